Context: an optimization exercise on an open-source flow, tuned for small area, a short achievable clock period and few clock cycles per item. The choices shown serve that exercise and are no tape-out recipe.
Where RTL was checked, it was by simulation tests only, not by an equivalence proof against the original.
Order is by start time. A run may have started before the one above it ended, and the first run may already hold edits.
The series may have gaps, and a smaller design here may also do less where the tests do not look.
No functional check of the RTL was part of runs 2 and 3.
No activity file was given, so power comes from the tool's default toggle rates.

==> flow/design.v <==
module ghmc_core (
    input  wire         clk,
    input  wire         rst,             
    input  wire         in_valid,
    output wire         in_ready,
    input  wire [31:0]  in_cmd,
    input  wire [127:0] in_din,
    output wire         ciph_req_valid,
    output wire         ciph_req_dec,
    output wire [127:0] ciph_req_data,
    input  wire         ciph_resp_valid,
    input  wire [127:0] ciph_resp_data,
    output reg          out_valid,
    output reg  [7:0]   out_err,
    output wire [127:0] out_dout,
    output wire [127:0] out_chain,
    output wire [127:0] out_s,
    output wire [127:0] out_tag,
    output wire [7:0]   out_status,      
    output wire [11:0]  out_cfg          
);
    localparam [7:0] OP_NOP    = 8'h00;
    localparam [7:0] OP_START  = 8'h01;
    localparam [7:0] OP_BLOCK  = 8'h02;
    localparam [7:0] OP_IV     = 8'h03;
    localparam [7:0] OP_IVEND  = 8'h04;
    localparam [7:0] OP_AAD    = 8'h05;
    localparam [7:0] OP_FINISH = 8'h06;
    localparam [7:0] OP_LOADH  = 8'h10;
    localparam [7:0] OP_CLEAR  = 8'h11;
    localparam [7:0] OP_SETS   = 8'h12;
    localparam [7:0] OP_STEP   = 8'h13;
    localparam [7:0] OP_MULREF = 8'h14;
    localparam [7:0] OP_MULTBL = 8'h15;
    localparam [7:0] OP_MULX   = 8'h16;
    localparam [7:0] OP_INC32  = 8'h20;
    localparam [2:0] M_CBC = 3'd1;
    localparam [2:0] M_CFB = 3'd2;
    localparam [2:0] M_OFB = 3'd3;
    localparam [2:0] M_CTR = 3'd4;
    localparam [2:0] M_GCM = 3'd5;
    localparam [2:0] P_IDLE     = 3'd0;
    localparam [2:0] P_TEXT     = 3'd1;
    localparam [2:0] P_GCM_IV   = 3'd2;
    localparam [2:0] P_GCM_AAD  = 3'd3;
    localparam [2:0] P_GCM_TEXT = 3'd4;
    localparam [2:0] P_GCM_DONE = 3'd5;
    localparam [7:0] E_NONE      = 8'd0;
    localparam [7:0] E_ILL_OP    = 8'd1;
    localparam [7:0] E_ILL_FIELD = 8'd2;
    localparam [7:0] E_NO_STREAM = 8'd3;
    localparam [7:0] E_WRONG_MODE= 8'd4;
    localparam [7:0] E_SEQUENCE  = 8'd5;
    localparam [7:0] E_NO_IV     = 8'd6;
    localparam [7:0] E_NO_PRIOR  = 8'd7;
    localparam [7:0] E_TAG_LEN   = 8'd8;
    localparam [7:0] E_NO_KEY    = 8'd9;
    localparam [2:0] S_IDLE   = 3'd0;
    localparam [2:0] S_REQ1   = 3'd1;
    localparam [2:0] S_WAIT1  = 3'd2;
    localparam [2:0] S_MULGO  = 3'd3;
    localparam [2:0] S_MUL    = 3'd4;
    localparam [2:0] S_REQ2   = 3'd5;
    localparam [2:0] S_WAIT2  = 3'd6;
    localparam [2:0] S_COMMIT = 3'd7;
    localparam [127:0] R_POLY = {8'he1, 120'd0};
    reg [2:0]   phase;
    reg         pcl, chv, tblv, tagchk, tagok;
    reg [2:0]   cfg_mode;
    reg         cfg_dir;
    reg [7:0]   cfg_tlen;
    reg [127:0] dout, chain, h, s, j0, tag, tagexp;
    reg [63:0]  aadlen, clen, ivlen;
    assign out_dout   = dout;
    assign out_chain  = chain;
    assign out_s      = s;
    assign out_tag    = tag;
    assign out_status = {tagok, tagchk, tblv, chv, pcl, phase};
    assign out_cfg    = {cfg_tlen, cfg_dir, cfg_mode};
    function [127:0] mulx;
        input [127:0] a;
        begin
            mulx = (a >> 1) ^ (a[0] ? R_POLY : 128'd0);
        end
    endfunction
    function [127:0] mask;
        input [127:0] a;
        input [4:0]   n;
        integer k;
        begin
            for (k = 0; k < 16; k = k + 1)
                mask[127 - 8*k -: 8] = (k < n) ? a[127 - 8*k -: 8] : 8'h00;
        end
    endfunction
    function [127:0] inc32;
        input [127:0] a;
        begin
            inc32 = {a[127:32], a[31:0] + 32'd1};
        end
    endfunction
    wire [7:0] w_op   = in_cmd[7:0];
    wire [2:0] w_mode = in_cmd[10:8];
    wire       w_dir  = in_cmd[11];
    wire       w_leg  = in_cmd[12];
    wire [4:0] w_nb   = in_cmd[20:16];
    wire [7:0] w_tlen = in_cmd[31:24];
    wire w_is_stream = (w_op >= OP_START) && (w_op <= OP_FINISH);
    wire w_nb_cmd    = (w_op == OP_BLOCK) || (w_op == OP_IV) || (w_op == OP_AAD) || (w_op == OP_STEP);
    wire [7:0] w_tlen_eff = (w_tlen == 8'd0) ? 8'd128 : w_tlen;
    reg [7:0] chk_err;
    always @* begin
        chk_err = E_NONE;
        if (!(w_op <= OP_FINISH || (w_op >= OP_LOADH && w_op <= OP_MULX) || w_op == OP_INC32))
            chk_err = E_ILL_OP;
        else if (in_cmd[15:13] != 3'd0 || in_cmd[23:21] != 3'd0)
            chk_err = E_ILL_FIELD;
        else if (w_op != OP_START && (in_cmd[12:8] != 5'd0 || in_cmd[31:24] != 8'd0))
            chk_err = E_ILL_FIELD;
        else if (w_nb_cmd && (w_nb == 5'd0 || w_nb > 5'd16))
            chk_err = E_ILL_FIELD;
        else if (!w_nb_cmd && w_op != OP_START && w_nb != 5'd0)
            chk_err = E_ILL_FIELD;
        else if (w_op == OP_START) begin
            if (w_mode == 3'd0 || w_mode > M_GCM)
                chk_err = E_ILL_FIELD;
            else if (w_nb > 5'd16)
                chk_err = E_ILL_FIELD;
            else if (w_mode != M_GCM && (w_tlen != 8'd0 || w_nb != 5'd0))
                chk_err = E_ILL_FIELD;
            else if (w_mode == M_GCM && w_tlen != 8'd0 &&
                     (w_tlen[2:0] != 3'd0 || w_tlen > 8'd128))
                chk_err = E_ILL_FIELD;
            else if (w_mode == M_GCM && !w_dir && w_nb != 5'd0)
                chk_err = E_ILL_FIELD;
            else if (w_leg && w_mode != M_CBC)
                chk_err = E_NO_IV;
            else if (w_leg && !chv)
                chk_err = E_NO_PRIOR;
            else if (w_mode == M_GCM && w_dir && {w_nb, 3'd0} != w_tlen_eff)
                chk_err = E_TAG_LEN;
        end
        else if ((w_op == OP_STEP || w_op == OP_MULREF || w_op == OP_MULTBL) && !tblv)
            chk_err = E_NO_KEY;
        else if (w_is_stream && phase == P_IDLE)
            chk_err = E_NO_STREAM;
        else if ((w_op == OP_IV || w_op == OP_IVEND || w_op == OP_AAD || w_op == OP_FINISH) &&
                 cfg_mode != M_GCM)
            chk_err = E_WRONG_MODE;
        else begin
            case (w_op)
                OP_BLOCK:
                    if (cfg_mode == M_GCM) begin
                        if (phase == P_GCM_IV)
                            chk_err = E_NO_IV;
                        else if (phase == P_GCM_DONE || (phase == P_GCM_TEXT && pcl))
                            chk_err = E_SEQUENCE;
                    end else begin
                        if (pcl)
                            chk_err = E_SEQUENCE;
                        else if (cfg_mode == M_CBC && w_nb != 5'd16)
                            chk_err = E_ILL_FIELD;
                    end
                OP_IV:
                    if (!(phase == P_GCM_IV && !pcl)) chk_err = E_SEQUENCE;
                OP_IVEND:
                    if (phase != P_GCM_IV) chk_err = E_SEQUENCE;
                OP_AAD:
                    if (phase == P_GCM_IV)
                        chk_err = E_NO_IV;
                    else if (!(phase == P_GCM_AAD && !pcl))
                        chk_err = E_SEQUENCE;
                OP_FINISH:
                    if (phase == P_GCM_IV)
                        chk_err = E_NO_IV;
                    else if (phase == P_GCM_DONE)
                        chk_err = E_SEQUENCE;
                default: ;
            endcase
        end
    end
    reg [2:0]   state;
    reg [7:0]   c_op;
    reg [2:0]   c_mode;      
    reg         c_dir;
    reg         c_leg;
    reg [4:0]   c_nb;
    reg [7:0]   c_tlen;      
    reg [127:0] c_din;
    reg         c_mul;       
    reg [127:0] ks;          
    reg [127:0] e2;          
    reg [127:0] prod;        
    reg [6:0]   cnt;
    reg [127:0] x, v, z;
    wire [127:0] z_next = x[127] ? (z ^ v) : z;
    assign in_ready = (state == S_IDLE);
    wire accept = in_valid && in_ready;
    wire req1_cbc = (c_op == OP_BLOCK) && (cfg_mode == M_CBC);
    assign ciph_req_valid = (state == S_REQ1) || (state == S_REQ2);
    assign ciph_req_dec   = (state == S_REQ1) && req1_cbc && cfg_dir;
    assign ciph_req_data  = (state == S_REQ2)              ? j0 :
                            (c_op == OP_START)             ? 128'd0 :
                            (req1_cbc && !cfg_dir)         ? (c_din ^ chain) :
                            (req1_cbc &&  cfg_dir)         ? c_din :
                                                             chain;
    reg [127:0] mul_x;
    always @* begin
        case (c_op)
            OP_MULREF, OP_MULTBL: mul_x = c_din;
            OP_IVEND:             mul_x = s ^ {64'd0, ivlen[60:0], 3'd0};
            OP_FINISH:            mul_x = s ^ {aadlen, clen[60:0], 3'd0};
            OP_BLOCK:             mul_x = cfg_dir ? (s ^ mask(c_din, c_nb))
                                                  : (s ^ mask(c_din ^ ks, c_nb));
            default:              mul_x = s ^ mask(c_din, c_nb);    
        endcase
    end
    wire a_c1  = (w_op == OP_START && w_mode == M_GCM) || (w_op == OP_BLOCK);
    wire a_mul = (w_op == OP_STEP) || (w_op == OP_MULREF) || (w_op == OP_MULTBL) ||
                 (w_op == OP_IV) || (w_op == OP_AAD) || (w_op == OP_FINISH) ||
                 (w_op == OP_BLOCK && cfg_mode == M_GCM) ||
                 (w_op == OP_IVEND && ivlen != 64'd12);
    always @(posedge clk) begin
        if (rst) begin
            state <= S_IDLE;
        end else begin
            case (state)
                S_IDLE:
                    if (accept && chk_err == E_NONE) begin
                        if (a_c1)       state <= S_REQ1;
                        else if (a_mul) state <= S_MULGO;
                        else            state <= S_COMMIT;
                    end
                S_REQ1:   state <= S_WAIT1;
                S_WAIT1:
                    if (ciph_resp_valid)
                        state <= c_mul ? S_MULGO : S_COMMIT;
                S_MULGO:  state <= S_MUL;
                S_MUL:
                    if (cnt == 7'd127)
                        state <= (c_op == OP_FINISH) ? S_REQ2 : S_COMMIT;
                S_REQ2:   state <= S_WAIT2;
                S_WAIT2:
                    if (ciph_resp_valid) state <= S_COMMIT;
                default:  state <= S_IDLE;    
            endcase
        end
    end
    always @(posedge clk) begin
        if (accept) begin
            c_op   <= w_op;
            c_mode <= w_mode;
            c_dir  <= w_dir;
            c_leg  <= w_leg;
            c_nb   <= w_nb;
            c_tlen <= (w_mode == M_GCM) ? w_tlen_eff : 8'd0;
            c_din  <= in_din;
            c_mul  <= a_mul;
        end
        if (state == S_WAIT1 && ciph_resp_valid)
            ks <= ciph_resp_data;
        if (state == S_WAIT2 && ciph_resp_valid)
            e2 <= ciph_resp_data;
        if (state == S_MULGO) begin
            x   <= mul_x;
            v   <= h;
            z   <= 128'd0;
            cnt <= 7'd0;
        end else if (state == S_MUL) begin
            x   <= {x[126:0], 1'b0};
            v   <= mulx(v);
            z   <= z_next;
            cnt <= cnt + 7'd1;
            if (cnt == 7'd127)
                prod <= z_next;
        end
    end
    reg [127:0] blk_o;       
    reg [127:0] ivend_j0;
    reg [127:0] fin_tag;
    always @* begin
        blk_o    = mask(c_din ^ ks, c_nb);
        ivend_j0 = (ivlen == 64'd12) ? {j0[127:32], 32'd1} : prod;
        fin_tag  = mask(prod ^ e2, cfg_tlen[7:3]);
    end
    always @(posedge clk) begin
        if (rst) begin
            out_valid <= 1'b0;
            out_err   <= E_NONE;
            phase     <= P_IDLE;
            pcl       <= 1'b0;
            chv       <= 1'b0;
            tblv      <= 1'b0;
            tagchk    <= 1'b0;
            tagok     <= 1'b0;
            cfg_mode  <= 3'd0;
            cfg_dir   <= 1'b0;
            cfg_tlen  <= 8'd0;
            dout      <= 128'd0;
            chain     <= 128'd0;
            h         <= 128'd0;
            s         <= 128'd0;
            j0        <= 128'd0;
            tag       <= 128'd0;
            tagexp    <= 128'd0;
            aadlen    <= 64'd0;
            clen      <= 64'd0;
            ivlen     <= 64'd0;
        end else begin
            out_valid <= 1'b0;
            if (state == S_IDLE && accept && chk_err != E_NONE) begin
                out_valid <= 1'b1;
                out_err   <= chk_err;
                if (w_is_stream) begin       
                    phase <= P_IDLE;
                    pcl   <= 1'b0;
                end
            end else if (state == S_COMMIT) begin
                out_valid <= 1'b1;
                out_err   <= E_NONE;
                case (c_op)
                    OP_START: begin
                        cfg_mode <= c_mode;
                        cfg_dir  <= c_dir;
                        cfg_tlen <= c_tlen;
                        pcl      <= 1'b0;
                        tagchk   <= 1'b0;
                        tagok    <= 1'b0;
                        case (c_mode)
                            M_CBC: begin
                                if (!c_leg) chain <= c_din;
                                chv   <= 1'b1;
                                phase <= P_TEXT;
                            end
                            M_GCM: begin
                                h      <= ks;
                                tblv   <= 1'b1;
                                chain  <= 128'd0;
                                chv    <= 1'b0;
                                s      <= 128'd0;
                                j0     <= 128'd0;
                                tag    <= 128'd0;
                                aadlen <= 64'd0;
                                clen   <= 64'd0;
                                ivlen  <= 64'd0;
                                tagexp <= c_dir ? mask(c_din, c_nb) : 128'd0;
                                phase  <= P_GCM_IV;
                            end
                            default: begin    
                                chain <= c_din;
                                chv   <= 1'b0;
                                phase <= P_TEXT;
                            end
                        endcase
                    end
                    OP_BLOCK: begin
                        pcl <= (c_nb < 5'd16);
                        case (cfg_mode)
                            M_CBC: begin
                                if (!cfg_dir) begin
                                    dout  <= ks;
                                    chain <= ks;
                                end else begin
                                    dout  <= ks ^ chain;
                                    chain <= c_din;
                                end
                                chv <= 1'b1;
                            end
                            M_CFB: begin
                                dout  <= blk_o;
                                chain <= cfg_dir ? mask(c_din, c_nb) : blk_o;
                            end
                            M_OFB: begin
                                dout  <= blk_o;
                                chain <= ks;
                            end
                            M_CTR: begin
                                dout  <= blk_o;
                                chain <= inc32(chain);
                            end
                            default: begin    
                                dout  <= blk_o;
                                chain <= inc32(chain);
                                s     <= prod;
                                clen  <= clen + {59'd0, c_nb};
                                phase <= P_GCM_TEXT;
                            end
                        endcase
                    end
                    OP_IV: begin
                        j0    <= mask(c_din, c_nb);
                        s     <= prod;
                        ivlen <= ivlen + {59'd0, c_nb};
                        pcl   <= (c_nb < 5'd16);
                    end
                    OP_IVEND: begin
                        j0    <= ivend_j0;
                        chain <= inc32(ivend_j0);
                        s     <= 128'd0;
                        phase <= P_GCM_AAD;
                        pcl   <= 1'b0;
                    end
                    OP_AAD: begin
                        s      <= prod;
                        aadlen <= aadlen + {56'd0, c_nb, 3'd0};
                        pcl    <= (c_nb < 5'd16);
                    end
                    OP_FINISH: begin
                        s     <= prod;
                        tag   <= fin_tag;
                        if (cfg_dir) begin
                            tagchk <= 1'b1;
                            tagok  <= (fin_tag == tagexp);
                        end
                        phase <= P_GCM_DONE;
                        pcl   <= 1'b0;
                    end
                    OP_LOADH: begin
                        h    <= c_din;
                        tblv <= 1'b1;
                    end
                    OP_CLEAR:             s    <= 128'd0;
                    OP_SETS:              s    <= c_din;
                    OP_STEP:              s    <= prod;
                    OP_MULREF, OP_MULTBL: dout <= prod;
                    OP_MULX:              dout <= mulx(c_din);
                    OP_INC32:             dout <= inc32(c_din);
                    default: ;            
                endcase
            end
        end
    end
endmodule
==> flow/run.sh <==
#!/bin/bash
# synth_recipe.tcl (not shown) runs the flow's synth.tcl, then flattens the netlist and writes it again
# the make line also repeats each setting of config.mk as NAME=value (left out here)
make -C /OpenROAD-flow-scripts/flow DESIGN_CONFIG=/design/flow/config.mk WORK_HOME=/design/flow/orfs CLKGATE_MAP_FILE= SYNTH_SCRIPT=/design/flow/synth_recipe.tcl finish
==> flow/config.mk <==
export PLATFORM = sky130hd
export DESIGN_NAME = ghmc_core
export DESIGN_NICKNAME = ghmc_core
export VERILOG_FILES = /design/flow/design.v
export SDC_FILE = /design/flow/constraint.sdc
export NUM_CORES = 4
export LEC_CHECK = 0
export CAP_MARGIN = 20
export CORE_MARGIN = 2
export CORE_UTILIZATION = 30
export SLEW_MARGIN = 20
==> flow/constraint.sdc <==
create_clock -name core_clock -period 6.0 [get_ports {clk}]
set_input_delay 1.2000 -clock core_clock [delete_from_list [all_inputs] [get_ports {clk}]]
set_output_delay 1.2000 -clock core_clock [all_outputs]
set_load 0.01 [all_outputs]
==> results of run 1 <==
metal layers:
metal | routed length, um | share of wire [%] | up-vias
li1 | - | - | 45700
met1 | 215000 | 37 | 52100
met2 | 242000 | 41 | 7643
met3 | 72900 | 12 | 1873
met4 | 56400 | 9.6 | 56
met5 | 351 | 0.060 | -
cell usage in the layout (no fill, tap or decap), types with 381 or more instances in the layout:
cell	count
sky130_fd_sc_hd__a21oi_1	783
sky130_fd_sc_hd__clkdlybuf4s50_1	947
sky130_fd_sc_hd__dfxtp_1	1239
sky130_fd_sc_hd__edfxtp_1	795
sky130_fd_sc_hd__nand2_1	1949
sky130_fd_sc_hd__nor2_1	1355
sky130_fd_sc_hd__nor3_1	381
sky130_fd_sc_hd__o21ai_0	594
sky130_fd_sc_hd__xnor2_1	730
sky130_fd_sc_hd__xor2_1	490
how the worst max path moves through the flow:
stage                    from            endpoint  slack, ns  cells after the start
finish                c_op[4]   ciph_req_data[49]       0.24                      9
global route          c_op[4]  ciph_req_data[111]       0.15                      7
CTS                   c_op[4]  ciph_req_data[121]       0.35                      8
detailed placement  in_cmd[0]          out_err[0]       1.11                      9
global placement    in_cmd[0]          out_err[0]       1.20                      9
floorplan            state[0]                v[0]       0.07                      8
flip-flops by register name, indices dropped and copies added, names as in the netlist, 8 cells and up:
register,cells
c_din,128
chain,128
dout,128
e2,128
h,128
j0,128
ks,128
prod,128
s,128
tag,128
tagexp,128
v,128
x,128
z,128
ivlen,64
aadlen,61
clen,61
c_op,8
c_tlen,8
cfg_tlen,8
cell type report:
cell class | instances | area, um2 | share of cell area (%)
clock inverter | 106 | 1090 | 0.832
tap | 4773 | 5970 | 4.55
clock buffer | 343 | 6980 | 5.32
multi-input combinational | 9231 | 55200 | 42.1
antenna | 28 | 70.1 | 0.0534
sequential | 2040 | 48800 | 37.2
inverter | 68 | 264 | 0.201
timing repair buffer | 1285 | 12800 | 9.73
per-stage QoR:
| step | setup slack, ns | hold slack [ns] |
|---|---|---|
| 2_1_floorplan | 0.0725 | 0.432 |
| 3_3_place_gp | 1.20 | 0.439 |
| 3_5_place_dp | 1.11 | 0.444 |
| 4_1_cts | 0.345 | 0.453 |
| 5_1_grt | 0.154 | 0.473 |
| 6_report | 0.245 | 0.451 |
power breakdown:
group	switching, mW	total, mW	internal, mW	leakage (nW)
logic	0.957	1.49	0.535	23.0
registers	0.221	14.7	14.4	16.2
clock network	6.63	15.4	8.77	3.96
total	7.80	31.6	23.8	43.2
cell usage after synthesis (124+ instances only):
cell and count:
sky130_fd_sc_hd__a22o_1 315, sky130_fd_sc_hd__nand3_1 219, sky130_fd_sc_hd__mux2i_1 225, sky130_fd_sc_hd__nand4_1 173, sky130_fd_sc_hd__xor2_1 490, sky130_fd_sc_hd__a21oi_1 786, sky130_fd_sc_hd__o21ai_0 599, sky130_fd_sc_hd__a211oi_1 209
sky130_fd_sc_hd__nor3_1 388, sky130_fd_sc_hd__a221oi_1 284, sky130_fd_sc_hd__clkbuf_1 1055, sky130_fd_sc_hd__dfxtp_1 1245, sky130_fd_sc_hd__xnor2_1 733, sky130_fd_sc_hd__nand2_1 1958, sky130_fd_sc_hd__nor2b_1 124, sky130_fd_sc_hd__nor2_1 1383
sky130_fd_sc_hd__edfxtp_1 795, sky130_fd_sc_hd__a22oi_1 191
kinds of logic (layout without fill, tap and decap cells):
group,Yosys count,in the layout,share of synthesized area (%)
other,1,32,0.00347
flip-flops,2040,2040,45.1
AO/OA/AOI/OAI,3167,3167,19.8
buffers and inverters,1234,1802,4.36
multiplexers,232,232,2.16
XOR/XNOR,1223,1223,9.91
AND/OR/NAND/NOR,4580,4580,18.3
adder cells (fa/ha/maj),25,25,0.310
worst max-delay path, cell delays in order (launching register included):
cell and delay, ns:
sky130_fd_sc_hd__edfxtp_1 0.62, sky130_fd_sc_hd__nor3_4 0.47, sky130_fd_sc_hd__nand4_1 0.22, sky130_fd_sc_hd__buf_4 0.27
sky130_fd_sc_hd__nor2_4 0.16, sky130_fd_sc_hd__buf_12 0.40, sky130_fd_sc_hd__nand2_1 0.18, sky130_fd_sc_hd__xor2_1 0.18
sky130_fd_sc_hd__a22o_1 0.20, sky130_fd_sc_hd__clkdlybuf4s50_1 0.47
==> out/qor.yml, run 1 <==
cap_viol_max_count: 0
placed_area_mm2: 0.123
synth.ff_latch_count: 2040
viasPerCell: 6.01
maxClockFrequency_mhz: 174
synth.cell_area_mm2: 0.108
final_cell_count_no_fill: 17900
distinct_cells_synth: 93
cp.arrival_ns: 4.56
fin_crit_sh_pct: 95.9
worst-slew-pin-transition_ns: 1.33
count_of_cells_along_the_worst_register_to_register_path: 13
number_of_synthesized_flops_with_an_enable_pin: 795
netlist_top_cells_area: "sky130_fd_sc_hd__dfxtp_1, sky130_fd_sc_hd__edfxtp_1, sky130_fd_sc_hd__nand2_1, sky130_fd_sc_hd__xnor2_1, sky130_fd_sc_hd__nor2_1"
clk_pin_slew_ns: 0.06
clockBufferDepth: 4
drt_drc_violations_left: 0
core.rowCount: 220
outcome: "finished clean"
maximum_number_of_pins_on_one_net_before_global_route_repair: 147
ir_worst_vdd_mv: 0.229
post_synth.cell_area_avg_um2: 8.65
initial_antenna_violation_count: 71
final-hold-violation-count: 0
grt_pass1_wl_um: 800000
final_design_area_no_fill_mm2: 0.131
setup.worst_path.start_class: "flop"
post_cts_resize_count: 0
endpoint_kind: "output port"
timing.hold.worst.start: "dout[17]"
dieWidth_um: 604
finalSetupViolCount: 0
grt_setup_unrepaired: "false"
critical_path.max_fanout: 104
clock_sinks: 2040
syn_to_final_growth_pct: 21.3
tns_ns: 0
synth-seq-area-share_pct: 45.1
gr-total-overflow: 0
skew_ns: 0.113
layout.nets: 13200
place.detailed.instances: 17400
drt_iter0_drc: 16800
path_class: "reg -> out"
use_met2_pct: 44.9
initial_core_util_pct: 30.1
htree_levels: 4
ant_nets: 0
pin_count: 964
synth_top_area_share_pct: 23.1
layout_min_cycle_time_ns: 5.76
fraction_of_registers_with_async_set_reset_pct: 0
clockRootBuffer: "sky130_fd_sc_hd__clkbuf_16"
gp_congestion: 0.954
final-max-slew-violation-count: 0
reg2reg_setup_slack_ns: 1.42
synthesis.yosys.warnings: 1
placeableCoreArea_mm2: 0.359
slew_headroom_pct: 10.2
gr-usage-all-layers_pct: 30.7
hold_path_end: "dout[17]"
post_synth_top_area_cell: "sky130_fd_sc_hd__dfxtp_1"
cts_made_buffers: 238
r2r_end: "chain[20]"
final_layout_size_suffix_gt1_share_pct: 6.52
worst_skew_pair.late_latency_ns: 1.03
detailedRoute.firstPassIterationCount: 10
total_power_mw: 31.6
grt_pass1_vias: 97900
finish.utilization_pct: 36.5
num_vias: 107000
netlist_instances: 12500
grt.met3_usage_pct: 9.22
gr-max-usage-layer: "met2"
critPathRequiredTime_ns: 4.80
hold-path-cell-count: 2
layout.filler_cells: 36600
postSynth.topFlopCell: "sky130_fd_sc_hd__dfxtp_1"
postRouteWirelength_um: 587000
port_buffers: 959
global_route.usage.met1_pct: 37.5
power.static_leakage_nw: 43.2
placed_wire_length_estimate_after_detailed_placement_um: 410000
avgRoutedWirePerCell_um: 32.8
tightest_hold_check_type: "reg -> reg"
power_per_cell_area_mw_per_mm2: 241
tritoncts: "done"
worst_r2r_startpoint: "ivlen[6]"
chipHeight_um: 604
cts_hold_repair.buffers: 0
design.die.area_mm2: 0.365
post_cts_buffers: 0
Testbench counts, summed over its fixed seeds: cycles 64,968, items 680.
==> inputs of run 2 (changes only) <==
==> flow/design.v (replaced) <==
module ghmc_core (
    input  wire         clk,
    input  wire         rst,             
    input  wire         in_valid,
    output wire         in_ready,
    input  wire [31:0]  in_cmd,
    input  wire [127:0] in_din,
    output wire         ciph_req_valid,
    output wire         ciph_req_dec,
    output wire [127:0] ciph_req_data,
    input  wire         ciph_resp_valid,
    input  wire [127:0] ciph_resp_data,
    output reg          out_valid,
    output reg  [7:0]   out_err,
    output wire [127:0] out_dout,
    output wire [127:0] out_chain,
    output wire [127:0] out_s,
    output wire [127:0] out_tag,
    output wire [7:0]   out_status,      
    output wire [11:0]  out_cfg          
);
    localparam integer D  = 16;
    localparam integer M  = 128 / D;
    localparam [7:0] OP_NOP    = 8'h00;
    localparam [7:0] OP_START  = 8'h01;
    localparam [7:0] OP_BLOCK  = 8'h02;
    localparam [7:0] OP_IV     = 8'h03;
    localparam [7:0] OP_IVEND  = 8'h04;
    localparam [7:0] OP_AAD    = 8'h05;
    localparam [7:0] OP_FINISH = 8'h06;
    localparam [7:0] OP_LOADH  = 8'h10;
    localparam [7:0] OP_CLEAR  = 8'h11;
    localparam [7:0] OP_SETS   = 8'h12;
    localparam [7:0] OP_STEP   = 8'h13;
    localparam [7:0] OP_MULREF = 8'h14;
    localparam [7:0] OP_MULTBL = 8'h15;
    localparam [7:0] OP_MULX   = 8'h16;
    localparam [7:0] OP_INC32  = 8'h20;
    localparam [2:0] M_CBC = 3'd1;
    localparam [2:0] M_CFB = 3'd2;
    localparam [2:0] M_OFB = 3'd3;
    localparam [2:0] M_CTR = 3'd4;
    localparam [2:0] M_GCM = 3'd5;
    localparam [2:0] P_IDLE     = 3'd0;
    localparam [2:0] P_TEXT     = 3'd1;
    localparam [2:0] P_GCM_IV   = 3'd2;
    localparam [2:0] P_GCM_AAD  = 3'd3;
    localparam [2:0] P_GCM_TEXT = 3'd4;
    localparam [2:0] P_GCM_DONE = 3'd5;
    localparam [7:0] E_NONE      = 8'd0;
    localparam [7:0] E_ILL_OP    = 8'd1;
    localparam [7:0] E_ILL_FIELD = 8'd2;
    localparam [7:0] E_NO_STREAM = 8'd3;
    localparam [7:0] E_WRONG_MODE= 8'd4;
    localparam [7:0] E_SEQUENCE  = 8'd5;
    localparam [7:0] E_NO_IV     = 8'd6;
    localparam [7:0] E_NO_PRIOR  = 8'd7;
    localparam [7:0] E_TAG_LEN   = 8'd8;
    localparam [7:0] E_NO_KEY    = 8'd9;
    localparam [127:0] R_POLY = {8'he1, 120'd0};
    reg [2:0]   phase;
    reg         pcl, chv, tblv, tagchk, tagok;
    reg [2:0]   cfg_mode;
    reg         cfg_dir;
    reg [7:0]   cfg_tlen;
    reg [127:0] dout, chain, h, s, tag, tagexp;
    reg [159:0] lr;
    assign out_dout   = dout;
    assign out_chain  = chain;
    assign out_s      = s;
    assign out_tag    = tag;
    assign out_status = {tagok, tagchk, tblv, chv, pcl, phase};
    assign out_cfg    = {cfg_tlen, cfg_dir, cfg_mode};
    function [127:0] mulx;
        input [127:0] a;
        begin
            mulx = (a >> 1) ^ (a[0] ? R_POLY : 128'd0);
        end
    endfunction
    function [127:0] bmask;
        input [4:0] n;
        integer k;
        begin
            for (k = 0; k < 16; k = k + 1)
                bmask[127 - 8*k -: 8] = (k < n) ? 8'hff : 8'h00;
        end
    endfunction
    function [127:0] inc32;
        input [127:0] a;
        begin
            inc32 = {a[127:32], a[31:0] + 32'd1};
        end
    endfunction
    reg         qv;          
    reg [31:0]  qcmd;
    reg [127:0] qdin;
    reg         qpend;       
    reg         qresp;       
    wire accept = in_valid && in_ready;
    integer k;
    wire [7:0] w_op   = qcmd[7:0];
    wire [2:0] w_mode = qcmd[10:8];
    wire       w_dir  = qcmd[11];
    wire       w_leg  = qcmd[12];
    wire [4:0] w_nb   = qcmd[20:16];
    wire [7:0] w_tlen = qcmd[31:24];
    wire w_is_stream = (w_op >= OP_START) && (w_op <= OP_FINISH);
    wire w_nb_cmd    = (w_op == OP_BLOCK) || (w_op == OP_IV) || (w_op == OP_AAD) || (w_op == OP_STEP);
    wire [7:0] w_tlen_eff = (w_tlen == 8'd0) ? 8'd128 : w_tlen;
    wire [7:0] i_op   = in_cmd[7:0];
    wire [2:0] i_mode = in_cmd[10:8];
    wire       i_dir  = in_cmd[11];
    wire       i_leg  = in_cmd[12];
    wire [4:0] i_nb   = in_cmd[20:16];
    wire [7:0] i_tlen = in_cmd[31:24];
    wire       i_nb_cmd   = (i_op == OP_BLOCK) || (i_op == OP_IV) || (i_op == OP_AAD) || (i_op == OP_STEP);
    wire [7:0] i_tlen_eff = (i_tlen == 8'd0) ? 8'd128 : i_tlen;
    reg [7:0] i_err;         
    always @* begin
        i_err = E_NONE;
        if (!(i_op <= OP_FINISH || (i_op >= OP_LOADH && i_op <= OP_MULX) || i_op == OP_INC32))
            i_err = E_ILL_OP;
        else if (in_cmd[15:13] != 3'd0 || in_cmd[23:21] != 3'd0)
            i_err = E_ILL_FIELD;
        else if (i_op != OP_START && (in_cmd[12:8] != 5'd0 || in_cmd[31:24] != 8'd0))
            i_err = E_ILL_FIELD;
        else if (i_nb_cmd && (i_nb == 5'd0 || i_nb > 5'd16))
            i_err = E_ILL_FIELD;
        else if (!i_nb_cmd && i_op != OP_START && i_nb != 5'd0)
            i_err = E_ILL_FIELD;
        else if (i_op == OP_START) begin
            if (i_mode == 3'd0 || i_mode > M_GCM)
                i_err = E_ILL_FIELD;
            else if (i_nb > 5'd16)
                i_err = E_ILL_FIELD;
            else if (i_mode != M_GCM && (i_tlen != 8'd0 || i_nb != 5'd0))
                i_err = E_ILL_FIELD;
            else if (i_mode == M_GCM && i_tlen != 8'd0 &&
                     (i_tlen[2:0] != 3'd0 || i_tlen > 8'd128))
                i_err = E_ILL_FIELD;
            else if (i_mode == M_GCM && !i_dir && i_nb != 5'd0)
                i_err = E_ILL_FIELD;
            else if (i_leg && i_mode != M_CBC)
                i_err = E_NO_IV;
        end
    end
    reg [2:0] phase_n;
    reg       pcl_n, chv_n, tblv_n;
    reg [2:0] cfg_mode_n;
    reg [7:0] i_chk;
    always @* begin
        i_chk = i_err;
        if (i_err != E_NONE)
            ;
        else if (i_op == OP_START) begin
            if (i_leg && !chv_n)
                i_chk = E_NO_PRIOR;
            else if (i_mode == M_GCM && i_dir && {i_nb, 3'd0} != i_tlen_eff)
                i_chk = E_TAG_LEN;
        end
        else if ((i_op == OP_STEP || i_op == OP_MULREF || i_op == OP_MULTBL) && !tblv_n)
            i_chk = E_NO_KEY;
        else if (i_op >= OP_BLOCK && i_op <= OP_FINISH && phase_n == P_IDLE)
            i_chk = E_NO_STREAM;
        else if ((i_op == OP_IV || i_op == OP_IVEND || i_op == OP_AAD || i_op == OP_FINISH) &&
                 cfg_mode_n != M_GCM)
            i_chk = E_WRONG_MODE;
        else begin
            case (i_op)
                OP_BLOCK:
                    if (cfg_mode_n == M_GCM) begin
                        if (phase_n == P_GCM_IV)
                            i_chk = E_NO_IV;
                        else if (phase_n == P_GCM_DONE || (phase_n == P_GCM_TEXT && pcl_n))
                            i_chk = E_SEQUENCE;
                    end else begin
                        if (pcl_n)
                            i_chk = E_SEQUENCE;
                        else if (cfg_mode_n == M_CBC && i_nb != 5'd16)
                            i_chk = E_ILL_FIELD;
                    end
                OP_IV:
                    if (!(phase_n == P_GCM_IV && !pcl_n)) i_chk = E_SEQUENCE;
                OP_IVEND:
                    if (phase_n != P_GCM_IV) i_chk = E_SEQUENCE;
                OP_AAD:
                    if (phase_n == P_GCM_IV)
                        i_chk = E_NO_IV;
                    else if (!(phase_n == P_GCM_AAD && !pcl_n))
                        i_chk = E_SEQUENCE;
                OP_FINISH:
                    if (phase_n == P_GCM_IV)
                        i_chk = E_NO_IV;
                    else if (phase_n == P_GCM_DONE)
                        i_chk = E_SEQUENCE;
                default: ;
            endcase
        end
    end
    reg [3:0]  q_err;        
    reg        q_bad;        
    reg [15:0] q_bm;         
    always @(posedge clk) begin
        if (accept) begin
            q_err <= i_chk[3:0];
            q_bad <= (i_chk != E_NONE);
            for (k = 0; k < 16; k = k + 1) q_bm[k] <= (5'd15 - k[4:0]) < i_nb;
        end
    end
    wire [7:0] chk_err = {4'd0, q_err};
    localparam [3:0] K_GSTART = 4'd0;    
    localparam [3:0] K_CBCE   = 4'd1;
    localparam [3:0] K_CBCD   = 4'd2;
    localparam [3:0] K_CFB    = 4'd3;
    localparam [3:0] K_OFB    = 4'd4;
    localparam [3:0] K_CTR    = 4'd5;
    localparam [3:0] K_GCME   = 4'd6;    
    localparam [3:0] K_GCMD   = 4'd7;    
    localparam [3:0] K_FIN    = 4'd8;    
    localparam [3:0] K_IVEND  = 4'd9;    
    localparam [3:0] K_MUL    = 4'd10;   
    reg         busy;        
    reg         creq;        
    reg         rdec;        
    reg         rj0;         
    reg         cpend;       
    reg         mrun;        
    reg         mdst;        
    reg [3:0]   kind;
    reg         post;        
    reg         iv12;        
    reg [15:0]  bm;          
    reg [127:0] z;           
    reg [$clog2(M)-1:0] mcnt;
    assign in_ready       = !qv || (!busy && !qpend);
    assign ciph_req_valid = creq;
    assign ciph_req_dec   = rdec;
    assign ciph_req_data  = {chain[127:32], rj0 ? lr[95:64] : chain[31:0]};
    wire qresp_now = qpend && ciph_resp_valid;
    wire deq       = qv && !busy && !qresp_now;
    wire ok        = deq && !q_bad;
    wire bad       = deq && q_bad;
    wire [127:0] hx [0:D-1];
    wire [127:0] zx [0:D];
    assign hx[0] = h;
    assign zx[0] = z;
    genvar g;
    generate
        for (g = 1; g < D; g = g + 1) begin : g_hx
            assign hx[g] = mulx(hx[g-1]);
        end
        for (g = 1; g <= D; g = g + 1) begin : g_zx
            assign zx[g] = mulx(zx[g-1]);
        end
    endgenerate
    wire [D-1:0] mdig = mdst ? dout[D-1:0] : s[D-1:0];
    reg  [127:0] acc;
    integer j;
    always @* begin
        acc = zx[D];
        for (j = 0; j < D; j = j + 1)
            acc = acc ^ (mdig[j] ? hx[D-1-j] : 128'd0);
    end
    wire mlast = mrun && (mcnt == M - 1);
    reg  [127:0] bm128;
    always @* for (k = 0; k < 16; k = k + 1) bm128[8*k +: 8] = {8{bm[k]}};
    wire [127:0] ksm   = ciph_resp_data & bm128;
    wire [127:0] o_blk = dout ^ ksm;
    wire         resp  = cpend && ciph_resp_valid;
    reg  [127:0] w_mask;
    always @* for (k = 0; k < 16; k = k + 1) w_mask[8*k +: 8] = {8{q_bm[k]}};
    wire [127:0] w_dinm  = qdin & w_mask;
    wire m_done_now = !mrun || mlast;
    wire c_done_now = !cpend || ciph_resp_valid;
    wire gcme_wait  = (kind == K_GCME) && cpend;    
    wire finish_now = busy && (
        (kind == K_FIN)   ? (!mrun && !cpend && post) :
        (kind == K_IVEND) ? (!mrun) :
                            (m_done_now && c_done_now && !gcme_wait &&
                             !(resp && kind == K_GCME)));
    wire q_ok   = qv && !qpend && !qresp && !q_bad;
    wire earlyA = busy && resp && finish_now && q_ok &&
                  ((w_op == OP_BLOCK && cfg_mode != M_CBC) || w_op == OP_FINISH);
    wire earlyB = busy && mrun && !cpend && !creq && kind != K_IVEND && q_ok &&
                  w_op == OP_BLOCK && cfg_mode == M_GCM && !cfg_dir;
    wire earlyC = busy && resp && kind == K_GCME && q_ok &&
                  w_op == OP_BLOCK && cfg_mode == M_GCM && !cfg_dir;
    wire early  = earlyA || earlyB || earlyC;
    always @* begin
        phase_n    = phase;
        pcl_n      = pcl;
        chv_n      = chv;
        tblv_n     = tblv;
        cfg_mode_n = cfg_mode;
        if (rst) begin
            phase_n    = P_IDLE;
            pcl_n      = 1'b0;
            chv_n      = 1'b0;
            tblv_n     = 1'b0;
            cfg_mode_n = 3'd0;
        end else if (bad) begin
            if (w_is_stream) begin
                phase_n = P_IDLE;
                pcl_n   = 1'b0;
            end
        end else if (ok) begin
            case (w_op)
                OP_START: begin
                    cfg_mode_n = w_mode;
                    pcl_n      = 1'b0;
                    case (w_mode)
                        M_CBC: begin chv_n = 1'b1; phase_n = P_TEXT; end
                        M_GCM: begin tblv_n = 1'b1; chv_n = 1'b0; phase_n = P_GCM_IV; end
                        default: begin chv_n = 1'b0; phase_n = P_TEXT; end
                    endcase
                end
                OP_BLOCK: begin
                    pcl_n = (w_nb < 5'd16);
                    if (cfg_mode == M_CBC) chv_n = 1'b1;
                    if (cfg_mode == M_GCM) phase_n = P_GCM_TEXT;
                end
                OP_IV, OP_AAD: pcl_n = (w_nb < 5'd16);
                OP_IVEND:  begin phase_n = P_GCM_AAD; pcl_n = 1'b0; end
                OP_FINISH: begin phase_n = P_GCM_DONE; pcl_n = 1'b0; end
                OP_LOADH:  tblv_n = 1'b1;
                default: ;
            endcase
        end
    end
    always @(posedge clk) begin
        phase    <= phase_n;
        pcl      <= pcl_n;
        chv      <= chv_n;
        tblv     <= tblv_n;
        cfg_mode <= cfg_mode_n;
    end
    always @(posedge clk) begin
        if (rst) begin
            qv    <= 1'b0;
            qpend <= 1'b0;
            qresp <= 1'b0;
        end else begin
            if (deq) begin
                qv    <= 1'b0;
                qpend <= 1'b0;
                qresp <= 1'b0;
            end
            if (accept) begin
                qv   <= 1'b1;
                qcmd <= in_cmd;
            end
            if (qresp_now) begin
                qresp <= 1'b1;
                qpend <= 1'b0;
            end
            if (early)
                qpend <= 1'b1;
        end
    end
    always @(posedge clk) begin
        if (rst) begin
            busy      <= 1'b0;
            creq      <= 1'b0;
            cpend     <= 1'b0;
            mrun      <= 1'b0;
            post      <= 1'b0;
            iv12      <= 1'b0;
            out_valid <= 1'b0;
            out_err   <= E_NONE;
            tagchk    <= 1'b0;
            tagok     <= 1'b0;
            cfg_dir   <= 1'b0;
            cfg_tlen  <= 8'd0;
            tagexp    <= 128'd0;
        end else begin
            out_valid <= 1'b0;
            creq      <= 1'b0;
            iv12      <= (lr[63:0] == 64'd12);
            if (bad) begin
                out_valid <= 1'b1;
                out_err   <= chk_err;
            end
            if (ok) begin
                out_err <= E_NONE;
                mdst    <= 1'b0;
                post    <= 1'b0;
                rdec    <= 1'b0;
                rj0     <= 1'b0;
                bm      <= q_bm;
                case (w_op)
                    OP_START: begin
                        cfg_dir  <= w_dir;
                        cfg_tlen <= (w_mode == M_GCM) ? w_tlen_eff : 8'd0;
                        tagchk   <= 1'b0;
                        tagok    <= 1'b0;
                        case (w_mode)
                            M_CBC: begin
                                out_valid <= 1'b1;
                            end
                            M_GCM: begin
                                tagexp <= w_dir ? w_dinm : 128'd0;
                                busy   <= 1'b1;
                                creq   <= 1'b1;
                                cpend  <= 1'b1;
                                kind   <= K_GSTART;
                            end
                            default: begin
                                out_valid <= 1'b1;
                            end
                        endcase
                    end
                    OP_BLOCK: begin
                        busy  <= 1'b1;
                        if (!qpend && !qresp) begin
                            creq  <= 1'b1;
                            cpend <= 1'b1;
                        end
                        if (qpend)
                            cpend <= 1'b1;
                        case (cfg_mode)
                            M_CBC: begin
                                if (!cfg_dir) begin
                                    kind  <= K_CBCE;
                                end else begin
                                    rdec  <= 1'b1;
                                    kind  <= K_CBCD;
                                end
                            end
                            M_CFB: begin kind <= K_CFB; end
                            M_OFB: begin kind <= K_OFB; end
                            M_CTR: begin kind <= K_CTR; end
                            default: begin
                                if (cfg_dir) begin
                                    mrun <= 1'b1;
                                    mcnt <= 0;
                                    kind <= K_GCMD;
                                end else begin
                                    kind <= K_GCME;
                                    if (qresp) begin     
                                        mrun  <= 1'b1;
                                        mcnt  <= 0;
                                    end
                                end
                            end
                        endcase
                    end
                    OP_IV: begin
                        busy  <= 1'b1;
                        mrun  <= 1'b1;
                        mcnt  <= 0;
                        kind  <= K_MUL;
                    end
                    OP_IVEND: begin
                        if (iv12) begin
                            out_valid <= 1'b1;
                        end else begin
                            busy <= 1'b1;
                            mrun <= 1'b1;
                            mcnt <= 0;
                            kind <= K_IVEND;
                        end
                    end
                    OP_AAD, OP_STEP: begin
                        if (w_op == OP_AAD) begin
                        end
                        busy  <= 1'b1;
                        mrun  <= 1'b1;
                        mcnt  <= 0;
                        kind  <= K_MUL;
                    end
                    OP_FINISH: begin
                        busy   <= 1'b1;
                        if (!qpend) creq <= 1'b1;
                        cpend  <= 1'b1;
                        rj0    <= 1'b1;
                        mrun   <= 1'b1;
                        mcnt   <= 0;
                        kind   <= K_FIN;
                    end
                    OP_LOADH: begin
                        out_valid <= 1'b1;
                    end
                    OP_CLEAR: begin out_valid <= 1'b1; end
                    OP_SETS:  begin out_valid <= 1'b1; end
                    OP_MULREF, OP_MULTBL: begin
                        mdst <= 1'b1;
                        busy <= 1'b1;
                        mrun <= 1'b1;
                        mcnt <= 0;
                        kind <= K_MUL;
                    end
                    OP_MULX:  begin out_valid <= 1'b1; end
                    OP_INC32: begin out_valid <= 1'b1; end
                    default:  out_valid <= 1'b1;    
                endcase
            end
            if (resp) begin
                cpend <= 1'b0;
                case (kind)
                    K_GSTART: ;
                    K_GCME: begin
                        mrun  <= 1'b1;
                        mcnt  <= 0;
                    end
                    K_FIN: ;
                    default: ;
                endcase
            end
            if (mrun) begin
                mcnt <= mcnt + 1'b1;
                if (mlast)
                    mrun <= 1'b0;
            end
            if (busy && kind == K_FIN && !mrun && !cpend) begin
                post <= 1'b1;
                if (!post)
                    ;
                else if (cfg_dir) begin
                    tagchk <= 1'b1;
                    tagok  <= (tag == tagexp);
                end
            end
            if (finish_now) begin
                busy      <= 1'b0;
                out_valid <= 1'b1;
            end
            if (early) begin
                creq <= 1'b1;
                rdec <= 1'b0;
                rj0  <= (w_op == OP_FINISH);
            end
        end
    end
    reg s_keep, s_xd, s_xl, s_xo;
    reg d_keep, d_yd, d_yc, d_ym, d_yi, d_yk;
    reg c_keep, c_wq, c_wj, c_wk, c_wd, c_wo, c_wi, c_ws;
    always @* begin
        s_keep = 1'b1; s_xd = 1'b0; s_xl = 1'b0; s_xo = 1'b0;
        d_keep = 1'b1; d_yd = 1'b0; d_yc = 1'b0; d_ym = 1'b0; d_yi = 1'b0; d_yk = 1'b0;
        c_keep = 1'b1; c_wq = 1'b0; c_wj = 1'b0; c_wk = 1'b0; c_wd = 1'b0; c_wo = 1'b0;
        c_wi = 1'b0; c_ws = 1'b0;
        if (ok) begin
            case (w_op)
                OP_START:
                    if (w_mode == M_GCM) begin
                        c_keep = 1'b0;
                        s_keep = 1'b0;
                    end else if (w_mode != M_CBC || !w_leg) begin
                        c_keep = 1'b0;
                        c_wq   = 1'b1;
                    end
                OP_BLOCK: begin
                    d_keep = 1'b0;                   
                    if (cfg_mode == M_CBC) begin
                        c_wq = 1'b1;                 
                        if (cfg_dir) begin           
                            c_keep = 1'b0;
                            d_yc   = 1'b1;
                        end
                    end else begin
                        d_yd = 1'b1;
                        if (cfg_mode == M_GCM && (cfg_dir || qresp))
                            s_xd = 1'b1;
                        if (cfg_mode == M_GCM && !cfg_dir && qresp)
                            c_wi = 1'b1;
                    end
                end
                OP_IV, OP_AAD, OP_STEP: s_xd = 1'b1;
                OP_IVEND:
                    if (iv12) begin
                        c_keep = 1'b0;
                        c_wj   = 1'b1;
                        s_keep = 1'b0;
                    end else
                        s_xl = 1'b1;
                OP_FINISH: s_xl = 1'b1;
                OP_CLEAR:  s_keep = 1'b0;
                OP_SETS:   begin s_keep = 1'b0; s_xd = 1'b1; end
                OP_MULREF, OP_MULTBL: begin d_keep = 1'b0; d_yd = 1'b1; end
                OP_MULX:   begin d_keep = 1'b0; d_ym = 1'b1; end
                OP_INC32:  begin d_keep = 1'b0; d_yi = 1'b1; end
                default: ;
            endcase
        end
        if (resp) begin
            case (kind)
                K_CBCE, K_OFB: begin d_yk = 1'b1; c_keep = 1'b0; c_wk = 1'b1; end
                K_CBCD:        d_yk = 1'b1;
                K_CFB: begin
                    d_yk   = 1'b1;
                    c_keep = 1'b0;
                    if (cfg_dir) c_wd = 1'b1;
                    else         c_wo = 1'b1;
                end
                K_CTR, K_GCMD: begin d_yk = 1'b1; c_wi = 1'b1; end
                K_GCME:        begin d_yk = 1'b1; c_wi = 1'b1; s_xo = 1'b1; end
                default: ;
            endcase
        end
        if (busy && kind == K_IVEND && !mrun) begin
            c_keep = 1'b0;
            c_ws   = 1'b1;
            s_keep = 1'b0;
        end
    end
    wire         q_full = (w_op == OP_SETS) || (w_op == OP_MULREF) || (w_op == OP_MULTBL);
    wire [127:0] qdx    = q_full ? qdin : w_dinm;
    wire [127:0] lens   = {(w_op == OP_FINISH) ? lr[159:96] : 64'd0, lr[60:0], 3'd0};
    wire [31:0]  c_inc  = chain[31:0] + 32'd1;
    wire [127:0] s_x  = ({128{s_xd}} & qdx) | ({128{s_xl}} & lens) | ({128{s_xo}} & o_blk);
    wire [127:0] d_y  = ({128{d_yd}} & qdx) | ({128{d_yc}} & chain) |
                        ({128{d_ym}} & mulx(qdin)) | ({128{d_yi}} & inc32(qdin)) |
                        ({128{d_yk}} & ksm);
    wire [127:0] c_w  = ({128{c_wq}} & qdin) | ({128{c_wj}} & {lr[159:64], 32'd2}) |
                        ({128{c_wk}} & ciph_resp_data) | ({128{c_wd}} & dout) |
                        ({128{c_wo}} & o_blk) | ({128{c_wi}} & {96'd0, chain[31:0] ^ c_inc}) |
                        ({128{c_ws}} & inc32(s));
    always @(posedge clk) begin
        if (rst) begin
            s     <= 128'd0;
            dout  <= 128'd0;
            chain <= 128'd0;
        end else begin
            if (mrun && !mdst) s <= mlast ? acc : (s >> D);
            else               s <= ({128{s_keep}} & s) ^ s_x;
            if (mrun && mdst)  dout <= mlast ? acc : (dout >> D);
            else               dout <= ({128{d_keep}} & dout) ^ d_y;
            chain <= ({128{c_keep}} & chain) ^ c_w;
        end
    end
    always @(posedge clk)
        qdin <= ({128{!accept}} & qdin) ^ ({128{accept}} & in_din) ^
                ({128{qresp_now}} & ciph_resp_data);
    wire h_q    = ok && w_op == OP_LOADH;
    wire h_k    = resp && kind == K_GSTART;
    wire gstart = ok && w_op == OP_START && w_mode == M_GCM;
    wire t_k    = resp && kind == K_FIN;
    wire t_post = busy && kind == K_FIN && !mrun && !cpend && !post;
    wire [127:0] t_m = bmask(cfg_tlen[7:3]);
    wire l_iv   = ok && w_op == OP_IV;
    wire l_iv12 = ok && w_op == OP_IVEND && iv12;
    wire l_blk  = ok && w_op == OP_BLOCK && cfg_mode == M_GCM;
    wire l_aad  = ok && w_op == OP_AAD;
    wire l_post = busy && kind == K_IVEND && !mrun;
    wire l_hi0  = gstart || l_iv12 || l_post;
    wire [63:0] l_hi_add = lr[159:96] + {56'd0, w_nb, 3'd0};
    wire [63:0] l_lo_add = lr[63:0] + {59'd0, w_nb};
    always @(posedge clk) begin
        if (rst) begin
            h   <= 128'd0;
            tag <= 128'd0;
            lr  <= 160'd0;
        end else begin
            h   <= ({128{!h_q && !h_k}} & h) | ({128{h_q}} & qdin) | ({128{h_k}} & ciph_resp_data);
            tag <= ({128{!gstart && !t_k}} & (t_post ? t_m : {128{1'b1}}) & tag) ^
                   ({128{t_post}} & t_m & s) ^ ({128{t_k}} & ciph_resp_data);
            lr[159:96] <= ({64{!l_hi0 && !l_iv && !l_aad}} & lr[159:96]) |
                          ({64{l_iv}} & w_dinm[127:64]) | ({64{l_aad}} & l_hi_add);
            lr[95:64]  <= ({32{!gstart && !l_iv && !l_iv12 && !l_post}} & lr[95:64]) |
                          ({32{l_iv}} & w_dinm[63:32]) | {31'd0, l_iv12} |
                          ({32{l_post}} & s[31:0]);
            lr[63:0]   <= ({64{!l_hi0 && !l_iv && !l_blk}} & lr[63:0]) |
                          ({64{l_iv || l_blk}} & l_lo_add);
        end
    end
    always @(posedge clk) begin
        if (rst || !mrun || mlast)
            z <= 128'd0;
        else
            z <= acc;
    end
endmodule
--- a/flow/config.mk
+++ b/flow/config.mk
@@ -8,4 +8,6 @@
 export CAP_MARGIN = 20
 export CORE_MARGIN = 2
-export CORE_UTILIZATION = 30
+export CORE_UTILIZATION = 60
+export PLACE_DENSITY = 0.72
+export SETUP_SLACK_MARGIN = 2.5
 export SLEW_MARGIN = 20
==> out/qor.yml, run 2 <==
synth-seq-area-share_pct: 26.3  # -19 points
pin_count: 964  # unchanged
synth.ff_latch_count: 1291  # -37%
yosys.cell_count.top_type: "sky130_fd_sc_hd__nand2_1"
gr-usage-all-layers_pct: 66.5
netlist_top_cells_area: "sky130_fd_sc_hd__dfxtp_1, sky130_fd_sc_hd__xnor2_1, sky130_fd_sc_hd__nand2_1, sky130_fd_sc_hd__xor2_1, sky130_fd_sc_hd__nor2_1"
core.rowCount: 150  # -32%
synthesis.yosys.warnings: 1  # unchanged
clock_sinks: 1291  # -37%
initial_core_util_pct: 60.4  # +30 points
cts_made_buffers: 150  # -37%
number_of_synthesized_flops_with_an_enable_pin: 73  # -91%
fraction_of_registers_with_async_set_reset_pct: 0  # unchanged
gp_congestion: 1.12  # +17%
port_buffers: 959  # unchanged
postSynth.topFlopCell: "sky130_fd_sc_hd__dfxtp_1"
maximum_number_of_pins_on_one_net_before_global_route_repair: 208
error_message: "[ERROR GRT-0232] Routing congestion too high. Check the congestion heatmap in the GUI."
place_worst_setup_slack_ns: 1.17  # +0.0602 ns
synth_top_area_share_pct: 24.1  # +1.0 points
post_synth.cell_area_avg_um2: 7.56  # -13%
netlist_instances: 13400  # +7.0%
post_synth_top_area_cell: "sky130_fd_sc_hd__dfxtp_1"
gr-total-overflow: 25
htree_levels: 4  # unchanged
synth.cell_area_mm2: 0.101  # -6.4%
placed_wire_length_estimate_after_detailed_placement_um: 387000  # -5.5%
clockRootBuffer: "sky130_fd_sc_hd__clkbuf_16"
distinct_cells_synth: 101  # +8.6%
last-stage-reached: "global routing (5_1_grt)"
post_synth_most_frequent_cells: "sky130_fd_sc_hd__nand2_1, sky130_fd_sc_hd__xnor2_1, sky130_fd_sc_hd__dfxtp_1"
clockBufferDepth: 3  # -1
chipHeight_um: 415  # -31%
dieWidth_um: 415  # -31%
outcome: "aborted with a tool error"
## run 2: cell count changes after synthesis, moves of 115 or more
cell                       change
sky130_fd_sc_hd__a222oi_1    +118
sky130_fd_sc_hd__a22o_1      -211
sky130_fd_sc_hd__a22oi_1     +115
sky130_fd_sc_hd__xnor2_1    +1456
sky130_fd_sc_hd__nor3_1      -325
sky130_fd_sc_hd__xor2_1      +400
sky130_fd_sc_hd__nor2_1      -380
sky130_fd_sc_hd__edfxtp_1    -722
sky130_fd_sc_hd__o21ai_0     -447
sky130_fd_sc_hd__a21oi_1     -201
sky130_fd_sc_hd__clkbuf_1    -144
sky130_fd_sc_hd__nand2_1    +1298
sky130_fd_sc_hd__buf_2       +214
## run 2: cell families after synthesis
family / synth area share, %
xor gates and xnor gates: 28.5
AOI/OAI and AO/OA: 16.0
other: 0.00371
buffers and inverters: 6.27
adders and majority gates: 0.235
DFF: 26.3
and+or+nand+nor: 20.7
muxes: 2.04
## run 2: what timing repair did
action | CTS
endpoints found under the setup margin | 753
gates resized for setup | 289
hold buffers | 0
pin swaps | 17
endpoints found under the hold margin | 0
gates cloned | 51
setup buffers | 73
## run 2: through the flow
stage / instance area (um2) / utilization, % / instances
after floorplan: 101000 / - / 13400
after global placement: 111000 / 66.2 / 15400
after detailed placement: 111000 / 66.2 / 15400
after CTS: 119000 / 70.9 / 15800
## run 2: power groups by stage
stage	clock network, mW	logic, mW	registers (mW)
after CTS	9.70	1.07	9.09
after detailed placement	0	1.04	9.29
after global placement	0	1.02	9.28
after floorplan	0	0.626	8.98
## run 2: worst min path at each step
stage	slack, ns	to	depth (start not counted)	startpoint
3_3_place_gp	0.44	h[116]	2	h[116]
2_1_floorplan	0.42	bm[10]	0	q_bm[10]
4_1_cts	0.46	out_err[0]	2	out_err[0]
3_5_place_dp	0.45	out_err[0]	2	out_err[0]
## run 2: routing by layer
layer  track usage [%]  GRT overflow
met1              72.8             1
met2              84.1             0
met3              42.2             2
met4              64.6             0
met5              10.0            22
==> inputs of run 3 (changes only) <==
--- a/flow/design.v
+++ b/flow/design.v
@@ -208,4 +208,26 @@
         end
     end
+    reg [12:0] qo;
+    always @(posedge clk)
+        if (accept) begin
+            qo[0]  <= (i_op == OP_START);
+            qo[1]  <= (i_op == OP_BLOCK);
+            qo[2]  <= (i_op == OP_IV);
+            qo[3]  <= (i_op == OP_IVEND);
+            qo[4]  <= (i_op == OP_AAD);
+            qo[5]  <= (i_op == OP_FINISH);
+            qo[6]  <= (i_op == OP_LOADH);
+            qo[7]  <= (i_op == OP_CLEAR);
+            qo[8]  <= (i_op == OP_SETS);
+            qo[9]  <= (i_op == OP_STEP);
+            qo[10] <= (i_op == OP_MULREF) || (i_op == OP_MULTBL);
+            qo[11] <= (i_op == OP_MULX);
+            qo[12] <= (i_op == OP_INC32);
+        end
+    wire op_start = qo[0],  op_block = qo[1],  op_iv    = qo[2],  op_ivend = qo[3];
+    wire op_aad   = qo[4],  op_finish = qo[5], op_loadh = qo[6],  op_clear = qo[7];
+    wire op_sets  = qo[8],  op_step  = qo[9],  op_mulref = qo[10], op_mulx = qo[11];
+    wire op_inc32 = qo[12];
+    wire op_stream = op_start | op_block | op_iv | op_ivend | op_aad | op_finish;
     wire [7:0] chk_err = {4'd0, q_err};
     localparam [3:0] K_GSTART = 4'd0;    
@@ -281,9 +303,9 @@
     wire q_ok   = qv && !qpend && !qresp && !q_bad;
     wire earlyA = busy && resp && finish_now && q_ok &&
-                  ((w_op == OP_BLOCK && cfg_mode != M_CBC) || w_op == OP_FINISH);
+                  ((op_block && cfg_mode != M_CBC) || op_finish);
     wire earlyB = busy && mrun && !cpend && !creq && kind != K_IVEND && q_ok &&
-                  w_op == OP_BLOCK && cfg_mode == M_GCM && !cfg_dir;
+                  op_block && cfg_mode == M_GCM && !cfg_dir;
     wire earlyC = busy && resp && kind == K_GCME && q_ok &&
-                  w_op == OP_BLOCK && cfg_mode == M_GCM && !cfg_dir;
+                  op_block && cfg_mode == M_GCM && !cfg_dir;
     wire early  = earlyA || earlyB || earlyC;
     always @* begin
@@ -300,11 +322,11 @@
             cfg_mode_n = 3'd0;
         end else if (bad) begin
-            if (w_is_stream) begin
+            if (op_stream) begin
                 phase_n = P_IDLE;
                 pcl_n   = 1'b0;
             end
         end else if (ok) begin
-            case (w_op)
-                OP_START: begin
+            case (1'b1)
+                op_start: begin
                     cfg_mode_n = w_mode;
                     pcl_n      = 1'b0;
@@ -315,13 +337,13 @@
                     endcase
                 end
-                OP_BLOCK: begin
+                op_block: begin
                     pcl_n = (w_nb < 5'd16);
                     if (cfg_mode == M_CBC) chv_n = 1'b1;
                     if (cfg_mode == M_GCM) phase_n = P_GCM_TEXT;
                 end
-                OP_IV, OP_AAD: pcl_n = (w_nb < 5'd16);
-                OP_IVEND:  begin phase_n = P_GCM_AAD; pcl_n = 1'b0; end
-                OP_FINISH: begin phase_n = P_GCM_DONE; pcl_n = 1'b0; end
-                OP_LOADH:  tblv_n = 1'b1;
+                op_iv, op_aad: pcl_n = (w_nb < 5'd16);
+                op_ivend:  begin phase_n = P_GCM_AAD; pcl_n = 1'b0; end
+                op_finish: begin phase_n = P_GCM_DONE; pcl_n = 1'b0; end
+                op_loadh:  tblv_n = 1'b1;
                 default: ;
             endcase
@@ -388,6 +410,6 @@
                 rj0     <= 1'b0;
                 bm      <= q_bm;
-                case (w_op)
-                    OP_START: begin
+                case (1'b1)
+                    op_start: begin
                         cfg_dir  <= w_dir;
                         cfg_tlen <= (w_mode == M_GCM) ? w_tlen_eff : 8'd0;
@@ -410,5 +432,5 @@
                         endcase
                     end
-                    OP_BLOCK: begin
+                    op_block: begin
                         busy  <= 1'b1;
                         if (!qpend && !qresp) begin
@@ -445,5 +467,5 @@
                         endcase
                     end
-                    OP_IV: begin
+                    op_iv: begin
                         busy  <= 1'b1;
                         mrun  <= 1'b1;
@@ -451,5 +473,5 @@
                         kind  <= K_MUL;
                     end
-                    OP_IVEND: begin
+                    op_ivend: begin
                         if (iv12) begin
                             out_valid <= 1'b1;
@@ -461,6 +483,6 @@
                         end
                     end
-                    OP_AAD, OP_STEP: begin
-                        if (w_op == OP_AAD) begin
+                    op_aad, op_step: begin
+                        if (op_aad) begin
                         end
                         busy  <= 1'b1;
@@ -469,5 +491,5 @@
                         kind  <= K_MUL;
                     end
-                    OP_FINISH: begin
+                    op_finish: begin
                         busy   <= 1'b1;
                         if (!qpend) creq <= 1'b1;
@@ -478,10 +500,10 @@
                         kind   <= K_FIN;
                     end
-                    OP_LOADH: begin
+                    op_loadh: begin
                         out_valid <= 1'b1;
                     end
-                    OP_CLEAR: begin out_valid <= 1'b1; end
-                    OP_SETS:  begin out_valid <= 1'b1; end
-                    OP_MULREF, OP_MULTBL: begin
+                    op_clear: begin out_valid <= 1'b1; end
+                    op_sets:  begin out_valid <= 1'b1; end
+                    op_mulref: begin
                         mdst <= 1'b1;
                         busy <= 1'b1;
@@ -490,6 +512,6 @@
                         kind <= K_MUL;
                     end
-                    OP_MULX:  begin out_valid <= 1'b1; end
-                    OP_INC32: begin out_valid <= 1'b1; end
+                    op_mulx:  begin out_valid <= 1'b1; end
+                    op_inc32: begin out_valid <= 1'b1; end
                     default:  out_valid <= 1'b1;    
                 endcase
@@ -528,5 +550,5 @@
                 creq <= 1'b1;
                 rdec <= 1'b0;
-                rj0  <= (w_op == OP_FINISH);
+                rj0  <= (op_finish);
             end
         end
@@ -541,6 +563,6 @@
         c_wi = 1'b0; c_ws = 1'b0;
         if (ok) begin
-            case (w_op)
-                OP_START:
+            case (1'b1)
+                op_start:
                     if (w_mode == M_GCM) begin
                         c_keep = 1'b0;
@@ -550,5 +572,5 @@
                         c_wq   = 1'b1;
                     end
-                OP_BLOCK: begin
+                op_block: begin
                     d_keep = 1'b0;                   
                     if (cfg_mode == M_CBC) begin
@@ -566,6 +588,6 @@
                     end
                 end
-                OP_IV, OP_AAD, OP_STEP: s_xd = 1'b1;
-                OP_IVEND:
+                op_iv, op_aad, op_step: s_xd = 1'b1;
+                op_ivend:
                     if (iv12) begin
                         c_keep = 1'b0;
@@ -574,10 +596,10 @@
                     end else
                         s_xl = 1'b1;
-                OP_FINISH: s_xl = 1'b1;
-                OP_CLEAR:  s_keep = 1'b0;
-                OP_SETS:   begin s_keep = 1'b0; s_xd = 1'b1; end
-                OP_MULREF, OP_MULTBL: begin d_keep = 1'b0; d_yd = 1'b1; end
-                OP_MULX:   begin d_keep = 1'b0; d_ym = 1'b1; end
-                OP_INC32:  begin d_keep = 1'b0; d_yi = 1'b1; end
+                op_finish: s_xl = 1'b1;
+                op_clear:  s_keep = 1'b0;
+                op_sets:   begin s_keep = 1'b0; s_xd = 1'b1; end
+                op_mulref: begin d_keep = 1'b0; d_yd = 1'b1; end
+                op_mulx:   begin d_keep = 1'b0; d_ym = 1'b1; end
+                op_inc32:  begin d_keep = 1'b0; d_yi = 1'b1; end
                 default: ;
             endcase
@@ -604,7 +626,7 @@
         end
     end
-    wire         q_full = (w_op == OP_SETS) || (w_op == OP_MULREF) || (w_op == OP_MULTBL);
+    wire         q_full = (op_sets) || (op_mulref) || (op_mulref);
     wire [127:0] qdx    = q_full ? qdin : w_dinm;
-    wire [127:0] lens   = {(w_op == OP_FINISH) ? lr[159:96] : 64'd0, lr[60:0], 3'd0};
+    wire [127:0] lens   = {(op_finish) ? lr[159:96] : 64'd0, lr[60:0], 3'd0};
     wire [31:0]  c_inc  = chain[31:0] + 32'd1;
     wire [127:0] s_x  = ({128{s_xd}} & qdx) | ({128{s_xl}} & lens) | ({128{s_xo}} & o_blk);
@@ -632,14 +654,14 @@
         qdin <= ({128{!accept}} & qdin) ^ ({128{accept}} & in_din) ^
                 ({128{qresp_now}} & ciph_resp_data);
-    wire h_q    = ok && w_op == OP_LOADH;
+    wire h_q    = ok && op_loadh;
     wire h_k    = resp && kind == K_GSTART;
-    wire gstart = ok && w_op == OP_START && w_mode == M_GCM;
+    wire gstart = ok && op_start && w_mode == M_GCM;
     wire t_k    = resp && kind == K_FIN;
     wire t_post = busy && kind == K_FIN && !mrun && !cpend && !post;
     wire [127:0] t_m = bmask(cfg_tlen[7:3]);
-    wire l_iv   = ok && w_op == OP_IV;
-    wire l_iv12 = ok && w_op == OP_IVEND && iv12;
-    wire l_blk  = ok && w_op == OP_BLOCK && cfg_mode == M_GCM;
-    wire l_aad  = ok && w_op == OP_AAD;
+    wire l_iv   = ok && op_iv;
+    wire l_iv12 = ok && op_ivend && iv12;
+    wire l_blk  = ok && op_block && cfg_mode == M_GCM;
+    wire l_aad  = ok && op_aad;
     wire l_post = busy && kind == K_IVEND && !mrun;
     wire l_hi0  = gstart || l_iv12 || l_post;
--- a/flow/config.mk
+++ b/flow/config.mk
@@ -8,6 +8,6 @@
 export CAP_MARGIN = 20
 export CORE_MARGIN = 2
-export CORE_UTILIZATION = 60
-export PLACE_DENSITY = 0.72
-export SETUP_SLACK_MARGIN = 2.5
+export CORE_UTILIZATION = 50
+export PLACE_DENSITY = 0.65
+export SETUP_SLACK_MARGIN = 3.0
 export SLEW_MARGIN = 20
==> out/qor.yml, run 3 <==
clock_sinks: 1296  # +0.39%
post_synth_most_frequent_cells: "sky130_fd_sc_hd__nand2_1, sky130_fd_sc_hd__xnor2_1, sky130_fd_sc_hd__dfxtp_1"
synthesis.yosys.warnings: 1  # unchanged
grt_pass1_vias: 137000
placed_wire_length_estimate_after_detailed_placement_um: 469000  # +21%
number_of_synthesized_flops_with_an_enable_pin: 78  # +6.8%
cts_made_buffers: 157  # +4.7%
pin_count: 964  # unchanged
netlist_top_cells_area: "sky130_fd_sc_hd__dfxtp_1, sky130_fd_sc_hd__xnor2_1, sky130_fd_sc_hd__nand2_1, sky130_fd_sc_hd__xor2_1, sky130_fd_sc_hd__clkbuf_1"
htree_levels: 4  # unchanged
core.rowCount: 165  # +10%
postSynth.topFlopCell: "sky130_fd_sc_hd__dfxtp_1"
place_worst_setup_slack_ns: 0.985  # -0.182 ns
distinct_cells_synth: 88  # -13%
initial_core_util_pct: 50.4  # -10 points
outcome: "aborted with a tool error"
post_synth.cell_area_avg_um2: 7.56  # about the same
fraction_of_registers_with_async_set_reset_pct: 0  # unchanged
gr-usage-all-layers_pct: 86.2
maximum_number_of_pins_on_one_net_before_global_route_repair: 140
error_message: "[ERROR GRT-0116] Global routing finished with congestion. Check the congestion regions in the DRC Viewer."
gr-total-overflow: 6322
clockBufferDepth: 3  # unchanged
clockRootBuffer: "sky130_fd_sc_hd__clkbuf_16"
synth.area.mux_share_pct: 1.90  # -0.14 points
synth.ff_latch_count: 1296  # +0.39%
yosys.cell_count.top_type: "sky130_fd_sc_hd__nand2_1"
grt_pass1_wl_um: 1250000
synth-adder-area-share_pct: 0.233  # -0.0017 points
gp_congestion: 1.11  # -0.33%
port_buffers: 959  # unchanged
synth.cell_area_mm2: 0.102  # +0.75%
last-stage-reached: "global routing (5_1_grt)"
synth_xor_area_share_pct: 28.1  # -0.40 points
chipHeight_um: 455  # +9.9%
combinational_family_with_the_most_area_after_synthesis: "XOR/XNOR gates"
post_synth_top_area_cell: "sky130_fd_sc_hd__dfxtp_1"
dieWidth_um: 455  # +9.9%
synth_top_area_share_pct: 23.9  # -0.18 points
netlist_instances: 13500  # +0.78%
synth-seq-area-share_pct: 26.2  # -0.047 points
synth_simple_gate_area_share_pct: 21.2  # +0.50 points
synth-compound-area-share_pct: 16.1  # +0.098 points
run 3: changes by cell type after synthesis, moves of 60 or more:
cell / change
sky130_fd_sc_hd__nor2_1: -181
sky130_fd_sc_hd__xnor2_1: -179
sky130_fd_sc_hd__nand2_1: +132
sky130_fd_sc_hd__a211oi_1: -129
sky130_fd_sc_hd__a22oi_1: +86
sky130_fd_sc_hd__a221o_1: -83
sky130_fd_sc_hd__xnor3_1: +73
sky130_fd_sc_hd__o21ai_0: +69
sky130_fd_sc_hd__a311oi_1: +64
sky130_fd_sc_hd__buf_2: -60
run 3: power by group through the flow:
stage	sequential [mW]	clock (mW)	combinational, mW
after CTS	9.17	10.7	1.84
after floorplan	9.06	0	0.791
after global placement	9.47	0	1.40
after detailed placement	9.47	0	1.42
run 3: layer usage:
layer | GRT overflow | global-route usage (%)
met1 | 2517 | 89.9
met3 | 1402 | 78.2
met5 | 190 | 59.3
met4 | 631 | 77.0
met2 | 1582 | 94.6
run 3: per-stage QoR:
step                      cell area, um2  total power, mW  hold WS (ns)  util (%)  std cells
after CTS                         136000             21.8         0.460      67.0      17200
after detailed placement          114000             10.9         0.451      56.2      16100
after global placement            114000             10.9         0.445      56.1      16100
after floorplan                   103000             9.85         0.424         -      13500
run 3: worst max-delay path by stage:
stage	startpoint	end	slack (ns)	cells past startpoint
2_1_floorplan	ciph_resp_valid	q_err[2]	2.62	9
4_1_cts	rj0	ciph_req_data[11]	2.57	4
3_3_place_gp	ciph_resp_valid	s[75]	0.69	10
3_5_place_dp	ciph_resp_valid	dout[55]	0.98	10
run 3: cell families after synthesis:
family | after synthesis
other cells | 1
mux | 187
fa+ha+maj | 18
simple gates | 5139
compound gates | 2304
flops | 1296
buf+inv | 1506
xor+xnor | 3030
run 3: timing repair:
item	in CTS
gates resized for setup	3043
setup buffers	611
hold buffers	0
gates cloned	131
pin swaps	725
setup endpoints to repair	1691
==> inputs of run 4 (changes only) <==
--- a/flow/design.v
+++ b/flow/design.v
@@ -145,64 +145,73 @@
         end
     end
-    reg [2:0] phase_n;
-    reg       pcl_n, chv_n, tblv_n;
-    reg [2:0] cfg_mode_n;
-    reg [7:0] i_chk;
-    always @* begin
-        i_chk = i_err;
+    function [7:0] chk_f;
+        input [2:0] ph;
+        input       pc, cv, tv;
+        input [2:0] md;
+        begin
+        chk_f = i_err;
         if (i_err != E_NONE)
             ;
         else if (i_op == OP_START) begin
-            if (i_leg && !chv_n)
-                i_chk = E_NO_PRIOR;
+            if (i_leg && !cv)
+                chk_f = E_NO_PRIOR;
             else if (i_mode == M_GCM && i_dir && {i_nb, 3'd0} != i_tlen_eff)
-                i_chk = E_TAG_LEN;
+                chk_f = E_TAG_LEN;
         end
-        else if ((i_op == OP_STEP || i_op == OP_MULREF || i_op == OP_MULTBL) && !tblv_n)
-            i_chk = E_NO_KEY;
-        else if (i_op >= OP_BLOCK && i_op <= OP_FINISH && phase_n == P_IDLE)
-            i_chk = E_NO_STREAM;
+        else if ((i_op == OP_STEP || i_op == OP_MULREF || i_op == OP_MULTBL) && !tv)
+            chk_f = E_NO_KEY;
+        else if (i_op >= OP_BLOCK && i_op <= OP_FINISH && ph == P_IDLE)
+            chk_f = E_NO_STREAM;
         else if ((i_op == OP_IV || i_op == OP_IVEND || i_op == OP_AAD || i_op == OP_FINISH) &&
-                 cfg_mode_n != M_GCM)
-            i_chk = E_WRONG_MODE;
+                 md != M_GCM)
+            chk_f = E_WRONG_MODE;
         else begin
             case (i_op)
                 OP_BLOCK:
-                    if (cfg_mode_n == M_GCM) begin
-                        if (phase_n == P_GCM_IV)
-                            i_chk = E_NO_IV;
-                        else if (phase_n == P_GCM_DONE || (phase_n == P_GCM_TEXT && pcl_n))
-                            i_chk = E_SEQUENCE;
+                    if (md == M_GCM) begin
+                        if (ph == P_GCM_IV)
+                            chk_f = E_NO_IV;
+                        else if (ph == P_GCM_DONE || (ph == P_GCM_TEXT && pc))
+                            chk_f = E_SEQUENCE;
                     end else begin
-                        if (pcl_n)
-                            i_chk = E_SEQUENCE;
-                        else if (cfg_mode_n == M_CBC && i_nb != 5'd16)
-                            i_chk = E_ILL_FIELD;
+                        if (pc)
+                            chk_f = E_SEQUENCE;
+                        else if (md == M_CBC && i_nb != 5'd16)
+                            chk_f = E_ILL_FIELD;
                     end
                 OP_IV:
-                    if (!(phase_n == P_GCM_IV && !pcl_n)) i_chk = E_SEQUENCE;
+                    if (!(ph == P_GCM_IV && !pc)) chk_f = E_SEQUENCE;
                 OP_IVEND:
-                    if (phase_n != P_GCM_IV) i_chk = E_SEQUENCE;
+                    if (ph != P_GCM_IV) chk_f = E_SEQUENCE;
                 OP_AAD:
-                    if (phase_n == P_GCM_IV)
-                        i_chk = E_NO_IV;
-                    else if (!(phase_n == P_GCM_AAD && !pcl_n))
-                        i_chk = E_SEQUENCE;
+                    if (ph == P_GCM_IV)
+                        chk_f = E_NO_IV;
+                    else if (!(ph == P_GCM_AAD && !pc))
+                        chk_f = E_SEQUENCE;
                 OP_FINISH:
-                    if (phase_n == P_GCM_IV)
-                        i_chk = E_NO_IV;
-                    else if (phase_n == P_GCM_DONE)
-                        i_chk = E_SEQUENCE;
+                    if (ph == P_GCM_IV)
+                        chk_f = E_NO_IV;
+                    else if (ph == P_GCM_DONE)
+                        chk_f = E_SEQUENCE;
                 default: ;
             endcase
         end
-    end
+        end
+    endfunction
+    wire       deq_acc = qv && !busy;
+    reg  [2:0] phase_d;
+    reg        pcl_d, chv_d, tblv_d;
+    reg  [2:0] cfg_mode_d;
+    wire [7:0] i_chk = deq_acc ? chk_f(phase_d, pcl_d, chv_d, tblv_d, cfg_mode_d)
+                               : chk_f(phase, pcl, chv, tblv, cfg_mode);
     reg [3:0]  q_err;        
     reg        q_bad;        
     reg [15:0] q_bm;         
+    reg        q_nblt16;     
     always @(posedge clk) begin
         if (accept) begin
             q_err <= i_chk[3:0];
             q_bad <= (i_chk != E_NONE);
+            q_nblt16 <= (i_nb < 5'd16);
             for (k = 0; k < 16; k = k + 1) q_bm[k] <= (5'd15 - k[4:0]) < i_nb;
         end
@@ -245,5 +254,4 @@
     reg         creq;        
     reg         rdec;        
-    reg         rj0;         
     reg         cpend;       
     reg         mrun;        
@@ -254,9 +262,9 @@
     reg [15:0]  bm;          
     reg [127:0] z;           
-    reg [$clog2(M)-1:0] mcnt;
+    reg [2:0]   mcnt;        
     assign in_ready       = !qv || (!busy && !qpend);
     assign ciph_req_valid = creq;
     assign ciph_req_dec   = rdec;
-    assign ciph_req_data  = {chain[127:32], rj0 ? lr[95:64] : chain[31:0]};
+    assign ciph_req_data  = chain;       
     wire qresp_now = qpend && ciph_resp_valid;
     wire deq       = qv && !busy && !qresp_now;
@@ -276,5 +284,5 @@
         end
     endgenerate
-    wire [D-1:0] mdig = mdst ? dout[D-1:0] : s[D-1:0];
+    reg  [D-1:0] mdig;       
     reg  [127:0] acc;
     integer j;
@@ -284,5 +292,5 @@
             acc = acc ^ (mdig[j] ? hx[D-1-j] : 128'd0);
     end
-    wire mlast = mrun && (mcnt == M - 1);
+    reg  mlast;              
     reg  [127:0] bm128;
     always @* for (k = 0; k < 16; k = k + 1) bm128[8*k +: 8] = {8{bm[k]}};
@@ -303,5 +311,5 @@
     wire q_ok   = qv && !qpend && !qresp && !q_bad;
     wire earlyA = busy && resp && finish_now && q_ok &&
-                  ((op_block && cfg_mode != M_CBC) || op_finish);
+                  op_block && cfg_mode != M_CBC;
     wire earlyB = busy && mrun && !cpend && !creq && kind != K_IVEND && q_ok &&
                   op_block && cfg_mode == M_GCM && !cfg_dir;
@@ -310,40 +318,34 @@
     wire early  = earlyA || earlyB || earlyC;
     always @* begin
-        phase_n    = phase;
-        pcl_n      = pcl;
-        chv_n      = chv;
-        tblv_n     = tblv;
-        cfg_mode_n = cfg_mode;
-        if (rst) begin
-            phase_n    = P_IDLE;
-            pcl_n      = 1'b0;
-            chv_n      = 1'b0;
-            tblv_n     = 1'b0;
-            cfg_mode_n = 3'd0;
-        end else if (bad) begin
+        phase_d    = phase;
+        pcl_d      = pcl;
+        chv_d      = chv;
+        tblv_d     = tblv;
+        cfg_mode_d = cfg_mode;
+        if (q_bad) begin
             if (op_stream) begin
-                phase_n = P_IDLE;
-                pcl_n   = 1'b0;
+                phase_d = P_IDLE;
+                pcl_d   = 1'b0;
             end
-        end else if (ok) begin
+        end else begin
             case (1'b1)
                 op_start: begin
-                    cfg_mode_n = w_mode;
-                    pcl_n      = 1'b0;
+                    cfg_mode_d = w_mode;
+                    pcl_d      = 1'b0;
                     case (w_mode)
-                        M_CBC: begin chv_n = 1'b1; phase_n = P_TEXT; end
-                        M_GCM: begin tblv_n = 1'b1; chv_n = 1'b0; phase_n = P_GCM_IV; end
-                        default: begin chv_n = 1'b0; phase_n = P_TEXT; end
+                        M_CBC: begin chv_d = 1'b1; phase_d = P_TEXT; end
+                        M_GCM: begin tblv_d = 1'b1; chv_d = 1'b0; phase_d = P_GCM_IV; end
+                        default: begin chv_d = 1'b0; phase_d = P_TEXT; end
                     endcase
                 end
                 op_block: begin
-                    pcl_n = (w_nb < 5'd16);
-                    if (cfg_mode == M_CBC) chv_n = 1'b1;
-                    if (cfg_mode == M_GCM) phase_n = P_GCM_TEXT;
+                    pcl_d = q_nblt16;
+                    if (cfg_mode == M_CBC) chv_d = 1'b1;
+                    if (cfg_mode == M_GCM) phase_d = P_GCM_TEXT;
                 end
-                op_iv, op_aad: pcl_n = (w_nb < 5'd16);
-                op_ivend:  begin phase_n = P_GCM_AAD; pcl_n = 1'b0; end
-                op_finish: begin phase_n = P_GCM_DONE; pcl_n = 1'b0; end
-                op_loadh:  tblv_n = 1'b1;
+                op_iv, op_aad: pcl_d = q_nblt16;
+                op_ivend:  begin phase_d = P_GCM_AAD; pcl_d = 1'b0; end
+                op_finish: begin phase_d = P_GCM_DONE; pcl_d = 1'b0; end
+                op_loadh:  tblv_d = 1'b1;
                 default: ;
             endcase
@@ -351,9 +353,17 @@
     end
     always @(posedge clk) begin
-        phase    <= phase_n;
-        pcl      <= pcl_n;
-        chv      <= chv_n;
-        tblv     <= tblv_n;
-        cfg_mode <= cfg_mode_n;
+        if (rst) begin
+            phase    <= P_IDLE;
+            pcl      <= 1'b0;
+            chv      <= 1'b0;
+            tblv     <= 1'b0;
+            cfg_mode <= 3'd0;
+        end else if (deq) begin
+            phase    <= phase_d;
+            pcl      <= pcl_d;
+            chv      <= chv_d;
+            tblv     <= tblv_d;
+            cfg_mode <= cfg_mode_d;
+        end
     end
     always @(posedge clk) begin
@@ -386,4 +396,5 @@
             cpend     <= 1'b0;
             mrun      <= 1'b0;
+            mlast     <= 1'b0;
             post      <= 1'b0;
             iv12      <= 1'b0;
@@ -408,5 +419,4 @@
                 post    <= 1'b0;
                 rdec    <= 1'b0;
-                rj0     <= 1'b0;
                 bm      <= q_bm;
                 case (1'b1)
@@ -495,5 +505,4 @@
                         if (!qpend) creq <= 1'b1;
                         cpend  <= 1'b1;
-                        rj0    <= 1'b1;
                         mrun   <= 1'b1;
                         mcnt   <= 0;
@@ -529,6 +538,9 @@
                 endcase
             end
+            mlast <= 1'b0;
             if (mrun) begin
                 mcnt <= mcnt + 1'b1;
+                if (mcnt == M - 2)
+                    mlast <= 1'b1;
                 if (mlast)
                     mrun <= 1'b0;
@@ -550,5 +562,4 @@
                 creq <= 1'b1;
                 rdec <= 1'b0;
-                rj0  <= (op_finish);
             end
         end
@@ -638,4 +649,8 @@
                         ({128{c_wo}} & o_blk) | ({128{c_wi}} & {96'd0, chain[31:0] ^ c_inc}) |
                         ({128{c_ws}} & inc32(s));
+    wire [127:0] s_nx = ({128{s_keep}} & s) ^ s_x;
+    wire [127:0] d_nx = ({128{d_keep}} & dout) ^ d_y;
+    wire [127:0] c_nx = ({128{c_keep}} & chain) ^ c_w;
+    wire         c_swap = (ok && op_finish) || (resp && kind == K_FIN);
     always @(posedge clk) begin
         if (rst) begin
@@ -645,11 +660,14 @@
         end else begin
             if (mrun && !mdst) s <= mlast ? acc : (s >> D);
-            else               s <= ({128{s_keep}} & s) ^ s_x;
+            else               s <= s_nx;
             if (mrun && mdst)  dout <= mlast ? acc : (dout >> D);
-            else               dout <= ({128{d_keep}} & dout) ^ d_y;
-            chain <= ({128{c_keep}} & chain) ^ c_w;
+            else               dout <= d_nx;
+            chain <= c_swap ? {chain[127:32], lr[95:64]} : c_nx;
         end
     end
     always @(posedge clk)
+        if (mrun) mdig <= mdst ? dout[2*D-1:D] : s[2*D-1:D];
+        else      mdig <= (ok && op_mulref) ? d_nx[D-1:0] : s_nx[D-1:0];
+    always @(posedge clk)
         qdin <= ({128{!accept}} & qdin) ^ ({128{accept}} & in_din) ^
                 ({128{qresp_now}} & ciph_resp_data);
@@ -679,7 +697,7 @@
             lr[159:96] <= ({64{!l_hi0 && !l_iv && !l_aad}} & lr[159:96]) |
                           ({64{l_iv}} & w_dinm[127:64]) | ({64{l_aad}} & l_hi_add);
-            lr[95:64]  <= ({32{!gstart && !l_iv && !l_iv12 && !l_post}} & lr[95:64]) |
+            lr[95:64]  <= ({32{!gstart && !l_iv && !l_iv12 && !l_post && !c_swap}} & lr[95:64]) |
                           ({32{l_iv}} & w_dinm[63:32]) | {31'd0, l_iv12} |
-                          ({32{l_post}} & s[31:0]);
+                          ({32{l_post}} & s[31:0]) | ({32{c_swap}} & chain[31:0]);
             lr[63:0]   <= ({64{!l_hi0 && !l_iv && !l_blk}} & lr[63:0]) |
                           ({64{l_iv || l_blk}} & l_lo_add);
--- a/flow/config.mk
+++ b/flow/config.mk
@@ -8,6 +8,6 @@
 export CAP_MARGIN = 20
 export CORE_MARGIN = 2
-export CORE_UTILIZATION = 50
-export PLACE_DENSITY = 0.65
-export SETUP_SLACK_MARGIN = 3.0
+export CORE_UTILIZATION = 35
+export PLACE_DENSITY = 0.5
+export SETUP_SLACK_MARGIN = 2.8
 export SLEW_MARGIN = 20
==> out/qor.yml, run 4 <==
clockBufferDepth: 4  # +1
worstSetupStartpoint: "tag[93]"
design.die.area_mm2: 0.303
postSynth.topFlopCell: "sky130_fd_sc_hd__dfxtp_1"
tns_ns: 0
largest_register: "lr"
critical_path.max_fanout: 3
finalSetupViolCount: 0
layout_min_cycle_time_ns: 3.57
core.rowCount: 200  # +21%
layout_commonest_cell: "sky130_fd_sc_hd__nand2_1"
cts_made_buffers: 174  # +11%
placeableCoreArea_mm2: 0.297
synth-seq-area-share_pct: 25.9  # -0.30 points
grt_pass1_wl_um: 899000
cpMaxStageDelayCell: "sky130_fd_sc_hd__nand4_1"
critical_path_max_stage_delay_ns: 0.81
gr-usage-all-layers_pct: 42.3
synth.ff_latch_count: 1313  # +1.3%
path_class: "reg -> reg"
skew_ns: 0.0797
pin_count: 964  # unchanged
endpoint_kind: "flop"
tritoncts: "done"
initial_core_util_pct: 35.2  # -15 points
distinct_cells_synth: 117  # +33%
avgRoutedWirePerCell_um: 36.9
detailedRoute.firstPassIterationCount: 14
dieWidth_um: 550  # +21%
crit_chain: "xnor2_1, nand4_1, nor4_1, nand4_1, nor3_1, a31oi_1, nor2_1"
timing.hold.worst.start: "h[101]"
fin_crit_sh_pct: 59.5
grt_pass1_vias: 102000
worst_r2r_startpoint: "tag[93]"
netlist_top_cells_area: "sky130_fd_sc_hd__dfxtp_1, sky130_fd_sc_hd__xnor2_1, sky130_fd_sc_hd__nand2_1, sky130_fd_sc_hd__xor2_1, sky130_fd_sc_hd__clkbuf_1"
synth.cell_area_mm2: 0.104  # +2.4%
gp_congestion: 1.02  # -7.9%
maximum_number_of_pins_on_one_net_before_global_route_repair: 159
viasPerCell: 6.28
post_synth_most_frequent_cells: "sky130_fd_sc_hd__nand2_1, sky130_fd_sc_hd__xnor2_1, sky130_fd_sc_hd__dfxtp_1"
power_per_cell_area_mw_per_mm2: 173
yosys.cell_count.top_type: "sky130_fd_sc_hd__nand2_1"
postRouteWirelength_um: 674000
outcome: "finished clean"
clk_pin_slew_ns: 0.06
syn_to_final_growth_pct: 21.1
placed_area_mm2: 0.116  # +2.5%
final-max-slew-violation-count: 0
final_design_area_no_fill_mm2: 0.126
ant_nets: 0
synthesis.yosys.warnings: 1  # unchanged
setup.worst_path.start_class: "flop"
worst-slew-pin-transition_ns: 1.43
maxClockFrequency_mhz: 280
fraction_of_registers_with_async_set_reset_pct: 0  # unchanged
chipHeight_um: 550  # +21%
drt_drc_violations_left: 0
worst_skew_pair.late_latency_ns: 0.95
num_vias: 115000
power.static_leakage_nw: 40.5
post_synth.cell_area_avg_um2: 7.50  # -0.86%
mostFrequentLayoutCells: "sky130_fd_sc_hd__nand2_1, sky130_fd_sc_hd__xnor2_1, sky130_fd_sc_hd__dfxtp_1"
slew_headroom_pct: 3.82
placed_wire_length_estimate_after_detailed_placement_um: 465000  # -0.91%
final_layout_size_suffix_gt1_share_pct: 11.3
tightest_hold_check_type: "reg -> reg"
cap_viol_max_count: 0
critPathRequiredTime_ns: 6.84
layout.nets: 14400
grt_setup_unrepaired: "true"
netlist_instances: 13900  # +3.3%
post_synth_top_area_cell: "sky130_fd_sc_hd__dfxtp_1"
layout.filler_cells: 30400
initial_antenna_violation_count: 82
synth_top_area_share_pct: 23.7  # -0.24 points
largest_register_ff_count: 160
gr-total-overflow: 0
clock_sinks: 1313  # +1.3%
final-hold-violation-count: 0
htree_levels: 4  # unchanged
cp.arrival_ns: 4.41
number_of_synthesized_flops_with_an_enable_pin: 78  # unchanged
ir_worst_vdd_mv: 0.224
clockRootBuffer: "sky130_fd_sc_hd__clkbuf_16"
drt_iter0_drc: 20800
port_buffers: 959  # unchanged
critical_path.most_common_cell: "sky130_fd_sc_hd__nand4_1"
[run 4: cell types whose count changed after synthesis, sizes merged, moves of 110 or more]
| cell | previous run | this run |
|---|---|---|
| nand4 | 199 | 89 |
| a211oi | 81 | 335 |
| a221oi | 343 | 113 |
| a222oi | 183 | 299 |
| nand3 | 118 | 369 |
| nor2 | 822 | 637 |
| nand2 | 3388 | 3815 |
[run 4: cell families after synthesis]
group	synth area share, %
simple gates	21.4
xor+xnor	27.2
compound gates	17.3
buf+inv	6.57
flops	25.9
mux	1.47
fa+ha+maj	0.218
other cells	0.00359
[run 4: metal layers]
metal / track usage [%] / part of all wire (%) / up-vias
li1: - / - / 47500
met1: 54.2 / 38 / 55600
met2: 57.4 / 39 / 9398
met3: 17.7 / 15 / 2149
met4: 27.3 / 8.2 / 60
met5: 0.0625 / 0.098 / -
[run 4: timing repair]
action,4_1_cts,5_1_grt
setup endpoints to repair,1348,436
setup buffers,116,60
resized for setup,851,216
gates cloned,5,5
hold buffers,0,0
pin swaps,18,24
[run 4: through the flow]
stage | hold slack, ns | util [%] | power (mW) | setup slack, ns | cells
3_5_place_dp | 0.448 | 39.2 | 11.0 | 1.18 | 17700
5_1_grt | 0.475 | 42.5 | 22.1 | 2.73 | 18200
3_3_place_gp | 0.443 | 39.2 | 11.0 | 1.24 | 17700
6_report | 0.456 | 42.6 | 21.9 | 2.43 | 18300
2_1_floorplan | 0.436 | - | 9.95 | 2.65 | 13900
4_1_cts | 0.456 | 42.1 | 21.7 | 2.77 | 18100
[run 4: final cells by class]
cell class	count	area (um2)	area share, %
clock buffer	240	4940	3.91
timing repair buffer	1535	15500	12.3
sequential	1313	28000	22.1
tap	3939	4930	3.90
multi-input combinational	11000	71900	56.9
antenna	61	153	0.121
inverter	66	268	0.212
clock inverter	65	706	0.558
[run 4: path summary, 6_finish.rpt]
check	endpoint	slack, ns	cells past startpoint
worst min register to register	h[101]	0.46	2
worst max register to register	tagok	2.43	7
worst max-delay path	tagok	2.43	7
worst min-delay path	h[101]	0.46	2
[run 4: where the power goes]
part           total [mW]  switching, mW  internal [mW]  leakage, nW
Sequential           9.38          0.516           8.86         11.0
Clock                11.0           4.70           6.27         2.78
Combinational        1.55           1.03          0.512         26.7
Total                21.9           6.25           15.6         40.5
[run 4: worst max-delay path: cells and delay by family, from the launching register on]
kind                      cells  cell delay (ns)
AOI/OAI and AO/OA             1             0.10
xor gates and xnor gates      1             0.53
and+or+nand+nor               5             2.48
DFF                           1             0.37
Testbench counts for the RTL of run 4, summed over its fixed seeds: cycles 7,152, items 680.
==> inputs of run 5 (changes only) <==
--- a/flow/design.v
+++ b/flow/design.v
@@ -258,5 +258,4 @@
     reg         mdst;        
     reg [3:0]   kind;
-    reg         post;        
     reg         iv12;        
     reg [15:0]  bm;          
@@ -301,9 +300,19 @@
     always @* for (k = 0; k < 16; k = k + 1) w_mask[8*k +: 8] = {8{q_bm[k]}};
     wire [127:0] w_dinm  = qdin & w_mask;
+    reg  tdone;
+    wire t_k    = resp && kind == K_FIN && mrun;
+    wire t_dir  = resp && kind == K_FIN && !mrun;
+    wire t_post = busy && kind == K_FIN && !mrun && !cpend && !tdone;
+    wire [127:0] t_m = bmask(cfg_tlen[7:3]);
+    wire gstart = ok && op_start && w_mode == M_GCM;
+    wire [127:0] tag_nx =
+        ({128{!gstart && !t_k && !t_dir}} & (t_post ? t_m : {128{1'b1}}) & tag) ^
+        ({128{t_dir || t_post}} & t_m & s) ^
+        ({128{t_k}} & ciph_resp_data) ^ ({128{t_dir}} & t_m & ciph_resp_data);
     wire m_done_now = !mrun || mlast;
     wire c_done_now = !cpend || ciph_resp_valid;
     wire gcme_wait  = (kind == K_GCME) && cpend;    
     wire finish_now = busy && (
-        (kind == K_FIN)   ? (!mrun && !cpend && post) :
+        (kind == K_FIN)   ? tdone :
         (kind == K_IVEND) ? (!mrun) :
                             (m_done_now && c_done_now && !gcme_wait &&
@@ -397,5 +406,5 @@
             mrun      <= 1'b0;
             mlast     <= 1'b0;
-            post      <= 1'b0;
+            tdone     <= 1'b0;
             iv12      <= 1'b0;
             out_valid <= 1'b0;
@@ -417,5 +426,4 @@
                 out_err <= E_NONE;
                 mdst    <= 1'b0;
-                post    <= 1'b0;
                 rdec    <= 1'b0;
                 bm      <= q_bm;
@@ -546,12 +554,8 @@
                     mrun <= 1'b0;
             end
-            if (busy && kind == K_FIN && !mrun && !cpend) begin
-                post <= 1'b1;
-                if (!post)
-                    ;
-                else if (cfg_dir) begin
-                    tagchk <= 1'b1;
-                    tagok  <= (tag == tagexp);
-                end
+            tdone <= t_dir || t_post;
+            if (tdone && cfg_dir) begin
+                tagchk <= 1'b1;
+                tagok  <= (tag == tagexp);
             end
             if (finish_now) begin
@@ -674,8 +678,4 @@
     wire h_q    = ok && op_loadh;
     wire h_k    = resp && kind == K_GSTART;
-    wire gstart = ok && op_start && w_mode == M_GCM;
-    wire t_k    = resp && kind == K_FIN;
-    wire t_post = busy && kind == K_FIN && !mrun && !cpend && !post;
-    wire [127:0] t_m = bmask(cfg_tlen[7:3]);
     wire l_iv   = ok && op_iv;
     wire l_iv12 = ok && op_ivend && iv12;
@@ -693,6 +693,5 @@
         end else begin
             h   <= ({128{!h_q && !h_k}} & h) | ({128{h_q}} & qdin) | ({128{h_k}} & ciph_resp_data);
-            tag <= ({128{!gstart && !t_k}} & (t_post ? t_m : {128{1'b1}}) & tag) ^
-                   ({128{t_post}} & t_m & s) ^ ({128{t_k}} & ciph_resp_data);
+            tag <= tag_nx;
             lr[159:96] <= ({64{!l_hi0 && !l_iv && !l_aad}} & lr[159:96]) |
                           ({64{l_iv}} & w_dinm[127:64]) | ({64{l_aad}} & l_hi_add);
--- a/flow/config.mk
+++ b/flow/config.mk
@@ -10,4 +10,4 @@
 export CORE_UTILIZATION = 35
 export PLACE_DENSITY = 0.5
-export SETUP_SLACK_MARGIN = 2.8
+export SETUP_SLACK_MARGIN = 3.0
 export SLEW_MARGIN = 20
==> out/qor.yml, run 5 <==
synthesis.yosys.warnings: 1  # unchanged
detailedRoute.firstPassIterationCount: 14  # unchanged
final-max-slew-violation-count: 0  # unchanged
path_class: "reg -> reg"
synth.area.mux_share_pct: 1.41  # -0.067 points
cap_viol_max_count: 0  # unchanged
post_synth.cell_area_avg_um2: 7.47  # -0.40%
postRouteWirelength_um: 697000  # +3.5%
maxClockFrequency_mhz: 307  # +9.4%
cpMaxStageDelayCell: "sky130_fd_sc_hd__xnor3_1"
cts_hold_repair.buffers: 0  # unchanged
grt_pass1_vias: 104000  # +2.6%
fraction_of_registers_with_async_set_reset_pct: 0  # unchanged
gr-usage-all-layers_pct: 43.2  # +0.95 points
layout.filler_cells: 30300  # -0.27%
clock_sinks: 1313  # unchanged
tritoncts: "done"
skew_ns: 0.0580  # -0.0217 ns
clockBufferDepth: 4  # unchanged
synth-adder-area-share_pct: 0.229  # +0.011 points
chipHeight_um: 550  # about the same
worstSetupPathDepth: 11  # +4
power_per_cell_area_mw_per_mm2: 177  # +1.9%
setup.worst_path.start_class: "flop"
largest_register: "lr"
endpoint_kind: "flop"
mostFrequentLayoutCells: "sky130_fd_sc_hd__nand2_1, sky130_fd_sc_hd__xnor2_1, sky130_fd_sc_hd__xor2_1"
placeableCoreArea_mm2: 0.297  # unchanged
worst_skew_pair.late_latency_ns: 0.94  # about the same
grt_setup_unrepaired: "true"
gp_congestion: 1.04  # +1.8%
port_buffers: 959  # unchanged
endpoint: "dout[16]"
final-hold-violation-count: 0  # unchanged
drt_drc_violations_left: 0  # unchanged
htree_levels: 4  # unchanged
count_of_cells_along_the_worst_register_to_register_path: 11  # +4
finalSetupViolCount: 0  # unchanged
synth.cell_area_mm2: 0.104  # -0.10%
combinational_family_with_the_most_area_after_synthesis: "XOR/XNOR gates"
distinct_cells_synth: 93  # -21%
reg2reg_setup_slack_ns: 2.74  # +0.31 ns
synth_simple_gate_area_share_pct: 21.2  # -0.23 points
design.die.area_mm2: 0.302  # -0.10%
worst-slew-pin-transition_ns: 1.42  # -0.0166 ns
synth_xor_area_share_pct: 26.8  # -0.38 points
syn_to_final_growth_pct: 26.8
synth.ff_latch_count: 1313  # unchanged
grt_pass1_wl_um: 917000  # +2.1%
outcome: "finished clean"
gr-total-overflow: 0  # unchanged
cts_made_buffers: 174  # unchanged
viasPerCell: 6.40  # +1.9%
netlist_top_cells_area: "sky130_fd_sc_hd__dfxtp_1, sky130_fd_sc_hd__xnor2_1, sky130_fd_sc_hd__nand2_1, sky130_fd_sc_hd__xor2_1, sky130_fd_sc_hd__clkbuf_1"
worst_r2r_startpoint: "mdig[7]"
critical_path.max_fanout: 30  # +27
critical_path.most_common_cell: "sky130_fd_sc_hd__xnor2_1"
layout_commonest_cell: "sky130_fd_sc_hd__nand2_1"
pin_count: 964  # unchanged
final_layout_size_suffix_gt1_share_pct: 16.6  # +5.3 points
synth-compound-area-share_pct: 18.0  # +0.72 points
cp.arrival_ns: 4.03  # -0.38 ns
synth_top_area_share_pct: 23.7  # +0.024 points
clockRootBuffer: "sky130_fd_sc_hd__clkbuf_16"
maximum_number_of_pins_on_one_net_before_global_route_repair: 126  # -21%
critical-path-top-delay-family: "XOR/XNOR gates"
power.static_leakage_nw: 45.9  # +13%
initial_core_util_pct: 35.1  # -0.036 points
critical_path_max_stage_delay_ns: 0.64  # -0.17 ns
tightest_hold_check_type: "reg -> reg"
layout.nets: 14800  # +2.3%
initial_antenna_violation_count: 121  # +48%
ant_nets: 0  # unchanged
clk_pin_slew_ns: 0.07  # about the same
placed_wire_length_estimate_after_detailed_placement_um: 472000  # +1.5%
final_design_area_no_fill_mm2: 0.132  # +4.6%
timing.hold.worst.start: "tagexp[45]"
crit_path_buffers_inverters: 3  # +3
place.detailed.instances: 17700  # +0.24%
number_of_synthesized_flops_with_an_enable_pin: 78  # unchanged
dieWidth_um: 550  # about the same
slew_headroom_pct: 5.29  # +1.5 points
post_synth_most_frequent_cells: "sky130_fd_sc_hd__nand2_1, sky130_fd_sc_hd__xnor2_1, sky130_fd_sc_hd__dfxtp_1"
r2r_end: "dout[16]"
post_synth_top_area_cell: "sky130_fd_sc_hd__dfxtp_1"
avgRoutedWirePerCell_um: 37.5  # +1.6%
crit_chain: "buf_12, buf_4, clkbuf_16, nand2_1, xnor2_1, xnor2_1, xnor2_1, xnor3_1, nor2_4, a211oi_1, a211oi_1"
fin_crit_sh_pct: 54.4  # -5.1 points
layout_min_cycle_time_ns: 3.26  # -0.307 ns
final_cell_count_no_fill: 18600  # +1.9%
largest_register_ff_count: 160  # unchanged
num_vias: 119000  # +3.9%
critPathRequiredTime_ns: 6.76  # -0.08 ns
worstSetupStartpoint: "mdig[7]"
tns_ns: 0  # unchanged
yosys.cell_count.top_type: "sky130_fd_sc_hd__nand2_1"
drt_iter0_drc: 21200  # +1.8%
placed_area_mm2: 0.118  # +1.2%
synth-seq-area-share_pct: 26.0  # +0.026 points
core.rowCount: 200  # unchanged
ir_worst_vdd_mv: 0.193  # -14%
netlist_instances: 14000  # +0.29%
postSynth.topFlopCell: "sky130_fd_sc_hd__dfxtp_1"
-- run 5: cells by family after synthesis --
group,after synthesis
other,1
AND/OR/NAND/NOR,5293
multiplexers,146
flip-flops,1313
adder cells (fa/ha/maj),18
XOR/XNOR,2918
buffers and inverters,1639
AO/OA/AOI/OAI,2641
-- run 5: worst min-delay path, cell delays in order, from the launching register on --
cell                      delay, ns
sky130_fd_sc_hd__dfxtp_1       0.31
sky130_fd_sc_hd__nand2_1       0.05
sky130_fd_sc_hd__a21oi_1       0.05
-- run 5: layout make-up --
class / instances / area [um2] / area share [%]
Antenna cell: 77 / 193 / 0.146
Clock buffer: 242 / 5010 / 3.79
Clock inverter: 68 / 753 / 0.570
Inverter: 127 / 503 / 0.380
Multi-Input combinational cell: 11000 / 74200 / 56.1
Sequential cell: 1313 / 28600 / 21.6
Tap cell: 3939 / 4930 / 3.73
Timing Repair Buffer: 1814 / 18100 / 13.7
-- run 5: through the flow --
stage / utilization, % / total power [mW] / hold WS (ns) / setup slack, ns
5_1_grt: 44.5 / 23.5 / 0.472 / 2.84
3_3_place_gp: 39.7 / 11.9 / 0.441 / 1.20
4_1_cts: 43.5 / 22.9 / 0.452 / 2.80
2_1_floorplan: - / 10.5 / 0.432 / 2.32
6_report: 44.6 / 23.3 / 0.454 / 2.74
3_5_place_dp: 39.7 / 11.9 / 0.446 / 1.16
-- run 5: timing repair --
action | CTS | global route
pin swaps | 72 | 143
gates resized for setup | 2036 | 361
cloned | 16 | 22
setup buffers | 319 | 117
endpoints found under the setup margin | 1638 | 648
endpoints found under the hold margin | 0 | 0
-- run 5: routing by layer --
metal,GRT usage (%),vias up,wire (um)
li1,-,48500,-
met4,29.3,80,61600
met1,54.4,57700,256000
met5,0.348,-,658
met3,19.3,2463,113000
met2,58.5,10300,266000
-- run 5: power by group --
| part | total, mW | internal [mW] | switching [mW] |
|---|---|---|---|
| Combinational | 2.65 | 0.862 | 1.78 |
| Sequential | 9.49 | 8.86 | 0.628 |
| Clock | 11.2 | 6.43 | 4.78 |
| Total | 23.3 | 16.2 | 7.19 |
-- run 5: worst min-delay path by stage --
stage | end | cells past startpoint
after detailed placement | tagexp[104] | 2
final | tagexp[45] | 2
after CTS | tagexp[117] | 2
after global routing | tagexp[19] | 2
after floorplan | tagexp[104] | 2
after global placement | tagexp[45] | 2
Testbench counts for the RTL of run 5, summed over its fixed seeds: cycles 7,120, items 680.

## static timing again, ports no longer ideal
In the flow no input, the clock included, has a driving cell. The finished layouts below were timed again as built, in two steps.
Step 1 sets driving cells, clkbuf_16 on the clock port and buf_2 on the other inputs (assumed; they add their load-dependent delay and slew).
Step 2 also shifts input and output timing later by t, the mid clock arrival at the registers, as if the neighbouring blocks saw the same clock.
a / b / c = no drivers / after step 1 / after step 2; a / b = the first two.
run | t (ns) | slack for setup (ns) | worst setup path after step 2 | latest minus earliest clock arrival (ns) | cell pins on the clock port's net
run 1 | 1.085 | 0.245 / 0.137 / 0.936 | input to register | 0.116 / 0.116 | 1
run 4 | 1.022 | 2.431 / 2.431 / 1.820 | input to register | 0.085 / 0.085 | 1
run 5 | 1.022 | 2.738 / 2.738 / 1.938 | input to register | 0.059 / 0.059 | 1
After both steps setup and hold are still met in every run listed. For run 5, which loses most, drivers alone change the setup slack by 0.000 ns; drivers and shift together by -0.800 ns.
